Context: an optimization exercise on an open-source flow, tuned for small area, a short achievable clock period and few clock cycles. The choices shown serve that exercise and are no tape-out recipe. Only simulation tests tie the RTL to the original design; equivalence was not proved. Order is by start time. A run may have started before the one above it ended, and the first run may already hold edits. Some runs may be left out. An edit can pass the tests and still lose a function that they never use.

==> flow/constraint.sdc <==
create_clock -name core_clock -period 35.0 [get_ports {clk}]
set_input_delay 7.0000 -clock core_clock [delete_from_list [all_inputs] [get_ports {clk}]]
set_output_delay 7.0000 -clock core_clock [all_outputs]
set_load 0.01 [all_outputs]
==> flow/config.mk <==
export PLATFORM = sky130hd
export DESIGN_NAME = tema_core
export DESIGN_NICKNAME = tema_core
export VERILOG_FILES = /design/flow/design.v
export SDC_FILE = /design/flow/constraint.sdc
export NUM_CORES = 4
export LEC_CHECK = 0
export CAP_MARGIN = 20
export CORE_MARGIN = 2
export CORE_UTILIZATION = 40
export PLACE_DENSITY = 0.6
export SLEW_MARGIN = 20
==> flow/design.v <==
module tema_stack (
    input  wire        clk,
    input  wire [3:0]  we,        
    input  wire [15:0] wrow,      
    input  wire [31:0] wdata,     
    input  wire [15:0] rrow,      
    output wire [31:0] rdata      
);
    genvar j;
    generate
        for (j = 0; j < 4; j = j + 1) begin : g_bank
            reg [7:0] buf_q [0:15];
            always @(posedge clk) begin
                if (we[j])
                    buf_q[wrow[4*j +: 4]] <= wdata[8*j +: 8];
            end
            assign rdata[8*j +: 8] = buf_q[rrow[4*j +: 4]];
        end
    endgenerate
endmodule
module tema_core #(
    parameter CAP      = 64,           
    parameter AW       = 6,            
    parameter CW       = 7,            
    parameter IME_ADDR = 16'h00FF      
) (
    input  wire        clk,
    input  wire        rst,
    input  wire        tick_req,
    output wire        tick_ready,
    output wire        tick_done,
    output wire [3:0]  outcome,
    output wire [7:0]  info,
    input  wire        host_pc_we,
    input  wire [15:0] host_pc,
    input  wire        irq_we,
    input  wire [7:0]  irq_id,
    input  wire [15:0] bus_present,
    output wire [15:0] pc,
    output wire [CW-1:0] p_count,
    output wire [CW-1:0] p_copy,
    output wire [CW-1:0] r_count,
    output wire [CW-1:0] r_copy,
    output reg         mem_req,
    output reg         mem_we,
    output reg  [15:0] mem_addr,
    output reg  [7:0]  mem_wdata,
    input  wire [7:0]  mem_rdata,
    output reg         io_req,
    output reg         io_we,
    output reg         io_raw,
    output reg  [7:0]  io_addr,
    output reg  [7:0]  io_wdata,
    input  wire [7:0]  io_rdata
);
    localparam [3:0] OC_EXEC  = 4'd0, OC_SVC  = 4'd1, OC_HALT = 4'd2,
                     OC_UNF   = 4'd3, OC_OVF  = 4'd4, OC_DIVZ = 4'd5,
                     OC_BUSF  = 4'd6, OC_DEC  = 4'd7, OC_INVI = 4'd8;
    localparam [4:0] OP_BRK = 5'h00, OP_NOP = 5'h01, OP_LIT = 5'h02, OP_POP = 5'h03,
                     OP_DUP = 5'h04, OP_OVR = 5'h05, OP_ROT = 5'h06, OP_SWP = 5'h07,
                     OP_STS = 5'h08, OP_ADD = 5'h09, OP_SUB = 5'h0A, OP_MUL = 5'h0B,
                     OP_DIV = 5'h0C, OP_AND = 5'h0D, OP_IOR = 5'h0E, OP_XOR = 5'h0F,
                     OP_SHI = 5'h10, OP_EQU = 5'h11, OP_NEQ = 5'h12, OP_GRT = 5'h13,
                     OP_LST = 5'h14, OP_JMP = 5'h15, OP_JNZ = 5'h16, OP_JSR = 5'h17,
                     OP_LDA = 5'h18, OP_STA = 5'h19, OP_LDR = 5'h1A, OP_STR = 5'h1B,
                     OP_BSI = 5'h1C, OP_BSO = 5'h1D;
    localparam [3:0] S_RDY = 4'd0,  S_WAIT = 4'd1,  S_X1  = 4'd2,  S_WR  = 4'd3,
                     S_MUL = 4'd4,  S_DIV  = 4'd5,  S_ACC = 4'd6,  S_RX  = 4'd7,
                     S_LW  = 4'd8,  S_IME  = 4'd9,  S_IME2 = 4'd10, S_SV0 = 4'd11,
                     S_SV1 = 4'd12, S_SV2  = 4'd13;
    reg [3:0]    state;
    reg [15:0]   pc_q;
    reg [7:0]    irqf;
    reg [CW-1:0] pcnt, pcpy, rcnt, rcpy;
    reg          done_q;
    reg [3:0]    outcome_q;
    reg [7:0]    info_q;
    reg [15:0]   bus_q;           
    reg [7:0]    fq0, fq1, fq2, fq3, fq4;
    reg [2:0]    qn;              
    reg          pend;            
    reg [15:0]   fa;              
    reg [31:0]   ops_q;           
    reg [31:0]   res_q;           
    reg [5:0]    wptr_q;          
    reg [2:0]    wrem_q;          
    reg          wstk_q;          
    reg [15:0]   maddr;           
    reg          acc_io_q, acc_we_q;
    reg [1:0]    acc_left;
    reg          rxp;             
    reg          rx_idx;
    reg [7:0]    ld0, ld1;
    reg [15:0]   dv_r, dv_q;
    reg [3:0]    dv_cnt;
    reg          ime_nz;
    reg [7:0]    vec_hi;
    assign tick_ready = (state == S_RDY);
    assign tick_done  = done_q;
    assign outcome    = outcome_q;
    assign info       = info_q;
    assign pc         = pc_q;
    assign p_count    = pcnt;
    assign p_copy     = pcpy;
    assign r_count    = rcnt;
    assign r_copy     = rcpy;
    wire [7:0] ir    = fq0;
    wire [4:0] base  = ir[4:0];
    wire       w16   = ir[5];
    wire       copy  = ir[6];
    wire       swap  = ir[7];
    wire [2:0] n     = w16 ? 3'd2 : 3'd1;
    wire       valid = (base <= OP_BSO);
    reg [2:0] pn;        
    reg [2:0] q;         
    reg [2:0] t;         
    reg       is_mem, is_mul, is_div, acc_io, acc_we;
    always @(*) begin
        pn = 3'd0; q = 3'd0; t = 3'd0;
        is_mem = 1'b0; is_mul = 1'b0; is_div = 1'b0; acc_io = 1'b0; acc_we = 1'b0;
        case (base)
            OP_BRK, OP_NOP: ;
            OP_LIT: q = n;
            OP_POP: pn = n;
            OP_DUP: begin pn = n; q = 3'd2 * n; end
            OP_OVR: begin pn = 3'd2 * n; q = 3'd3 * n; end
            OP_ROT: begin pn = 3'd3 * n; q = 3'd3 * n; end
            OP_SWP: begin pn = 3'd2 * n; q = 3'd2 * n; end
            OP_STS: begin pn = n; t = n; end
            OP_MUL: begin pn = 3'd2 * n; q = n; is_mul = 1'b1; end
            OP_DIV: begin pn = 3'd2 * n; q = n; is_div = 1'b1; end
            OP_ADD, OP_SUB, OP_AND, OP_IOR, OP_XOR:
                    begin pn = 3'd2 * n; q = n; end
            OP_SHI: begin pn = 3'd1 + n; q = n; end
            OP_EQU, OP_NEQ, OP_GRT, OP_LST:
                    begin pn = 3'd2 * n; q = 3'd1; end
            OP_JMP: pn = n;
            OP_JNZ: pn = n + 3'd1;
            OP_JSR: begin pn = n; t = 3'd2; end
            OP_LDA: begin pn = 3'd2; q = n; is_mem = 1'b1; end
            OP_STA: begin pn = 3'd2 + n; is_mem = 1'b1; acc_we = 1'b1; end
            OP_LDR: begin pn = 3'd1; q = n; is_mem = 1'b1; end
            OP_STR: begin pn = 3'd1 + n; is_mem = 1'b1; acc_we = 1'b1; end
            OP_BSI: begin pn = 3'd1; q = n; is_mem = 1'b1; acc_io = 1'b1; end
            OP_BSO: begin pn = 3'd1 + n; is_mem = 1'b1; acc_io = 1'b1; acc_we = 1'b1; end
            default: ;
        endcase
    end
    wire       is_lit = (base == OP_LIT);
    wire [1:0] ilen   = is_lit ? (w16 ? 2'd3 : 2'd2) : 2'd1;
    wire       qok    = (qn != 3'd0) && (!is_lit || (qn > {1'b0, n[1:0]}));
    wire [CW-1:0] s_cnt = swap ? rcnt : pcnt;
    wire [CW-1:0] s_cpy = swap ? rcpy : pcpy;
    wire [CW-1:0] t_cnt = swap ? pcnt : rcnt;
    wire [CW-1:0] avail = copy ? s_cpy : s_cnt;
    wire [CW-1:0] s_base = copy ? s_cnt : (s_cnt - {{(CW-3){1'b0}}, pn});
    wire [7:0] src_need = {1'b0, s_base} + {5'd0, q};
    wire [7:0] tgt_need = {1'b0, t_cnt} + {5'd0, t};
    wire       f_unf    = (avail < {{(CW-3){1'b0}}, pn});
    wire       f_sovf   = src_need > CAP;
    wire       f_tovf   = tgt_need > CAP;
    wire       f_cnt    = !valid || f_unf || f_sovf || f_tovf;
    wire start  = (state == S_RDY) && tick_req;
    wire pc_nz  = (pc_q != 16'h0000);
    wire x0     = (start && (irqf == 8'h00) && pc_nz && qok) || ((state == S_WAIT) && qok);
    wire [31:0] p_bank, r_bank;
    wire        rd_hi = (state == S_X1);
    wire [5:0]  rtop  = avail[5:0] - (rd_hi ? 6'd5 : 6'd1);
    wire [3:0]  rhi   = rtop[5:2];
    wire [1:0]  rlo   = rtop[1:0];
    wire [3:0]  rhm   = rhi - 4'd1;
    wire [15:0] rrow  = {(rlo == 2'd3) ? rhi : rhm,
                         (rlo >= 2'd2) ? rhi : rhm,
                         (rlo >= 2'd1) ? rhi : rhm,
                         rhi};
    wire [31:0] s_bank = swap ? r_bank : p_bank;
    function [7:0] bank_byte(input [31:0] b, input [1:0] k);
        bank_byte = b[8*k +: 8];
    endfunction
    wire [7:0] r0 = bank_byte(s_bank, rlo);
    wire [7:0] r1 = bank_byte(s_bank, rlo - 2'd1);
    wire [7:0] r2 = bank_byte(s_bank, rlo - 2'd2);
    wire [7:0] r3 = bank_byte(s_bank, rlo - 2'd3);
    wire [7:0] o0 = rd_hi ? ops_q[7:0]   : r0;
    wire [7:0] o1 = rd_hi ? ops_q[15:8]  : r1;
    wire [7:0] o2 = rd_hi ? ops_q[23:16] : r2;
    wire [7:0] o3 = rd_hi ? ops_q[31:24] : r3;
    wire [7:0] o4 = r0;
    wire [7:0] o5 = r1;
    wire [15:0] opA = w16 ? {o1, o0} : {8'h00, o0};
    wire [15:0] opB = w16 ? {o3, o2} : {8'h00, o1};
    wire [15:0] shv = w16 ? {o2, o1} : {8'h00, o1};
    wire [15:0] shr = (shv >> o0[3:0]) << o0[7:4];
    wire [16:0] dif = {1'b0, opB} - {1'b0, opA};
    wire        eq  = (opB == opA);
    wire        lt  = dif[16];
    reg [15:0] alu;
    always @(*) begin
        case (base)
            OP_ADD:  alu = opB + opA;
            OP_SUB:  alu = dif[15:0];
            OP_AND:  alu = opB & opA;
            OP_IOR:  alu = opB | opA;
            OP_XOR:  alu = opB ^ opA;
            default: alu = shr;
        endcase
    end
    reg cmp;
    always @(*) begin
        case (base[1:0])
            2'b01:   cmp = eq;              
            2'b10:   cmp = !eq;             
            2'b11:   cmp = !lt && !eq;      
            default: cmp = lt;              
        endcase
    end
    wire [15:0] ret = pc_q + 16'd1;
    wire [15:0] rel = pc_q + {{8{o0[7]}}, o0};
    wire [15:0] jtg = w16 ? {o1, o0} : rel;
    reg [7:0]    wl0, wl1, wl2, wl3, wl4, wl5;
    reg [2:0]    wcnt;
    reg [CW-1:0] wstart;
    reg          wtgt;       
    always @(*) begin
        wl0 = o0; wl1 = o0; wl2 = o1; wl3 = o0; wl4 = o3; wl5 = o2;
        wcnt = 3'd0; wstart = s_base; wtgt = 1'b0;
        case (base)
            OP_LIT: begin wl0 = fq1; wl1 = fq2; wcnt = n; end
            OP_DUP: begin
                wstart = s_cnt;
                if (w16) begin wl0 = o1; wl1 = o0; wl2 = o1; wl3 = o0; end
                else     begin wl0 = o0; wl1 = o0; end
                wcnt = copy ? 3'd2 * n : n;
            end
            OP_OVR: begin
                wstart = s_cnt;
                if (copy) begin
                    if (w16) begin wl0 = o3; wl1 = o2; wl2 = o1; wl3 = o0; wl4 = o3; wl5 = o2; end
                    else     begin wl0 = o1; wl1 = o0; wl2 = o1; end
                    wcnt = 3'd3 * n;
                end else begin
                    if (w16) begin wl0 = o3; wl1 = o2; end
                    else     wl0 = o1;
                    wcnt = n;
                end
            end
            OP_ROT: begin
                if (w16) begin wl0 = o3; wl1 = o2; wl2 = o1; wl3 = o0; wl4 = o5; wl5 = o4; end
                else     begin wl0 = o1; wl1 = o0; wl2 = o2; end
                wcnt = 3'd3 * n;
            end
            OP_SWP: begin
                if (w16) begin wl0 = o1; wl1 = o0; wl2 = o3; wl3 = o2; end
                else     begin wl0 = o0; wl1 = o1; end
                wcnt = 3'd2 * n;
            end
            OP_STS: begin
                wstart = t_cnt; wtgt = 1'b1;
                if (w16) begin wl0 = o1; wl1 = o0; end
                else     wl0 = o0;
                wcnt = n;
            end
            OP_ADD, OP_SUB, OP_AND, OP_IOR, OP_XOR, OP_SHI: begin
                if (w16) begin wl0 = alu[15:8]; wl1 = alu[7:0]; end
                else     wl0 = alu[7:0];
                wcnt = n;
            end
            OP_EQU, OP_NEQ, OP_GRT, OP_LST: begin
                wl0 = {8{cmp}}; wcnt = 3'd1;
            end
            OP_JSR: begin
                wstart = t_cnt; wtgt = 1'b1;
                wl0 = ret[15:8]; wl1 = ret[7:0]; wcnt = 3'd2;
            end
            default: ;
        endcase
    end
    wire rd2    = (pn > 3'd4);                   
    wire single = !is_mem && !is_mul && !is_div && !rd2 && (wcnt <= 3'd2);
    wire wphys  = wtgt ^ swap;                   
    wire f_divz = is_div && (opA == 16'd0);
    wire f_busf = acc_io && !bus_q[o0[7:4]];
    wire [15:0] mA = w16 ? ops_q[15:0]  : {8'h00, ops_q[7:0]};
    wire [15:0] mB = w16 ? ops_q[31:16] : {8'h00, ops_q[15:8]};
    wire [15:0] prod = mB * mA;
    wire [16:0] dv_sh  = {dv_r, dv_q[15]};
    wire [17:0] dv_dif = {1'b0, dv_sh} - {2'b00, mA};
    wire        dv_ge  = !dv_dif[17];
    wire [15:0] dv_qn  = {dv_q[14:0], dv_ge};
    wire commit = (x0 && !f_cnt && single)
               || ((state == S_WR) && (wrem_q <= 3'd2))
               || (state == S_MUL)
               || ((state == S_DIV) && (dv_cnt == 4'd0))
               || ((state == S_ACC) && acc_we_q && (acc_left == 2'd1))
               || (state == S_LW);
    reg        taken;
    reg [15:0] npc;
    always @(*) begin
        taken = 1'b1;
        case (base)
            OP_BRK: npc = 16'h0000;
            OP_JMP, OP_JSR: npc = jtg;
            OP_JNZ: begin
                taken = ((w16 ? o2 : o1) != 8'h00);
                npc = taken ? jtg : ret;
            end
            default: begin
                taken = 1'b0;
                npc = pc_q + {14'd0, ilen};
            end
        endcase
    end
    wire store  = is_mem && acc_we && !acc_io;
    wire qflush = commit && (taken || store);
    reg        w_en, w_r, w_two;
    reg [5:0]  w_a;
    reg [7:0]  w_d0, w_d1;
    always @(*) begin
        w_en = 1'b0; w_r = wphys; w_two = (wcnt >= 3'd2);
        w_a = wstart[5:0]; w_d0 = wl0; w_d1 = wl1;
        case (state)
            S_X1: w_en = 1'b1;
            S_WR: begin
                w_en = 1'b1; w_r = wstk_q; w_two = (wrem_q >= 3'd2); w_a = wptr_q;
                w_d0 = res_q[7:0]; w_d1 = res_q[15:8];
            end
            S_MUL: begin
                w_en = 1'b1; w_r = swap; w_two = w16; w_a = s_base[5:0];
                w_d0 = w16 ? prod[15:8] : prod[7:0]; w_d1 = prod[7:0];
            end
            S_DIV: begin
                w_en = (dv_cnt == 4'd0); w_r = swap; w_two = w16; w_a = s_base[5:0];
                w_d0 = w16 ? dv_qn[15:8] : dv_qn[7:0]; w_d1 = dv_qn[7:0];
            end
            S_LW: begin
                w_en = 1'b1; w_r = swap; w_two = w16; w_a = s_base[5:0];
                w_d0 = ld0; w_d1 = ld1;
            end
            S_SV2: begin
                w_en = 1'b1; w_r = 1'b1; w_two = 1'b1; w_a = rcnt[5:0];
                w_d0 = pc_q[15:8]; w_d1 = pc_q[7:0];
            end
            default:
                w_en = x0 && !f_cnt && !is_mem && !is_mul && !is_div && !rd2 && (wcnt != 3'd0);
        endcase
    end
    wire [5:0]  w_a1 = w_a + 6'd1;
    reg  [3:0]  bk_we;
    reg  [15:0] bk_row;
    reg  [31:0] bk_dat;
    integer j;
    always @(*) begin
        for (j = 0; j < 4; j = j + 1) begin
            if (w_a[1:0] == j[1:0]) begin
                bk_we[j] = w_en;
                bk_row[4*j +: 4] = w_a[5:2];
                bk_dat[8*j +: 8] = w_d0;
            end else begin
                bk_we[j] = w_en && w_two && (w_a1[1:0] == j[1:0]);
                bk_row[4*j +: 4] = w_a1[5:2];
                bk_dat[8*j +: 8] = w_d1;
            end
        end
    end
    tema_stack u_pstack (
        .clk(clk), .we(bk_we & {4{!w_r}}), .wrow(bk_row), .wdata(bk_dat),
        .rrow(rrow), .rdata(p_bank)
    );
    tema_stack u_rstack (
        .clk(clk), .we(bk_we & {4{w_r}}), .wrow(bk_row), .wdata(bk_dat),
        .rrow(rrow), .rdata(r_bank)
    );
    wire ime_rd     = (state == S_RDY) && (irqf != 8'h00);
    wire acc_mem    = (state == S_ACC) && !acc_io_q;
    wire port_busy  = acc_mem || ime_rd || (state == S_SV2);
    wire fetch      = !port_busy && ({1'b0, qn} + {3'd0, pend} <= 4'd4);
    always @(*) begin
        mem_req   = fetch || acc_mem || ime_rd || (state == S_SV2);
        mem_we    = (acc_mem && acc_we_q) || (state == S_SV2);
        mem_addr  = acc_mem ? maddr : port_busy ? IME_ADDR : fa;
        mem_wdata = (state == S_SV2) ? 8'h00 : res_q[7:0];
        io_req    = ((state == S_ACC) && acc_io_q) || (state == S_SV0) || (state == S_SV1);
        io_we     = (state == S_ACC) && acc_we_q;
        io_raw    = (state == S_SV0) || (state == S_SV1);
        io_addr   = (state == S_SV0) ? {irqf[3:0], 4'h0} :
                    (state == S_SV1) ? {irqf[3:0], 4'h1} : maddr[7:0];
        io_wdata  = res_q[7:0];
    end
    wire [1:0] cons = commit ? ilen : 2'd0;
    wire [2:0] qrem = qn - {1'b0, cons};
    reg  [7:0] fq_n [0:4];
    reg  [7:0] qsh  [0:7];
    integer i;
    always @(*) begin
        qsh[0] = fq0; qsh[1] = fq1; qsh[2] = fq2; qsh[3] = fq3; qsh[4] = fq4;
        qsh[5] = fq4; qsh[6] = fq4; qsh[7] = fq4;
        for (i = 0; i < 5; i = i + 1) begin
            if (i[2:0] == qrem)
                fq_n[i] = mem_rdata;
            else
                fq_n[i] = qsh[i[2:0] + {1'b0, cons}];
        end
    end
    always @(posedge clk) begin
        if (rst) begin
            qn   <= 3'd0;
            pend <= 1'b0;
            fa   <= 16'h0000;
        end else if ((state == S_RDY) && !tick_req) begin
            qn   <= 3'd0;
            pend <= 1'b0;
            fa   <= host_pc_we ? host_pc : pc_q;
        end else if (qflush) begin
            qn   <= 3'd0;
            pend <= 1'b0;
            fa   <= npc;
        end else if (state == S_SV2) begin
            qn   <= 3'd0;
            pend <= 1'b0;
            fa   <= {vec_hi, io_rdata};
        end else begin
            qn   <= qrem + {2'b00, pend};
            pend <= fetch;
            if (fetch)
                fa <= fa + 16'd1;
        end
        fq0 <= fq_n[0]; fq1 <= fq_n[1]; fq2 <= fq_n[2]; fq3 <= fq_n[3]; fq4 <= fq_n[4];
    end
    wire svc_ok = (irqf <= 8'd15) && bus_q[irqf[3:0]];
    wire [7:0] rdat = acc_io_q ? io_rdata : mem_rdata;
    always @(posedge clk) begin
        bus_q <= bus_present;
        rxp   <= 1'b0;
        if (rxp) begin
            if (rx_idx) ld1 <= rdat;
            else        ld0 <= rdat;
        end
        if (rst) begin
            state     <= S_RDY;
            pc_q      <= 16'h0000;
            irqf      <= 8'h00;
            pcnt      <= {CW{1'b0}};
            pcpy      <= {CW{1'b0}};
            rcnt      <= {CW{1'b0}};
            rcpy      <= {CW{1'b0}};
            done_q    <= 1'b0;
            outcome_q <= OC_EXEC;
            info_q    <= 8'h00;
        end else begin
            done_q <= 1'b0;
            if (irq_we)
                irqf <= irq_id;
            case (state)
                S_RDY: begin
                    if (host_pc_we)
                        pc_q <= host_pc;
                    if (tick_req) begin
                        if (irqf != 8'h00) begin
                            state <= S_IME;
                        end else if (!pc_nz) begin
                            done_q <= 1'b1; outcome_q <= OC_HALT; info_q <= 8'h00;
                        end else if (!qok) begin
                            state <= S_WAIT;
                        end
                    end
                end
                S_IME: begin
                    ime_nz <= (mem_rdata != 8'h00);
                    state  <= S_IME2;
                end
                S_IME2: begin
                    if (ime_nz) begin
                        if (!svc_ok) begin
                            done_q <= 1'b1; outcome_q <= OC_INVI; info_q <= irqf; state <= S_RDY;
                        end else if ({1'b0, rcnt} + 8'd2 > CAP) begin
                            done_q <= 1'b1; outcome_q <= OC_OVF; info_q <= 8'h01; state <= S_RDY;
                        end else begin
                            state <= S_SV0;
                        end
                    end else if (!pc_nz) begin
                        done_q <= 1'b1; outcome_q <= OC_HALT; info_q <= 8'h00; state <= S_RDY;
                    end else begin
                        state <= S_WAIT;
                    end
                end
                S_SV0: state <= S_SV1;
                S_SV1: begin
                    vec_hi <= io_rdata;
                    state  <= S_SV2;
                end
                S_SV2: begin
                    rcnt      <= rcnt + 7'd2;
                    rcpy      <= rcnt + 7'd2;
                    if (!irq_we)
                        irqf  <= 8'h00;
                    pc_q      <= {vec_hi, io_rdata};
                    done_q    <= 1'b1; outcome_q <= OC_SVC; info_q <= irqf;
                    state     <= S_RDY;
                end
                S_X1: begin
                    res_q  <= {wl5, wl4, wl3, wl2};
                    wptr_q <= wstart[5:0] + 6'd2;
                    wrem_q <= wcnt - 3'd2;
                    wstk_q <= wphys;
                    state  <= S_WR;
                end
                S_WR: begin
                    res_q  <= {16'h0000, res_q[31:16]};
                    wptr_q <= wptr_q + 6'd2;
                    wrem_q <= wrem_q - 3'd2;
                    if (wrem_q <= 3'd2)
                        state <= S_RDY;
                end
                S_MUL: state <= S_RDY;
                S_DIV: begin
                    dv_r   <= dv_ge ? dv_dif[15:0] : dv_sh[15:0];
                    dv_q   <= dv_qn;
                    dv_cnt <= dv_cnt - 4'd1;
                    if (dv_cnt == 4'd0)
                        state <= S_RDY;
                end
                S_ACC: begin
                    res_q    <= {8'h00, res_q[31:8]};
                    maddr    <= acc_io_q ? {maddr[15:4], maddr[3:0] + 4'd1} : maddr + 16'd1;
                    acc_left <= acc_left - 2'd1;
                    if (!acc_we_q) begin
                        rxp    <= 1'b1;
                        rx_idx <= (acc_left == 2'd1) && w16;
                    end
                    if (acc_left == 2'd1)
                        state <= acc_we_q ? S_RDY : S_RX;
                end
                S_RX: state <= S_LW;
                S_LW: state <= S_RDY;
                default: ;
            endcase
            if (x0) begin
                ops_q <= {o3, o2, o1, o0};
                if (!valid) begin
                    done_q <= 1'b1; outcome_q <= OC_DEC; info_q <= ir; state <= S_RDY;
                end else if (f_unf) begin
                    done_q <= 1'b1; outcome_q <= OC_UNF; info_q <= {7'd0, swap}; state <= S_RDY;
                end else if (f_divz) begin
                    done_q <= 1'b1; outcome_q <= OC_DIVZ; info_q <= 8'h00; state <= S_RDY;
                end else if (f_busf) begin
                    done_q <= 1'b1; outcome_q <= OC_BUSF; info_q <= {4'h0, o0[7:4]}; state <= S_RDY;
                end else if (f_sovf) begin
                    done_q <= 1'b1; outcome_q <= OC_OVF; info_q <= {7'd0, swap}; state <= S_RDY;
                end else if (f_tovf) begin
                    done_q <= 1'b1; outcome_q <= OC_OVF; info_q <= {7'd0, !swap}; state <= S_RDY;
                end else if (single) begin
                    state <= S_RDY;
                end else if (rd2) begin
                    state <= S_X1;
                end else if (is_mul) begin
                    state <= S_MUL;
                end else if (is_div) begin
                    dv_r   <= 16'h0000;
                    dv_q   <= w16 ? opB : {opB[7:0], 8'h00};
                    dv_cnt <= w16 ? 4'd15 : 4'd7;
                    state  <= S_DIV;
                end else if (is_mem) begin
                    case (base)
                        OP_LDA, OP_STA: maddr <= {o1, o0};
                        OP_LDR, OP_STR: maddr <= rel;
                        default:        maddr <= {8'h00, o0};
                    endcase
                    case (base)
                        OP_STA:  res_q <= w16 ? {16'h0000, o2, o3} : {24'h000000, o2};
                        default: res_q <= w16 ? {16'h0000, o1, o2} : {24'h000000, o1};
                    endcase
                    acc_io_q <= acc_io;
                    acc_we_q <= acc_we;
                    acc_left <= w16 ? 2'd2 : 2'd1;
                    state    <= S_ACC;
                end else begin
                    res_q  <= {wl5, wl4, wl3, wl2};
                    wptr_q <= wstart[5:0] + 6'd2;
                    wrem_q <= wcnt - 3'd2;
                    wstk_q <= wphys;
                    state  <= S_WR;
                end
            end
            if (commit) begin
                if (swap) begin
                    if (q != 3'd0) begin
                        rcnt <= s_base + {{(CW-3){1'b0}}, q};
                        rcpy <= s_base + {{(CW-3){1'b0}}, q};
                    end else if (copy) begin
                        rcpy <= rcpy - {{(CW-3){1'b0}}, pn};
                    end else begin
                        rcnt <= rcnt - {{(CW-3){1'b0}}, pn};
                        rcpy <= rcnt - {{(CW-3){1'b0}}, pn};
                    end
                end else begin
                    if (q != 3'd0) begin
                        pcnt <= s_base + {{(CW-3){1'b0}}, q};
                        pcpy <= s_base + {{(CW-3){1'b0}}, q};
                    end else if (copy) begin
                        pcpy <= pcpy - {{(CW-3){1'b0}}, pn};
                    end else begin
                        pcnt <= pcnt - {{(CW-3){1'b0}}, pn};
                        pcpy <= pcnt - {{(CW-3){1'b0}}, pn};
                    end
                end
                if (swap) begin
                    if (t != 3'd0) begin
                        pcnt <= pcnt + {{(CW-3){1'b0}}, t};
                        pcpy <= pcnt + {{(CW-3){1'b0}}, t};
                    end else if (!copy) begin
                        pcpy <= pcnt;
                    end
                end else begin
                    if (t != 3'd0) begin
                        rcnt <= rcnt + {{(CW-3){1'b0}}, t};
                        rcpy <= rcnt + {{(CW-3){1'b0}}, t};
                    end else if (!copy) begin
                        rcpy <= rcnt;
                    end
                end
                pc_q   <= npc;
                done_q <= 1'b1; outcome_q <= OC_EXEC; info_q <= ir;
            end
        end
    end
endmodule
==> flow/run.sh <==
#!/bin/bash
# synth_recipe.tcl (not shown) runs the flow's synth.tcl, then flattens the netlist and writes it again
# the make line also repeats each setting of config.mk as NAME=value (left out here)
make -C /OpenROAD-flow-scripts/flow DESIGN_CONFIG=/design/flow/config.mk WORK_HOME=/design/flow/orfs CLKGATE_MAP_FILE= SYNTH_SCRIPT=/design/flow/synth_recipe.tcl finish
==> run notes, run 1 <==
DRT Wirelength=315000 µm; Mean Syn Cell Area=10.6 µm²; Syn Std Cell Area=79200 µm²; Final nets=7820; Final Skew=0.0683 ns; fraction of registers with async set/reset=0; 1st-iter DRT viols=9415; PostCTS Resize Cnt=0; largest net degree at the start of global routing=123; top_reg_cell synth=edfxtp_1; DRT antenna net count=0; Net Count, Synth=7814; fin crit share=0.417; GRT Util Overall=0.302; relative slew slack=0.147; RSZ-0062 raised after global routing=no; GR Overflow Total=0; fill cell count=18252; worst reg2reg setup slack=20.41 ns; CP delay by family, top=compound AO/OA/AOI/OAI gates; CP arrival=15.00 ns; ratio of cells with drive above 1 in the final layout=0.116; hold endpoint=irqf[5]; fin. max-slew vios=0; Post-Synthesis Cells=7473; post-route minimum period=14.59 ns; IO buf count=163; CP max stage delay=0.92 ns; Seq. cell area=38800 µm²; status=timing/DRC/antenna clean; antenna violations before repair=8; fmax=0.0686 GHz; Reg2Reg Depth=41; most used cell, CP=a21o_1; Slowest cell on crit path=edfxtp_1; Max FO, Critical Path=59; buffer and inverter count on the worst path=5; TritonCTS buffer count=148; mux contribution to synthesized area=0.0825; setup TNS=0 ns; first-pass GRT wire length=449000 µm; H-tree levels=4; clock tree buffer depth=3; Crit Path Category=reg -> reg; most frequent cells in the layout=edfxtp_1 (1220), nand2_1 (860), nor2_1 (604); reg2reg end=u_rstack.g_bank[2].buf_q[2][6]; gpl congestion=1.02; top cells by area, synth=edfxtp_1 (46%), nand2_1 (4.1%), mux2i_1 (3.5%); die footprint=202000 µm²; clock latency at the later pin of the worst-skew pair=0.85 ns; DP Area=84000 µm²; Core Rows=163; TritonCTS clock tree=done; Worst EP required=35.42 ns; Vias=66066; CTS Sinks=1326; Netlist cell types=128; Compound-Gate Fraction of Synth Area=0.171; Area Overhead vs Synth=12.2%; post-synth top area cell=edfxtp_1; I/O pins=164; Hold WC Path Type=reg -> reg; routed vias/inst=6.45; hold path cells=2; worst slew pin tran=1.27 ns; Setup-failing EPs final=0; most common cell after layout, fill and taps aside=edfxtp_1; Yosys top cell area share=0.462; Die Ht=449 µm; CTS clk-pin slew, worst paths=0.06 ns; DRT Pass-1 Iters=9; Critical R2R Launch=fq0[6]; Design Area, Final=88900 µm²; core area=197000 µm²; DP HPWL=222000 µm; Initial Utilization=0.402; first element of the critical path=fq0[6]; #FFs+latches synth=1326; Root Buffer=clkbuf_16; Die X=449 µm; largest family of logic cells by synthesized area=compound AO/OA/AOI/OAI gates; Max-Cap Viols=0; DRC Markers=0; kind of end point of the critical path=flip-flop; simple-gate share of the synthesized area=0.139; sequential share of the synthesized area=0.489; multi-input combinational cell area=37600 µm²; # hold bufs at CTS=0; Adder-Cell Fraction of Synth Area=0.0532; number of synthesized flops with an enable pin=1220; startpoint types=flip-flop; setup bufs post-CTS=0; XOR/XNOR Fraction of Synth Area=0.0216; hold_sp=irqf[5]; per-cell routed wire length=30.8 µm; Ys Warns=4; Final Hold Fails=0; vias in the first global route=61542
[registers in the layout, summed over array words and instances (netlist names), 32 cells and up]
name and cells:
ops_q 32, u_rstack.g_bank.buf_q 512, u_pstack.g_bank.buf_q 512, res_q 32
[worst max-delay path by stage]
stage,cells after the start,endpoint,slack [ns]
3_5_place_dp,40,u_pstack.g_bank[2].buf_q[0][6],20.56
6_report,41,u_rstack.g_bank[2].buf_q[2][6],20.41
4_1_cts,40,u_rstack.g_bank[2].buf_q[15][6],20.58
2_1_floorplan,58,u_pstack.g_bank[1].buf_q[0][1],21.30
5_1_grt,43,u_rstack.g_bank[2].buf_q[2][6],19.74
3_3_place_gp,40,u_pstack.g_bank[2].buf_q[0][6],20.89
[worst register-to-register path: cells and delay by family (launching register included)]
| family | cells | cell delay (ns) |
|---|---|---|
| compound gates | 22 | 6.05 |
| xor+xnor | 1 | 0.17 |
| fa+ha+maj | 3 | 1.56 |
| buf+inv | 5 | 2.01 |
| flops | 1 | 0.92 |
| mux | 3 | 1.22 |
| simple gates | 7 | 2.28 |
[layout make-up]
cell class,count,share of cell area
flip-flops and latches,1326,0.436
multi-input cells,5326,0.423
clock buffers,183,0.0436
repair buffers,392,0.0380
well taps,2640,0.0372
inverters,285,0.0121
clock inverters,85,0.0104
diodes,2,0.0000563
[logic make-up after synthesis]
logic type	Yosys count
and+or+nand+nor	2380
buffers and inverters	821
adders and majority gates	280
muxes	497
AOI/OAI and AO/OA	1979
DFF	1326
xor gates and xnor gates	190
[synth_stat cells (all sizes together), types with 21 or more instances]
cell type	instances
a221o	21
a311oi	31
a21oi	448
nor4	33
a21o	47
o22ai	106
mux2i	282
nand3	193
mux2	102
and2	86
o21bai	29
xor2	68
buf	208
clkbuf	328
mux4	113
or3	36
a221oi	101
dfxtp	106
a2111oi	21
a31oi	72
fa	95
inv	280
or2	32
and3	97
o211ai	75
a32oi	39
edfxtp	1220
o221ai	63
nor2	651
a211oi	134
a22o	67
nor3	145
a22oi	85
nor2b	31
o21ai	390
nand2	864
nand4	96
xnor2	119
o31ai	35
nand2b	60
ha	185
[metrics by stage]
stage               worst slack, ns  std cells   util  hold slack, ns
floorplan                     21.30       7473      -           0.470
global placement              20.89       9964  0.426           0.496
detailed placement            20.56       9966  0.426           0.507
CTS                           20.58      10234  0.451           0.519
global route                  19.74      10237  0.451           0.553
finish                        20.41      10239  0.451           0.521
[metal layers]
layer	GRT usage	vias up	wire length, µm
met5	0	-	39
met1	0.410	32702	125000
met4	0.136	6	15900
met2	0.454	4286	138000
li1	-	28333	-
met3	0.0741	739	35700
Testbench counts, summed over its fixed seeds: cycles 52,477.
Power of run 1 is not shown: default switching activity piles up to over one toggle a cycle in this logic, so the estimate is an artifact.
==> inputs of run 2 (changes only) <==
==> flow/design.v (replaced) <==
module tema_stack (
    input  wire        clk,
    input  wire        go,        
    input  wire [3:0]  we,        
    input  wire [15:0] wrow,      
    input  wire [31:0] wdata,     
    input  wire [63:0] rsel,      
    output wire [31:0] rdata      
);
    genvar j, r;
    generate
        for (j = 0; j < 4; j = j + 1) begin : g_bank
            wire [7:0] term [0:15];
            for (r = 0; r < 16; r = r + 1) begin : g_row
                reg [7:0] buf_q;
                always @(posedge clk) begin
                    if (go && we[j] && (wrow[4*j +: 4] == r))
                        buf_q <= wdata[8*j +: 8];
                end
                assign term[r] = buf_q & {8{rsel[16*j + r]}};
            end
            assign rdata[8*j +: 8] = term[0]  | term[1]  | term[2]  | term[3]  |
                                     term[4]  | term[5]  | term[6]  | term[7]  |
                                     term[8]  | term[9]  | term[10] | term[11] |
                                     term[12] | term[13] | term[14] | term[15];
        end
    endgenerate
endmodule
module tema_core #(
    parameter CAP      = 64,           
    parameter AW       = 6,            
    parameter CW       = 7,            
    parameter IME_ADDR = 16'h00FF      
) (
    input  wire        clk,
    input  wire        rst,
    input  wire        tick_req,
    output wire        tick_ready,
    output wire        tick_done,
    output wire [3:0]  outcome,
    output wire [7:0]  info,
    input  wire        host_pc_we,
    input  wire [15:0] host_pc,
    input  wire        irq_we,
    input  wire [7:0]  irq_id,
    input  wire [15:0] bus_present,
    output wire [15:0] pc,
    output wire [CW-1:0] p_count,
    output wire [CW-1:0] p_copy,
    output wire [CW-1:0] r_count,
    output wire [CW-1:0] r_copy,
    output reg         mem_req,
    output reg         mem_we,
    output reg  [15:0] mem_addr,
    output reg  [7:0]  mem_wdata,
    input  wire [7:0]  mem_rdata,
    output reg         io_req,
    output reg         io_we,
    output reg         io_raw,
    output reg  [7:0]  io_addr,
    output reg  [7:0]  io_wdata,
    input  wire [7:0]  io_rdata
);
    localparam [3:0] OC_EXEC  = 4'd0, OC_SVC  = 4'd1, OC_HALT = 4'd2,
                     OC_UNF   = 4'd3, OC_OVF  = 4'd4, OC_DIVZ = 4'd5,
                     OC_BUSF  = 4'd6, OC_DEC  = 4'd7, OC_INVI = 4'd8;
    localparam [4:0] OP_BRK = 5'h00, OP_NOP = 5'h01, OP_LIT = 5'h02, OP_POP = 5'h03,
                     OP_DUP = 5'h04, OP_OVR = 5'h05, OP_ROT = 5'h06, OP_SWP = 5'h07,
                     OP_STS = 5'h08, OP_ADD = 5'h09, OP_SUB = 5'h0A, OP_MUL = 5'h0B,
                     OP_DIV = 5'h0C, OP_AND = 5'h0D, OP_IOR = 5'h0E, OP_XOR = 5'h0F,
                     OP_SHI = 5'h10, OP_EQU = 5'h11, OP_NEQ = 5'h12, OP_GRT = 5'h13,
                     OP_LST = 5'h14, OP_JMP = 5'h15, OP_JNZ = 5'h16, OP_JSR = 5'h17,
                     OP_LDA = 5'h18, OP_STA = 5'h19, OP_LDR = 5'h1A, OP_STR = 5'h1B,
                     OP_BSI = 5'h1C, OP_BSO = 5'h1D;
    localparam [3:0] S_RDY = 4'd0,  S_WAIT = 4'd1,  S_X1  = 4'd2,  S_WR  = 4'd3,
                     S_MUL = 4'd4,  S_DIV  = 4'd5,  S_ACC = 4'd6,  S_RX  = 4'd7,
                     S_IME = 4'd9,  S_IME2 = 4'd10, S_SV0 = 4'd11, S_SV1 = 4'd12,
                     S_SV2 = 4'd13;
    reg [3:0]    state;
    reg [15:0]   pc_q;
    reg [7:0]    irqf;
    reg [CW-1:0] pcnt, pcpy, rcnt, rcpy;
    reg          done_q;
    reg [3:0]    outcome_q;
    reg [7:0]    info_q;
    reg [15:0]   bus_q;           
    reg [7:0]    fq0, fq1, fq2, fq3, fq4;
    reg [2:0]    qn;              
    reg          pend;            
    reg [15:0]   fa;              
    reg          fetch_q;         
    reg          jci_q;           
    reg [31:0]   ops_q;           
    reg [31:0]   res_q;           
    reg [5:0]    wptr_q;          
    reg [2:0]    wrem_q;          
    reg          wstk_q;          
    reg [15:0]   maddr;           
    reg          acc_io_q, acc_we_q;
    reg [1:0]    acc_left;
    reg          st_hit_q;        
    reg          rxp;             
    wire [15:0]  dv_r = res_q[31:16];
    wire [15:0]  dv_q = res_q[15:0];
    wire [7:0]   ld0  = ops_q[7:0];
    reg [3:0]    dv_cnt;
    reg          ime_nz;
    reg [7:0]    vec_hi;
    reg          lt_v, lt_w, jc_q;
    reg [15:0]   jt;
    reg          rdy_q;           
    assign tick_ready = rdy_q;
    assign tick_done  = done_q;
    assign outcome    = outcome_q;
    assign info       = info_q;
    assign pc         = pc_q;
    assign p_count    = pcnt;
    assign p_copy     = pcpy;
    assign r_count    = rcnt;
    assign r_copy     = rcpy;
    wire [7:0] ir    = fq0;
    wire [4:0] base  = ir[4:0];
    wire       w16   = ir[5];
    wire       copy  = ir[6];
    wire       swap  = ir[7];
    wire [2:0] n     = w16 ? 3'd2 : 3'd1;
    wire       valid = (base <= OP_BSO);
    reg [2:0] pn;        
    reg [2:0] q;         
    reg [2:0] t;         
    reg       is_mem, is_mul, is_div, acc_io, acc_we;
    always @(*) begin
        pn = 3'd0; q = 3'd0; t = 3'd0;
        is_mem = 1'b0; is_mul = 1'b0; is_div = 1'b0; acc_io = 1'b0; acc_we = 1'b0;
        case (base)
            OP_BRK, OP_NOP: ;
            OP_LIT: q = n;
            OP_POP: pn = n;
            OP_DUP: begin pn = n; q = 3'd2 * n; end
            OP_OVR: begin pn = 3'd2 * n; q = 3'd3 * n; end
            OP_ROT: begin pn = 3'd3 * n; q = 3'd3 * n; end
            OP_SWP: begin pn = 3'd2 * n; q = 3'd2 * n; end
            OP_STS: begin pn = n; t = n; end
            OP_MUL: begin pn = 3'd2 * n; q = n; is_mul = 1'b1; end
            OP_DIV: begin pn = 3'd2 * n; q = n; is_div = 1'b1; end
            OP_ADD, OP_SUB, OP_AND, OP_IOR, OP_XOR:
                    begin pn = 3'd2 * n; q = n; end
            OP_SHI: begin pn = 3'd1 + n; q = n; end
            OP_EQU, OP_NEQ, OP_GRT, OP_LST:
                    begin pn = 3'd2 * n; q = 3'd1; end
            OP_JMP: pn = n;
            OP_JNZ: pn = n + 3'd1;
            OP_JSR: begin pn = n; t = 3'd2; end
            OP_LDA: begin pn = 3'd2; q = n; is_mem = 1'b1; end
            OP_STA: begin pn = 3'd2 + n; is_mem = 1'b1; acc_we = 1'b1; end
            OP_LDR: begin pn = 3'd1; q = n; is_mem = 1'b1; end
            OP_STR: begin pn = 3'd1 + n; is_mem = 1'b1; acc_we = 1'b1; end
            OP_BSI: begin pn = 3'd1; q = n; is_mem = 1'b1; acc_io = 1'b1; end
            OP_BSO: begin pn = 3'd1 + n; is_mem = 1'b1; acc_io = 1'b1; acc_we = 1'b1; end
            default: ;
        endcase
    end
    wire       is_lit = (base == OP_LIT);
    wire [1:0] ilen   = is_lit ? (w16 ? 2'd3 : 2'd2) : 2'd1;
    wire       qok    = (qn != 3'd0) && (!is_lit || (qn > {1'b0, n[1:0]}));
    wire [CW-1:0] s_cnt = swap ? rcnt : pcnt;
    wire [CW-1:0] s_cpy = swap ? rcpy : pcpy;
    wire [CW-1:0] t_cnt = swap ? pcnt : rcnt;
    wire [CW-1:0] avail = copy ? s_cpy : s_cnt;
    wire [CW-1:0] s_base = copy ? s_cnt : (s_cnt - {{(CW-3){1'b0}}, pn});
    wire [CW-1:0] npn    = -{{(CW-3){1'b0}}, pn};
    wire [CW-1:0] ds_cnt = (q != 3'd0) ? (copy ? {{(CW-3){1'b0}}, q} : {{(CW-3){1'b0}}, q} + npn)
                                       : (copy ? {CW{1'b0}} : npn);
    wire          ss_cpy = (q == 3'd0) && copy;                
    wire [CW-1:0] ds_cpy = (q == 3'd0) ? npn : ds_cnt;
    wire          st_cpy = (t == 3'd0) && copy;                
    wire [CW-1:0] dt     = {{(CW-3){1'b0}}, t};
    wire [CW-1:0] s_cnt_x = s_cnt + ds_cnt;
    wire [CW-1:0] s_cpy_x = (ss_cpy ? s_cpy : s_cnt) + ds_cpy;
    wire [CW-1:0] t_cnt_x = t_cnt + dt;
    wire [CW-1:0] t_cpy_x = st_cpy ? (swap ? pcpy : rcpy) : t_cnt_x;
    wire       f_unf    = (avail < {{(CW-3){1'b0}}, pn});
    wire [2:0] ds_pos   = (q == 3'd0) ? 3'd0 : copy ? q : (q > pn) ? q - pn : 3'd0;
    reg        f_sovf, f_tovf;
    always @(*) begin
        case (ds_pos)
            3'd1:    f_sovf = (s_cnt >= CAP);
            3'd2:    f_sovf = (s_cnt >= CAP - 1);
            3'd3:    f_sovf = (s_cnt >= CAP - 2);
            3'd4:    f_sovf = (s_cnt >= CAP - 3);
            3'd5:    f_sovf = (s_cnt >= CAP - 4);
            3'd6:    f_sovf = (s_cnt >= CAP - 5);
            default: f_sovf = 1'b0;
        endcase
        case (t)
            3'd1:    f_tovf = (t_cnt >= CAP);
            3'd2:    f_tovf = (t_cnt >= CAP - 1);
            default: f_tovf = 1'b0;
        endcase
    end
    wire       f_cnt    = !valid || f_unf || f_sovf || f_tovf;
    wire idle   = (state == S_RDY) && !tick_req;
    wire pc_nz  = (pc_q != 16'h0000);
    wire x0     = (((state == S_RDY) && (irqf == 8'h00) && pc_nz) || (state == S_WAIT)) && qok;
    wire [31:0] p_bank, r_bank;
    wire        rd_hi = (state == S_X1);
    reg  [15:0] rrow;           
    reg  [1:0]  rlo;
    wire [31:0] s_bank = swap ? r_bank : p_bank;
    reg  [63:0] rsel;
    integer jb, rb;
    always @(*)
        for (jb = 0; jb < 4; jb = jb + 1)
            for (rb = 0; rb < 16; rb = rb + 1)
                rsel[16*jb + rb] = (rrow[4*jb +: 4] == rb[3:0]);
    function [7:0] bank_byte(input [31:0] b, input [1:0] k);
        bank_byte = b[8*k +: 8];
    endfunction
    wire [7:0] r0 = bank_byte(s_bank, rlo - 2'd1);
    wire [7:0] r1 = bank_byte(s_bank, rlo - 2'd2);
    wire [7:0] r2 = bank_byte(s_bank, rlo - 2'd3);
    wire [7:0] r3 = bank_byte(s_bank, rlo);
    wire [7:0] o0 = rd_hi ? ops_q[7:0]   : r0;
    wire [7:0] o1 = rd_hi ? ops_q[15:8]  : r1;
    wire [7:0] o2 = rd_hi ? ops_q[23:16] : r2;
    wire [7:0] o3 = rd_hi ? ops_q[31:24] : r3;
    wire [7:0] o4 = r0;
    wire [7:0] o5 = r1;
    function [16:0] padd16(input [15:0] a, input [15:0] b, input ci);
        reg [15:0] g, p, gg, pp;
        integer lv, k;
        begin
            g = a & b;
            p = a ^ b;
            g[0] = g[0] | (p[0] & ci);
            gg = g; pp = p;
            for (lv = 0; lv < 4; lv = lv + 1)
                for (k = 0; k < 16; k = k + 1)
                    if ((k >> lv) & 1) begin
                        gg[k] = gg[k] | (pp[k] & gg[((k >> lv) << lv) - 1]);
                        pp[k] = pp[k] & pp[((k >> lv) << lv) - 1];
                    end
            padd16 = {gg[15], p ^ {gg[14:0], ci}};
        end
    endfunction
    wire [15:0] opA = w16 ? {o1, o0} : {8'h00, o0};
    wire [15:0] opB = w16 ? {o3, o2} : {8'h00, o1};
    wire [15:0] shv = w16 ? {o2, o1} : {8'h00, o1};
    wire [15:0] shr = (shv >> o0[3:0]) << o0[7:4];
    wire        a_sub = (base != OP_ADD);
    wire [16:0] asum  = padd16(opB, a_sub ? ~opA : opA, a_sub);
    wire        eq    = (opB == opA);
    wire        lt    = !asum[16];
    reg [15:0] alu;
    always @(*) begin
        case (base)
            OP_ADD, OP_SUB: alu = asum[15:0];
            OP_AND:  alu = opB & opA;
            OP_IOR:  alu = opB | opA;
            OP_XOR:  alu = opB ^ opA;
            default: alu = shr;
        endcase
    end
    reg cmp;
    always @(*) begin
        case (base[1:0])
            2'b01:   cmp = eq;              
            2'b10:   cmp = !eq;             
            2'b11:   cmp = !lt && !eq;      
            default: cmp = lt;              
        endcase
    end
    wire [15:0] ret = pc_q + {14'd0, ilen};
    wire [8:0]  rel_lo = {1'b0, pc_q[7:0]} + {1'b0, o0};
    wire [7:0]  pch_p  = pc_q[15:8] + 8'd1;
    wire [7:0]  pch_m  = pc_q[15:8] - 8'd1;
    wire [7:0]  rel_hi = (rel_lo[8] == o0[7]) ? pc_q[15:8] : (rel_lo[8] ? pch_p : pch_m);
    wire [15:0] rel    = {rel_hi, rel_lo[7:0]};
    wire [15:0] jtg = w16 ? {o1, o0} : rel;
    reg [7:0]    wl0, wl1, wl2, wl3, wl4, wl5;
    reg [2:0]    wcnt;
    reg [CW-1:0] wstart;
    reg          wtgt;       
    always @(*) begin
        wl0 = o0; wl1 = o0; wl2 = o1; wl3 = o0; wl4 = o3; wl5 = o2;
        wcnt = 3'd0; wstart = s_base; wtgt = 1'b0;
        case (base)
            OP_LIT: begin wl0 = fq1; wl1 = fq2; wcnt = n; end
            OP_DUP: begin
                wstart = s_cnt;
                if (w16) begin wl0 = o1; wl1 = o0; wl2 = o1; wl3 = o0; end
                else     begin wl0 = o0; wl1 = o0; end
                wcnt = copy ? 3'd2 * n : n;
            end
            OP_OVR: begin
                wstart = s_cnt;
                if (copy) begin
                    if (w16) begin wl0 = o3; wl1 = o2; wl2 = o1; wl3 = o0; wl4 = o3; wl5 = o2; end
                    else     begin wl0 = o1; wl1 = o0; wl2 = o1; end
                    wcnt = 3'd3 * n;
                end else begin
                    if (w16) begin wl0 = o3; wl1 = o2; end
                    else     wl0 = o1;
                    wcnt = n;
                end
            end
            OP_ROT: begin
                if (w16) begin wl0 = o3; wl1 = o2; wl2 = o1; wl3 = o0; wl4 = o5; wl5 = o4; end
                else     begin wl0 = o1; wl1 = o0; wl2 = o2; end
                wcnt = 3'd3 * n;
            end
            OP_SWP: begin
                if (w16) begin wl0 = o1; wl1 = o0; wl2 = o3; wl3 = o2; end
                else     begin wl0 = o0; wl1 = o1; end
                wcnt = 3'd2 * n;
            end
            OP_STS: begin
                wstart = t_cnt; wtgt = 1'b1;
                if (w16) begin wl0 = o1; wl1 = o0; end
                else     wl0 = o0;
                wcnt = n;
            end
            OP_ADD, OP_SUB, OP_AND, OP_IOR, OP_XOR, OP_SHI: begin
                if (w16) begin wl0 = alu[15:8]; wl1 = alu[7:0]; end
                else     wl0 = alu[7:0];
                wcnt = n;
            end
            OP_EQU, OP_NEQ, OP_GRT, OP_LST: begin
                wl0 = {8{cmp}}; wcnt = 3'd1;
            end
            OP_JSR: begin
                wstart = t_cnt; wtgt = 1'b1;
                wl0 = ret[15:8]; wl1 = ret[7:0]; wcnt = 3'd2;
            end
            default: ;
        endcase
    end
    wire rd2    = (pn > 3'd4);                   
    wire single = !is_mem && !is_mul && !is_div && !rd2 && (wcnt <= 3'd2);
    wire wphys  = wtgt ^ swap;                   
    wire f_divz = is_div && (opA == 16'd0);
    wire f_busf = acc_io && !bus_q[o0[7:4]];
    wire x0_flt = f_cnt || f_divz || f_busf;
    wire [15:0] mA = w16 ? ops_q[15:0]  : {8'h00, ops_q[7:0]};
    wire [15:0] mB = w16 ? ops_q[31:16] : {8'h00, ops_q[15:8]};
    wire [15:0] prod = mB * mA;
    wire [16:0] dv_sh1  = {dv_r, dv_q[15]};
    wire [17:0] dv_dif1 = {1'b0, dv_sh1} - {2'b00, mA};
    wire        dv_ge1  = !dv_dif1[17];
    wire [15:0] dv_r1   = dv_ge1 ? dv_dif1[15:0] : dv_sh1[15:0];
    wire [16:0] dv_sh2  = {dv_r1, dv_q[14]};
    wire [17:0] dv_dif2 = {1'b0, dv_sh2} - {2'b00, mA};
    wire        dv_ge2  = !dv_dif2[17];
    wire [15:0] dv_r2   = dv_ge2 ? dv_dif2[15:0] : dv_sh2[15:0];
    wire [15:0] dv_qn   = {dv_q[13:0], dv_ge1, dv_ge2};
    wire commit0 = x0 && !f_cnt && single;
    wire commit  = commit0
                || ((state == S_WR) && (wrem_q <= 3'd2))
                || (state == S_MUL)
                || ((state == S_DIV) && (dv_cnt == 4'd0))
                || ((state == S_ACC) && acc_we_q && (acc_left == 2'd1))
                || (state == S_RX);
    reg        taken;
    reg [15:0] npc;
    always @(*) begin
        taken = 1'b1;
        case (base)
            OP_BRK: npc = 16'h0000;
            OP_JMP, OP_JSR: npc = jtg;
            OP_JNZ: begin
                taken = ((w16 ? o2 : o1) != 8'h00);
                npc = taken ? jtg : ret;
            end
            default: begin
                taken = 1'b0;
                npc = ret;
            end
        endcase
    end
    wire acc_mem   = (state == S_ACC) && !acc_io_q;
    wire [15:0] st_off = maddr - pc_q;
    wire        st_hit = acc_mem && acc_we_q && (st_off[15:3] == 13'd0) &&
                         (st_off[2:0] < (qn + {2'b00, pend}));
    wire        jc_hit = jci_q;                  
    wire qflush = commit && (taken || st_hit || (st_hit_q && (state == S_ACC)));
    wire [7:0] rdat = acc_io_q ? io_rdata : mem_rdata;    
    reg        w_en, w_r, w_two;
    reg [5:0]  w_a;
    reg [7:0]  w_d0, w_d1;
    always @(*) begin
        w_en = 1'b0; w_r = wphys; w_two = (wcnt >= 3'd2);
        w_a = wstart[5:0]; w_d0 = wl0; w_d1 = wl1;
        case (state)
            S_X1: w_en = 1'b1;
            S_WR: begin
                w_en = 1'b1; w_r = wstk_q; w_two = (wrem_q >= 3'd2); w_a = wptr_q;
                w_d0 = res_q[7:0]; w_d1 = res_q[15:8];
            end
            S_MUL: begin
                w_en = 1'b1; w_r = swap; w_two = w16; w_a = s_base[5:0];
                w_d0 = w16 ? prod[15:8] : prod[7:0]; w_d1 = prod[7:0];
            end
            S_DIV: begin
                w_en = (dv_cnt == 4'd0); w_r = swap; w_two = w16; w_a = s_base[5:0];
                w_d0 = w16 ? dv_qn[15:8] : dv_qn[7:0]; w_d1 = dv_qn[7:0];
            end
            S_RX: begin
                w_en = 1'b1; w_r = swap; w_two = w16; w_a = s_base[5:0];
                w_d0 = w16 ? ld0 : rdat; w_d1 = rdat;
            end
            S_SV2: begin
                w_en = 1'b1; w_r = 1'b1; w_two = 1'b1; w_a = rcnt[5:0];
                w_d0 = pc_q[15:8]; w_d1 = pc_q[7:0];
            end
            default:
                w_en = x0 && !f_cnt && !is_mem && !is_mul && !is_div && !rd2 && (wcnt != 3'd0);
        endcase
    end
    wire [5:0]  w_a1 = w_a + 6'd1;
    reg  [3:0]  bk_we;
    reg  [15:0] bk_row;
    reg  [31:0] bk_dat;
    integer j;
    always @(*) begin
        for (j = 0; j < 4; j = j + 1) begin
            if (w_a[1:0] == j[1:0]) begin
                bk_we[j] = w_en;
                bk_row[4*j +: 4] = w_a[5:2];
                bk_dat[8*j +: 8] = w_d0;
            end else begin
                bk_we[j] = w_en && w_two && (w_a1[1:0] == j[1:0]);
                bk_row[4*j +: 4] = w_a1[5:2];
                bk_dat[8*j +: 8] = w_d1;
            end
        end
    end
    wire go = !idle;
    tema_stack u_pstack (
        .clk(clk), .go(go), .we(bk_we & {4{!w_r}}), .wrow(bk_row), .wdata(bk_dat),
        .rsel(rsel), .rdata(p_bank)
    );
    tema_stack u_rstack (
        .clk(clk), .go(go), .we(bk_we & {4{w_r}}), .wrow(bk_row), .wdata(bk_dat),
        .rsel(rsel), .rdata(r_bank)
    );
    reg [3:0] state_g;           
    wire svc_ok = (irqf <= 8'd15) && bus_q[irqf[3:0]];
    always @(*) begin
        state_g = state;
        case (state)
            S_RDY:  if (irqf != 8'h00) state_g = S_IME;
                    else if (pc_nz && !qok) state_g = S_WAIT;
            S_IME:  state_g = S_IME2;
            S_IME2: if (ime_nz)
                        state_g = (!svc_ok || ({1'b0, rcnt} + 8'd2 > CAP)) ? S_RDY : S_SV0;
                    else
                        state_g = pc_nz ? S_WAIT : S_RDY;
            S_SV0:  state_g = S_SV1;
            S_SV1:  state_g = S_SV2;
            S_SV2:  state_g = S_RDY;
            S_X1:   state_g = S_WR;
            S_WR:   if (wrem_q <= 3'd2) state_g = S_RDY;
            S_MUL:  state_g = S_RDY;
            S_DIV:  if (dv_cnt == 4'd0) state_g = S_RDY;
            S_ACC:  if (acc_left == 2'd1) state_g = acc_we_q ? S_RDY : S_RX;
            S_RX:   state_g = S_RDY;
            S_WAIT: ;
            default: state_g = S_RDY;
        endcase
        if (x0) begin
            if (x0_flt || single) state_g = S_RDY;
            else if (rd2)         state_g = S_X1;
            else if (is_mul)      state_g = S_MUL;
            else if (is_div)      state_g = S_DIV;
            else if (is_mem)      state_g = S_ACC;
            else                  state_g = S_WR;
        end
    end
    wire       hold    = idle || rst;    
    wire [3:0] state_n = hold ? S_RDY : state_g;
    wire [7:0] irqf_n = rst ? 8'h00 : irq_we ? irq_id : (state == S_SV2) ? 8'h00 : irqf;
    wire        x0_mem   = x0 && is_mem;
    reg  [15:0] maddr_n;
    always @(*) begin
        maddr_n = maddr;
        if (state == S_ACC)
            maddr_n = acc_io_q ? {maddr[15:4], maddr[3:0] + 4'd1} : maddr + 16'd1;
        if (state_g == S_SV0)
            maddr_n = {8'h00, irqf_n[3:0], 4'h0};
        if (state_g == S_SV1)
            maddr_n = {8'h00, irqf_n[3:0], 4'h1};
        if (x0_mem)
            case (base)
                OP_LDA, OP_STA: maddr_n = {o1, o0};
                OP_LDR, OP_STR: maddr_n = rel;
                default:        maddr_n = {8'h00, o0};
            endcase
    end
    wire acc_io_n = x0_mem ? acc_io : acc_io_q;
    wire acc_we_n = x0_mem ? acc_we : acc_we_q;
    reg [31:0] res_n;
    always @(*) begin
        res_n = res_q;
        case (state)
            S_X1:  res_n = {wl5, wl4, wl3, wl2};
            S_WR:  res_n = {16'h0000, res_q[31:16]};
            S_ACC: res_n = {8'h00, res_q[31:8]};
            S_DIV: res_n = {dv_r2, dv_qn};
            default: ;
        endcase
        if (x0) begin
            if (is_div)
                res_n = {16'h0000, w16 ? opB : {opB[7:0], 8'h00}};
            else if (is_mem)
                res_n = (base == OP_STA) ? (w16 ? {16'h0000, o2, o3} : {24'h000000, o2})
                                         : (w16 ? {16'h0000, o1, o2} : {24'h000000, o1});
            else
                res_n = {wl5, wl4, wl3, wl2};
        end
        if (state_g == S_SV2)
            res_n = 32'h00000000;    
    end
    wire [1:0] cons = commit ? ilen : 2'd0;
    wire [2:0] qrem = qn - {1'b0, cons};
    reg  [7:0] fq_n [0:4];
    reg  [7:0] qsh  [0:7];
    integer i;
    always @(*) begin
        qsh[0] = fq0; qsh[1] = fq1; qsh[2] = fq2; qsh[3] = fq3; qsh[4] = fq4;
        qsh[5] = fq4; qsh[6] = fq4; qsh[7] = fq4;
        for (i = 0; i < 5; i = i + 1) begin
            if (i[2:0] == qrem)
                fq_n[i] = mem_rdata;
            else
                fq_n[i] = qsh[i[2:0] + {1'b0, cons}];
        end
    end
    reg  [2:0]  qn_g;
    reg         pend_g;
    reg  [15:0] fa_g;
    always @(*) begin
        if (qflush) begin
            qn_g = 3'd0; pend_g = jc_hit; fa_g = jc_hit ? jt + 16'd1 : npc;
        end else if (state == S_SV2) begin
            qn_g = 3'd0; pend_g = 1'b0; fa_g = {vec_hi, io_rdata};
        end else begin
            qn_g = qrem + {2'b00, pend}; pend_g = fetch_q; fa_g = fa + {15'd0, fetch_q};
        end
    end
    wire [15:0] fa_i   = rst ? 16'h0000 : host_pc_we ? host_pc : pc_q;
    wire [2:0]  qn_n   = hold ? 3'd0 : qn_g;
    wire        pend_n = hold ? 1'b0 : pend_g;
    wire [15:0] fa_n   = hold ? fa_i : fa_g;
    always @(posedge clk) begin
        qn   <= qn_n;
        pend <= pend_n;
        fa   <= fa_n;
        fq0 <= fq_n[0]; fq1 <= fq_n[1]; fq2 <= fq_n[2]; fq3 <= fq_n[3]; fq4 <= fq_n[4];
    end
    function jmatch(input [7:0] b, input w);
        jmatch = (b[7:6] == 2'b00) && (b[5] == w) &&
                 ((b[4:0] == OP_JMP) || (b[4:0] == OP_JNZ) || (b[4:0] == OP_JSR));
    endfunction
    wire       lt_set = commit && is_lit && !swap;
    wire       lt_hld = lt_v && !x0 && ((state == S_RDY) || (state == S_WAIT));
    wire       lt_v_n = !rst && !idle && (commit ? (is_lit && !swap) : lt_hld);
    wire       lt_w_n = lt_set ? w16 : lt_w;
    wire       jc_c   = is_lit && !swap && ((qrem_c + {2'b00, pend}) != 3'd0) && jmatch(nb_c, w16);
    wire       jc_h   = lt_hld && ((qn + {2'b00, pend}) != 3'd0) && jmatch(nb_h, lt_w);
    wire       jc_g   = commit ? jc_c : jc_h;
    wire       jc_n   = !hold && jc_g;
    wire [15:0] lt8   = npc + {{8{fq1[7]}}, fq1};       
    wire [15:0] jt_n  = lt_set ? (w16 ? {fq1, fq2} : lt8) : jt;
    always @(posedge clk) begin
        lt_v <= lt_v_n;
        jc_q <= jc_n;
        lt_w <= lt_w_n;
        jt   <= jt_n;
    end
    wire ime_rd_i  = (irqf_n != 8'h00);
    wire acc_mem_g = (state_g == S_ACC) && !acc_io_n;
    wire ime_rd_g  = (state_g == S_RDY) && ime_rd_i;
    wire sv2_g     = (state_g == S_SV2);
    wire busy_g    = acc_mem_g || ime_rd_g || sv2_g;
    wire fetch_g   = !busy_g && !jc_g && ({1'b0, qn_g} + {3'd0, pend_g} <= 4'd4);
    wire jci_g     = jc_g && !busy_g;
    wire [15:0] maddr_g = acc_mem_g ? maddr_n : (ime_rd_g || sv2_g) ? IME_ADDR : jc_g ? jt_n : fa_g;
    always @(posedge clk) begin
        fetch_q   <= hold ? !ime_rd_i : fetch_g;
        jci_q     <= !hold && jci_g;
        mem_req   <= hold || fetch_g || jci_g || acc_mem_g || ime_rd_g || sv2_g;
        mem_we    <= !hold && ((acc_mem_g && acc_we_n) || sv2_g);
        mem_addr  <= hold ? (ime_rd_i ? IME_ADDR : fa_i) : maddr_g;
        mem_wdata <= res_n[7:0];
        io_req    <= !hold && (((state_g == S_ACC) && acc_io_n) || (state_g == S_SV0) || (state_g == S_SV1));
        io_we     <= !hold && (state_g == S_ACC) && acc_we_n;
        io_raw    <= !hold && ((state_g == S_SV0) || (state_g == S_SV1));
        io_addr   <= maddr_n[7:0];
        io_wdata  <= res_n[7:0];
    end
    wire [CW-1:0] pcnt_c = swap ? t_cnt_x : s_cnt_x;
    wire [CW-1:0] pcpy_c = swap ? t_cpy_x : s_cpy_x;
    wire [CW-1:0] rcnt_c = swap ? s_cnt_x : t_cnt_x;
    wire [CW-1:0] rcpy_c = swap ? s_cpy_x : t_cpy_x;
    wire [CW-1:0] rcnt_2 = rcnt + 7'd2;
    wire [CW-1:0] rcnt_h = (state == S_SV2) ? rcnt_2 : rcnt;
    wire [CW-1:0] rcpy_h = (state == S_SV2) ? rcnt_2 : rcpy;
    wire [CW-1:0] pcnt_g = commit ? pcnt_c : pcnt;
    wire [CW-1:0] pcpy_g = commit ? pcpy_c : pcpy;
    wire [CW-1:0] rcnt_g = commit ? rcnt_c : rcnt_h;
    wire [CW-1:0] rcpy_g = commit ? rcpy_c : rcpy_h;
    wire [CW-1:0] pcnt_n = rst ? {CW{1'b0}} : idle ? pcnt : pcnt_g;
    wire [CW-1:0] pcpy_n = rst ? {CW{1'b0}} : idle ? pcpy : pcpy_g;
    wire [CW-1:0] rcnt_n = rst ? {CW{1'b0}} : idle ? rcnt : rcnt_g;
    wire [CW-1:0] rcpy_n = rst ? {CW{1'b0}} : idle ? rcpy : rcpy_g;
    always @(posedge clk) begin
        pcnt <= pcnt_n; pcpy <= pcpy_n; rcnt <= rcnt_n; rcpy <= rcpy_n;
    end
    function [17:0] window(input [CW-1:0] c, input dn);
        reg [4:0] h5;
        reg [3:0] hi, hm;
        begin
            h5 = c[6:2] - {4'd0, dn};
            hi = h5[3:0];
            hm = h5[3:0] - 4'd1;
            window = {c[1:0], hm,
                      (c[1:0] == 2'd3) ? hi : hm,
                      (c[1:0] >= 2'd2) ? hi : hm,
                      (c[1:0] != 2'd0) ? hi : hm};
        end
    endfunction
    wire [2:0] qrem_c = qn - {1'b0, ilen};
    wire [7:0] nb_c   = (qrem_c == 3'd0) ? mem_rdata : (ilen == 2'd1) ? fq1 : (ilen == 2'd2) ? fq2 : fq3;
    wire [7:0] nb_h   = (qn == 3'd0) ? mem_rdata : fq0;
    function [17:0] win4(input [1:0] sc, input [17:0] a, input [17:0] b, input [17:0] c, input [17:0] d);
        case (sc)
            2'b00:   win4 = a;
            2'b01:   win4 = b;
            2'b10:   win4 = c;
            default: win4 = d;
        endcase
    endfunction
    wire [17:0] win_c  = win4(nb_c[7:6], window(pcnt_c, 1'b0), window(pcpy_c, 1'b0),
                                         window(rcnt_c, 1'b0), window(rcpy_c, 1'b0));
    wire [17:0] win_h  = win4(nb_h[7:6], window(pcnt, 1'b0), window(pcpy, 1'b0),
                                         window(rcnt_h, 1'b0), window(rcpy_h, 1'b0));
    wire [17:0] win_x1 = window(avail, 1'b1);
    wire        x1_nxt = x0 && !f_cnt && rd2;
    always @(posedge clk) begin
        if (x1_nxt)
            {rlo, rrow} <= win_x1;
        else if (commit)
            {rlo, rrow} <= win_c;
        else
            {rlo, rrow} <= win_h;
    end
    always @(posedge clk) begin
        bus_q    <= bus_present;
        state    <= state_n;
        rdy_q    <= (state_n == S_RDY);
        irqf     <= irqf_n;
        maddr    <= maddr_n;
        acc_io_q <= acc_io_n;
        acc_we_q <= acc_we_n;
        res_q    <= res_n;
        rxp      <= (state == S_ACC) && !acc_we_q;
        if (rst) begin
            pc_q      <= 16'h0000;
            done_q    <= 1'b0;
            outcome_q <= OC_EXEC;
            info_q    <= 8'h00;
        end else begin
            done_q <= 1'b0;
            case (state)
                S_RDY: begin
                    if (irqf == 8'h00 && !pc_nz) begin
                        done_q <= 1'b1; outcome_q <= OC_HALT; info_q <= 8'h00;
                    end
                end
                S_IME: ime_nz <= (mem_rdata != 8'h00);
                S_IME2: begin
                    if (ime_nz) begin
                        if (!svc_ok) begin
                            done_q <= 1'b1; outcome_q <= OC_INVI; info_q <= irqf;
                        end else if ({1'b0, rcnt} + 8'd2 > CAP) begin
                            done_q <= 1'b1; outcome_q <= OC_OVF; info_q <= 8'h01;
                        end
                    end else if (!pc_nz) begin
                        done_q <= 1'b1; outcome_q <= OC_HALT; info_q <= 8'h00;
                    end
                end
                S_SV1: vec_hi <= io_rdata;
                S_SV2: begin
                    pc_q   <= {vec_hi, io_rdata};
                    done_q <= 1'b1; outcome_q <= OC_SVC; info_q <= irqf;
                end
                S_X1: begin
                    wptr_q <= wstart[5:0] + 6'd2;
                    wrem_q <= wcnt - 3'd2;
                    wstk_q <= wphys;
                end
                S_WR: begin
                    wptr_q <= wptr_q + 6'd2;
                    wrem_q <= wrem_q - 3'd2;
                end
                S_DIV: begin
                    dv_cnt <= dv_cnt - 4'd1;
                end
                S_ACC: begin
                    st_hit_q <= st_hit_q || st_hit;
                    acc_left <= acc_left - 2'd1;
                end
                default: ;
            endcase
            if (rxp)
                ops_q[7:0] <= rdat;
            if (x0) begin
                ops_q <= {o3, o2, o1, o0};
                if (!valid) begin
                    done_q <= 1'b1; outcome_q <= OC_DEC; info_q <= ir;
                end else if (f_unf) begin
                    done_q <= 1'b1; outcome_q <= OC_UNF; info_q <= {7'd0, swap};
                end else if (f_divz) begin
                    done_q <= 1'b1; outcome_q <= OC_DIVZ; info_q <= 8'h00;
                end else if (f_busf) begin
                    done_q <= 1'b1; outcome_q <= OC_BUSF; info_q <= {4'h0, o0[7:4]};
                end else if (f_sovf) begin
                    done_q <= 1'b1; outcome_q <= OC_OVF; info_q <= {7'd0, swap};
                end else if (f_tovf) begin
                    done_q <= 1'b1; outcome_q <= OC_OVF; info_q <= {7'd0, !swap};
                end
                dv_cnt   <= w16 ? 4'd7 : 4'd3;
                acc_left <= w16 ? 2'd2 : 2'd1;
                st_hit_q <= 1'b0;
                wptr_q   <= wstart[5:0] + 6'd2;
                wrem_q   <= wcnt - 3'd2;
                wstk_q   <= wphys;
            end
            if (commit) begin
                pc_q   <= npc;
                done_q <= 1'b1; outcome_q <= OC_EXEC; info_q <= ir;
            end
            if (idle) begin
                done_q <= 1'b0;
                pc_q   <= host_pc_we ? host_pc : pc_q;
            end
        end
    end
endmodule
==> flow/flow/run.sh (new file) <==
#!/bin/bash
# Standard layout flow, with the timing repair aiming at a shorter period
# than the design's: SETUP_SLACK_MARGIN asks repair_timing for that much
# setup slack at the design's own clock and constraints.
set -e
cp standard.sh standard_sh.txt
echo "export SETUP_SLACK_MARGIN = 26.6" >> config.mk
bash standard.sh > standard.log 2>&1
==> flow/standard.sh (new file) <==
#!/bin/bash
# synth_recipe.tcl (not shown) runs the flow's synth.tcl, then flattens the netlist and writes it again
# the make line also repeats each setting of config.mk as NAME=value (left out here)
make -C /OpenROAD-flow-scripts/flow DESIGN_CONFIG=/design/flow/config.mk WORK_HOME=/design/flow/orfs CLKGATE_MAP_FILE= SYNTH_SCRIPT=/design/flow/synth_recipe.tcl "${@:-finish}"
--- a/flow/config.mk
+++ b/flow/config.mk
@@ -5,8 +5,10 @@
 export SDC_FILE = /design/flow/constraint.sdc
 export NUM_CORES = 4
 export LEC_CHECK = 0
+export ABC_AREA = 1
 export CAP_MARGIN = 20
 export CORE_MARGIN = 2
-export CORE_UTILIZATION = 40
-export PLACE_DENSITY = 0.6
+export CORE_UTILIZATION = 55
+export PLACE_DENSITY = 0.7
 export SLEW_MARGIN = 20
+export SETUP_SLACK_MARGIN = 26.6
removed: flow/run.sh
==> run 2 against run 1 <==
Compared with the run above: still clean; maximum frequency is 72% higher; worst setup slack better by 6.1 ns; register-to-register slack better by 6.4 ns; final area is 2.8% higher; non-clock buffer count is 47 higher; critical path depth is 30 lower; critical endpoint is now u_pstack.g_bank[1].g_row[10].buf_q[6].
==> run notes, run 2 <==
status=timing/DRC/antenna clean; gpl congestion=1.09; Die Ht=381 µm; Max FO, Critical Path=16; DRT Pass-1 Iters=13; Reg2Reg Depth=33; DRT Wirelength=332000 µm; Final nets=10108; hold endpoint=rxp; fraction of registers with async set/reset=0; H-tree levels=4; TritonCTS buffer count=141; vias in the first global route=68734; most frequent cells in the layout=nand2_1 (2452), edfxtp_1 (1123), nor2_1 (870); clock latency at the later pin of the worst-skew pair=0.82 ns; 1st-iter DRT viols=12742; Initial Utilization=0.554; largest family of logic cells by synthesized area=simple AND/OR/NAND/NOR gates; Hold WC Path Type=reg -> reg; Commonest cells post-synth=nand2_1 (2582), edfxtp_1 (1123), nor2_1 (1059); DRC Markers=0; most used cell, CP=nand2_1; Netlist cell types=70; antenna violations before repair=15; reg2reg end=fq1[3]; # hold bufs at CTS=0; top_reg_cell synth=edfxtp_1; die footprint=145000 µm²; Crit Path Category=in -> reg; Mean Syn Cell Area=8.27 µm²; Root Buffer=clkbuf_16; buffer and inverter count on the worst path=3; sequential share of the synthesized area=0.486; CTS Sinks=1338; clock tree buffer depth=3; simple-gate share of the synthesized area=0.253; core area=141000 µm²; fmax=0.118 GHz; CP arrival=9.00 ns; Worst EP required=35.50 ns; Post-Synthesis Cells=9463; most common cell after layout, fill and taps aside=nand2_1; first-pass GRT wire length=470000 µm; CP max stage delay=0.49 ns; Final Hold Fails=0; Adder-Cell Fraction of Synth Area=0.0645; relative slew slack=0.224; Slowest cell on crit path=clkdlybuf4s50_1; CTS clk-pin slew, worst paths=0.06 ns; fin. max-slew vios=0; GRT Util Overall=0.443; TritonCTS clock tree=done; CP delay by family, top=simple AND/OR/NAND/NOR gates; Net Count, Synth=9868; Syn Std Cell Area=78300 µm²; post-route minimum period=8.50 ns; routed vias/inst=6.39; Yosys top cell area share=0.431; Area Overhead vs Synth=16.6%; hold path cells=1; top cells by area, synth=edfxtp_1 (43%), nand2_1 (12%), dfxtp_1 (5.5%); #FFs+latches synth=1338; worst reg2reg setup slack=26.82 ns; Die X=381 µm; ratio of cells with drive above 1 in the final layout=0.126; top-count cell post-synth=nand2_1; fin crit share=0.243; post-synth top area cell=edfxtp_1; IO buf count=163; mux contribution to synthesized area=0.000383; XOR/XNOR Fraction of Synth Area=0.0219; Final Skew=0.0629 ns; I/O pins=164; RSZ-0062 raised after global routing=yes; Setup-failing EPs final=0; Critical R2R Launch=fq0[5]; setup TNS=0 ns; worst slew pin tran=1.16 ns; Max-Cap Viols=0; DP HPWL=235000 µm; Core Rows=138; kind of end point of the critical path=flip-flop; crit-path cells=clkdlybuf4s50_1, nand2_1, o21ai_4, nand2_1, nand2_1, inv_1, o2111ai_1, inv_1, nand2_4, nand2_2, nand2_4; number of synthesized flops with an enable pin=1123; largest net degree at the start of global routing=79; Compound-Gate Fraction of Synth Area=0.109; GR Overflow Total=0; Vias=74814; Ys Warns=4; hold_sp=acc_we_q; startpoint types=input port; per-cell routed wire length=28.4 µm; Hold Slack=0.464 ns; DRT antenna net count=0
run 2: changes by cell type after synthesis, sizes merged, moves of 106 or more:
cell and change:
nand2 +1731, nand3 +663, inv +628, nor2 +429, mux2i -279, o21ai +236, mux4 -113, dfxtp +109
clkbuf -106
run 2: worst max-delay path by stage:
stage	cells after the start	start	slack, ns	endpoint
2_1_floorplan	13	mem_rdata[7]	26.45	mem_addr[12]
3_5_place_dp	11	mem_rdata[7]	24.38	u_pstack.g_bank[1].g_row[9].buf_q[7]
6_report	11	io_rdata[6]	26.50	u_pstack.g_bank[1].g_row[10].buf_q[6]
5_1_grt	46	rrow[11]	26.47	mem_addr[14]
4_1_cts	11	io_rdata[6]	26.50	u_pstack.g_bank[3].g_row[4].buf_q[6]
3_3_place_gp	6	tick_req	24.38	u_pstack.g_bank[1].g_row[9].buf_q[1]
run 2: routing by layer:
| layer | vias to the layer above | GRT usage | routed length [µm] |
|---|---|---|---|
| li1 | 32589 | - | - |
| met2 | 5943 | 0.634 | 138000 |
| met5 | - | 0 | 207 |
| met1 | 35100 | 0.598 | 124000 |
| met3 | 1167 | 0.149 | 49400 |
| met4 | 15 | 0.224 | 20500 |
run 2: metrics by stage:
stage                      util  setup slack, ns  std cells  cell area (µm²)
after floorplan               -            26.45       9463            78700
after global placement    0.581            24.38      11281            82100
after detailed placement  0.581            24.38      11281            82100
after CTS                 0.639            26.50      11668            90300
after global routing      0.646            26.47      11713            91300
final                     0.646            26.50      11715            91300
run 2: cell type report:
class,instances,area [µm²]
Antenna cell,7,17.5
Inverter,930,3580
Fill cell,11724,50100
Clock inverter,75,996
Multi-Input combinational cell,6853,38300
Tap cell,1890,2360
Timing Repair Buffer,439,3910
Clock buffer,183,3820
Sequential cell,1338,38300
run 2: logic make-up (layout without fill, tap and decap cells):
family                   Yosys count  in the layout
XOR/XNOR                         196            196
buffers and inverters           1307           1627
multiplexers                       3              3
flip-flops                      1338           1338
AND/OR/NAND/NOR                 4794           4829
adder cells (fa/ha/maj)          344            344
AO/OA/AOI/OAI                   1481           1481
other                              0              7
run 2: repair_timing:
action                     4_1_cts  5_1_grt
setup buffers                   98       33
gates resized for setup        973      202
gates cloned                    31        7
pin swaps                       72       57
hold endpoints to repair         0        0
setup endpoints to repair     2221     1781
Testbench counts for the RTL of run 2, summed over its fixed seeds: cycles 46,440.
Power of run 2 is left out for the same reason.
==> inputs of run 3 (changes only) <==
--- a/flow/config.mk
+++ b/flow/config.mk
@@ -9,6 +9,8 @@
 export CAP_MARGIN = 20
 export CORE_MARGIN = 2
 export CORE_UTILIZATION = 55
+export CTS_CLUSTER_DIAMETER = 60
+export CTS_CLUSTER_SIZE = 24
 export PLACE_DENSITY = 0.7
 export SLEW_MARGIN = 20
 export SETUP_SLACK_MARGIN = 26.6
==> run 3 against run 2 <==
Compared with the run above: worst hold slack gained 0.051 ns; largest cell class is now sequential cells; critical path type unchanged; final area shrank 1.4%; final cell count shrank 0.72%; critical endpoint is now u_pstack.g_bank[3].g_row[15].buf_q[4]; utilization shrank 0.91 points; still clean; first-iteration DRC count shrank 5.1%; clock skew grew 0.045 ns.
==> run notes, run 3 <==
Ys Warns=4; fill cell count=11931; DRT antenna net count=0; fraction of registers with async set/reset=0; DRC Markers=0; Area Overhead vs Synth=15.0%; #FFs+latches synth=1338; CP arrival=8.98 ns; antenna violations before repair=17; Root Buffer=clkbuf_16; 1st-iter DRT viols=12096; top-count cell post-synth=nand2_1; relative slew slack=0.236; Worst EP required=35.51 ns; Setup-failing EPs final=0; ratio of cells with drive above 1 in the final layout=0.120; Hold WC Path Type=reg -> reg; sequential share of the synthesized area=0.486; Net Count, Synth=9868; CP max stage delay=0.47 ns; most common cell after layout, fill and taps aside=nand2_1; Hold Slack=0.515 ns; largest net degree at the start of global routing=79; Compound-Gate Fraction of Synth Area=0.109; simple-gate share of the synthesized area=0.253; fmax=0.118 GHz; clock latency at the later pin of the worst-skew pair=0.84 ns; core area=141000 µm²; clock tree buffer depth=3; Yosys top cell area share=0.431; post-synth top area cell=edfxtp_1; Slowest cell on crit path=clkdlybuf4s50_1; status=timing/DRC/antenna clean; worst slew pin tran=1.13 ns; GR Overflow Total=0; top_reg_cell synth=edfxtp_1; mux contribution to synthesized area=0.000383; kind of end point of the critical path=flip-flop; Post-Synthesis Cells=9463; number of synthesized flops with an enable pin=1123; per-cell routed wire length=28.0 µm; IO buf count=163; vias in the first global route=67818; Adder-Cell Fraction of Synth Area=0.0645; gpl congestion=1.09; crit-path cells=clkdlybuf4s50_1, nand2_1, o21ai_4, nand2_1, a21oi_2, nor3_2, nand2_2, buf_4, nand2_1, nand2_4, clkbuf_16; startpoint types=input port; Die Ht=381 µm; TritonCTS clock tree=done; largest family of logic cells by synthesized area=simple AND/OR/NAND/NOR gates; GRT Util Overall=0.435; Commonest cells post-synth=nand2_1 (2582), edfxtp_1 (1123), nor2_1 (1059); Syn Std Cell Area=78300 µm²; H-tree levels=3; Mean Syn Cell Area=8.27 µm²; XOR/XNOR Fraction of Synth Area=0.0219; DRT Pass-1 Iters=14; DP Area=82100 µm²; # hold bufs at CTS=0; Initial Utilization=0.554; Final nets=10057; Design Area, Final=90000 µm²; fin. max-slew vios=0; Max FO, Critical Path=16; setup TNS=0 ns; Die X=381 µm; Vias=73869; Final Skew=0.108 ns; Max-Cap Viols=0; fin crit share=0.242; die footprint=145000 µm²; DP HPWL=235000 µm; Core Rows=138; Final Hold Fails=0; RSZ-0062 raised after global routing=yes; Netlist cell types=70; top cells by area, synth=edfxtp_1 (43%), nand2_1 (12%), dfxtp_1 (5.5%); DRT Wirelength=326000 µm; most used cell, CP=nand2_1; most frequent cells in the layout=nand2_1 (2465), edfxtp_1 (1123), nor2_1 (867); CTS clk-pin slew, worst paths=0.08 ns; routed vias/inst=6.35; Crit Path Category=in -> reg; TritonCTS buffer count=103; post-route minimum period=8.47 ns; first-pass GRT wire length=462000 µm; CTS Sinks=1338; I/O pins=164
## run 3: per-stage QoR
| stage | instances | utilization | setup slack (ns) |
|---|---|---|---|
| floorplan | 9463 | - | 26.45 |
| global placement | 11281 | 0.581 | 24.38 |
| detailed placement | 11281 | 0.581 | 24.38 |
| CTS | 11582 | 0.630 | 26.56 |
| global route | 11626 | 0.637 | 26.53 |
| finish | 11631 | 0.637 | 26.53 |
## run 3: worst paths after layout
| path | startpoint | endpoint | slack [ns] | cells past startpoint |
|---|---|---|---|---|
| worst min-delay path | acc_we_q | rxp | 0.51 | 1 |
| worst max register to register | fq0[7] | mem_addr[14] | 26.86 | 45 |
| worst max-delay path | io_rdata[4] | u_pstack.g_bank[3].g_row[15].buf_q[4] | 26.53 | 11 |
| worst min register to register | acc_we_q | rxp | 0.51 | 1 |
## run 3: layout make-up
type / instances / area (µm²) / area share
Sequential cell: 1338 / 38300 / 0.425
Inverter: 930 / 3590 / 0.0399
Antenna cell: 12 / 30.0 / 0.000334
Timing Repair Buffer: 438 / 3970 / 0.0440
Clock buffer: 109 / 2660 / 0.0296
Multi-Input combinational cell: 6841 / 38000 / 0.422
Clock inverter: 73 / 1070 / 0.0119
Tap cell: 1890 / 2360 / 0.0263
## run 3: repair_timing
item | CTS | global route
endpoints found under the setup margin | 2221 | 1792
setup buffers | 96 | 33
pin swaps | 72 | 47
gates cloned | 23 | 4
gates resized for setup | 915 | 213
## run 3: kinds of logic after synthesis
kind of cell | after synthesis
adder cells (fa/ha/maj) | 344
multiplexers | 3
buffers and inverters | 1307
XOR/XNOR | 196
AO/OA/AOI/OAI | 1481
flip-flops | 1338
AND/OR/NAND/NOR | 4794
## run 3: layer usage
metal	routed length, µm	part of all wire	global-route usage
met3	46900	0.14	0.135
met5	43	0.00013	0
met1	124000	0.38	0.596
met2	135000	0.41	0.621
met4	20100	0.062	0.222
## run 3: worst max-delay path: cells and delay by family
family / cells / cell delay [ns]
simple gates: 6 / 0.87
buf+inv: 3 / 0.88
compound gates: 2 / 0.20
Power of run 3 is left out for the same reason.
==> inputs of run 4 (changes only) <==
--- a/flow/config.mk
+++ b/flow/config.mk
@@ -9,8 +9,7 @@
 export CAP_MARGIN = 20
 export CORE_MARGIN = 2
 export CORE_UTILIZATION = 55
-export CTS_CLUSTER_DIAMETER = 60
-export CTS_CLUSTER_SIZE = 24
+export CTS_BUF_LIST = sky130_fd_sc_hd__clkbuf_8
 export PLACE_DENSITY = 0.7
 export SLEW_MARGIN = 20
 export SETUP_SLACK_MARGIN = 26.6
==> run 4 against run 3 <==
Compared with the run above: still clean on timing, DRC and antenna; sequential share of layout area down 0.11 points; first-iteration DRC count about the same; count of clock-buffer cells in the layout up 117; register-to-register slack worse by 0.06 ns; synthesized area unchanged; maximum frequency down 1.2%; die area unchanged; non-clock buffer count down 15; final area up 0.36%; synthesized cell count unchanged; critical path depth down 10; largest cell class unchanged; highest routed layer unchanged.
==> run notes, run 4 <==
relative slew slack=0.191; gpl congestion=1.09; Max-Cap Viols=0; setup ws final=26.43 ns; H-tree levels=4; kind of end point of the critical path=primary output; DRC Markers=0; fin. max-slew vios=0; post-synth top area cell=edfxtp_1; die footprint=145000 µm²; DRT Pass-1 Iters=9; CP max stage delay=0.43 ns; Hold WC Path Type=reg -> reg; largest family of logic cells by synthesized area=simple AND/OR/NAND/NOR gates; #FFs+latches synth=1338; clock tree buffer depth=3; Die X=381 µm; GR Overflow Total=0; DP HPWL=235000 µm; fmax=0.117 GHz; Commonest cells post-synth=nand2_1 (2582), edfxtp_1 (1123), nor2_1 (1059); CP delay by family, top=flip-flops; Mean Syn Cell Area=8.27 µm²; CTS clk-pin slew, worst paths=0.08 ns; core area=141000 µm²; Root Buffer=clkbuf_8; top-count cell post-synth=nand2_1; most frequent cells in the layout=nand2_1 (2478), edfxtp_1 (1123), inv_1 (903); 1st-iter DRT viols=12106; crit-path cells=buf_2; TritonCTS buffer count=214; top cells by area, synth=edfxtp_1 (43%), nand2_1 (12%), dfxtp_1 (5.5%); per-cell routed wire length=27.5 µm; GRT Util Overall=0.432; buffer and inverter count on the worst path=1; post-route minimum period=8.57 ns; DRT Wirelength=325000 µm; Final Skew=0.0757 ns; largest net degree at the start of global routing=79; Netlist cell types=70; Post-Synthesis Cells=9463; Initial Utilization=0.554; pre-CTS setup slack=24.38 ns; IO buf count=163; I/O pins=164; antenna violations before repair=17; Slowest cell on crit path=dfxtp_4; Net Count, Synth=9868; Vias=74205; XOR/XNOR Fraction of Synth Area=0.0219; CP arrival=1.57 ns; ratio of cells with drive above 1 in the final layout=0.127; setup TNS=0 ns; Core Util, Final=0.639; RSZ-0062 raised after global routing=yes; fraction of registers with async set/reset=0; Max FO, Critical Path=3; clock latency at the later pin of the worst-skew pair=1.00 ns; TritonCTS clock tree=done; top_reg_cell synth=edfxtp_1; Crit Path Category=reg -> out; sequential share of the synthesized area=0.486; Adder-Cell Fraction of Synth Area=0.0645; Die Ht=381 µm; DRT antenna net count=0; vias in the first global route=68295; Setup-failing EPs final=0; Ys Warns=4; mux contribution to synthesized area=0.000383; most common cell after layout, fill and taps aside=nand2_1; Area Overhead vs Synth=15.4%; number of synthesized flops with an enable pin=1123; Worst EP required=28.00 ns; Compound-Gate Fraction of Synth Area=0.109; first-pass GRT wire length=460000 µm; Final Hold Fails=0; status=timing/DRC/antenna clean; Yosys top cell area share=0.431; Syn Std Cell Area=78300 µm²; Final nets=10145; routed vias/inst=6.28; simple-gate share of the synthesized area=0.253; CTS Sinks=1338; fin crit share=0.245; worst slew pin tran=1.20 ns; Core Rows=138; startpoint types=flip-flop
-- run 4: cell types whose count changed in the layout (fill, tap and decap cells not counted), moves of 16 or more --
cell	previous run	this run
inv_1	855	903
buf_6	20	108
nor2_4	107	141
inv_6	18	2
dfxtp_1	128	112
nor2_2	106	62
clkdlybuf4s15_1	29	0
clkinv_1	16	60
clkbuf_16	106	0
clkbuf_8	3	226
nand2_4	52	32
clkinv_2	7	41
clkdlybuf4s15_2	40	0
buf_2	26	7
-- run 4: routing by layer --
layer,track usage,up-vias,wire (µm)
met3,0.133,1062,46600
met4,0.218,12,20000
met1,0.593,34813,124000
li1,-,32643,-
met2,0.618,5675,135000
met5,0,-,85
-- run 4: cell families after synthesis --
family                     count (synthesis)
AOI/OAI and AO/OA                       1481
xor gates and xnor gates                 196
adders and majority gates                344
buffers and inverters                   1307
DFF                                     1338
muxes                                      3
and+or+nand+nor                         4794
-- run 4: metrics by stage --
stage / hold slack [ns] / area, µm² / instances
after floorplan: 0.413 / 78700 / 9463
after detailed placement: 0.452 / 82100 / 11281
after CTS: 0.455 / 88900 / 11765
final: 0.460 / 90400 / 11813
after global routing: 0.478 / 90300 / 11811
after global placement: 0.447 / 82100 / 11281
-- run 4: area by class of cell --
cell class,count,area (µm²)
Antenna cell,7,17.5
Timing Repair Buffer,423,3840
Fill cell,11983,51100
Clock inverter,166,1380
Clock buffer,226,3110
Tap cell,1890,2360
Multi-Input combinational cell,6833,37700
Sequential cell,1338,38300
Inverter,930,3560
-- run 4: path summary, 6_finish.rpt --
check	start	to	slack, ns	cells after the start
worst min-delay path	acc_we_q	rxp	0.46	1
worst max register to register	rrow[15]	mem_addr[14]	26.80	48
worst min register to register	acc_we_q	rxp	0.46	1
worst max-delay path	io_wdata[1]	mem_wdata[1]	26.43	1
-- run 4: what timing repair did --
action,in CTS,in global routing
gates resized for setup,985,258
pin swaps,23,35
setup endpoints to repair,2204,1855
hold buffers,0,0
cloned,6,9
setup buffers,86,32
Power of run 4 is left out for the same reason.
==> inputs of run 5 (changes only) <==
--- a/flow/config.mk
+++ b/flow/config.mk
@@ -8,8 +8,10 @@
 export ABC_AREA = 1
 export CAP_MARGIN = 20
 export CORE_MARGIN = 2
-export CORE_UTILIZATION = 55
+export CORE_UTILIZATION = 60
 export CTS_BUF_LIST = sky130_fd_sc_hd__clkbuf_8
-export PLACE_DENSITY = 0.7
+export CTS_CLUSTER_DIAMETER = 60
+export CTS_CLUSTER_SIZE = 16
+export PLACE_DENSITY = 0.72
 export SLEW_MARGIN = 20
 export SETUP_SLACK_MARGIN = 26.6
==> run 5 against run 4 <==
Compared with the run above: sequential share of layout area grew 1.2 points; non-clock buffer count grew 11; worst setup slack lost 0.044 ns; final cell count shrank 2.8%; global-route usage grew 1.7 points; flip-flop and latch count is the same; count of clock-buffer cells in the layout shrank 110; synthesized cell count is the same; utilization grew 4.0 points; critical path type is now in -> reg.
==> run notes, run 5 <==
status=timing/DRC/antenna clean; 1st-iter DRT viols=13662; Yosys top cell area share=0.431; WP depth=6; sequential share of the synthesized area=0.486; CP arrival=9.17 ns; most used cell, CP=nor2_2; Commonest cells post-synth=nand2_1 (2582), edfxtp_1 (1123), nor2_1 (1059); post-route minimum period=8.62 ns; buffer and inverter count on the worst path=2; hold path cells=1; Setup-failing EPs final=0; DP HPWL=222000 µm; Reg2Reg Depth=34; fin. max-slew vios=0; DRT Pass-1 Iters=9; gpl congestion=1.11; Net Count, Synth=9868; number of synthesized flops with an enable pin=1123; Area Overhead vs Synth=12.3%; Slowest cell on crit path=nand2_2; most common cell after layout, fill and taps aside=nand2_1; fmax=0.116 GHz; ratio of cells with drive above 1 in the final layout=0.121; crit-path cells=clkdlybuf4s50_1, nor2_2, buf_6, nor2_4, nand2_2, nor2_2; top_reg_cell synth=edfxtp_1; GR Overflow Total=0; #FFs+latches synth=1338; GRT Util Overall=0.449; die footprint=133000 µm²; Root Buffer=clkbuf_8; Crit Path Category=in -> reg; worst slew pin tran=1.30 ns; most frequent cells in the layout=nand2_1 (2462), edfxtp_1 (1123), inv_1 (876); fraction of registers with async set/reset=0; DRT antenna net count=0; per-cell routed wire length=27.2 µm; Max FO, Critical Path=18; Initial Utilization=0.605; vias in the first global route=67263; Hold WC Path Type=reg -> reg; startpoint types=input port; I/O pins=164; first-pass GRT wire length=437000 µm; top cells by area, synth=edfxtp_1 (43%), nand2_1 (12%), dfxtp_1 (5.5%); Syn Std Cell Area=78300 µm²; kind of end point of the critical path=flip-flop; H-tree levels=3; fin crit share=0.246; Max-Cap Viols=0; CTS clk-pin slew, worst paths=0.09 ns; # hold bufs at CTS=0; CP max stage delay=0.52 ns; Mean Syn Cell Area=8.27 µm²; clock latency at the later pin of the worst-skew pair=0.95 ns; relative slew slack=0.123; clock tree buffer depth=3; CTS Sinks=1338; Ys Warns=4; Final nets=10074; post-synth top area cell=edfxtp_1; routed vias/inst=6.46; Core Rows=132; antenna violations before repair=8; CP delay by family, top=simple AND/OR/NAND/NOR gates; TritonCTS buffer count=115; Die Ht=365 µm; DRC Markers=0; Netlist cell types=70; worst reg2reg setup slack=26.85 ns; largest net degree at the start of global routing=119; TritonCTS clock tree=done; RSZ-0062 raised after global routing=yes; Vias=74210; Final Skew=0.0817 ns; setup TNS=0 ns; DRT Wirelength=312000 µm; top-count cell post-synth=nand2_1; Die X=365 µm; IO buf count=163; Worst EP required=35.56 ns; core area=129000 µm²; Final Hold Fails=0; Post-Synthesis Cells=9463
[run 5: timing repair]
item,4_1_cts,5_1_grt
resized for setup,944,233
pin swaps,35,44
endpoints found under the hold margin,0,0
endpoints found under the setup margin,2265,1778
cloned,17,17
setup buffers,86,62
[run 5: path summary, 6_finish.rpt]
| path | startpoint | end |
|---|---|---|
| worst max register to register | fq0[5] | u_pstack.g_bank[0].g_row[2].buf_q[7] |
| worst min-delay path | acc_we_q | rxp |
| worst min register to register | acc_we_q | rxp |
| worst max-delay path | tick_req | u_pstack.g_bank[3].g_row[10].buf_q[3] |
[run 5: area by class of cell]
type,count,area [µm²]
sequential,1338,38300
tap,1742,2180
timing repair inverter,1,7.51
antenna,3,7.51
clock inverter,69,682
inverter,930,3560
timing repair buffer,434,3970
fill,10643,41600
multi-input combinational,6849,37600
clock buffer,116,1600
[run 5: per-stage QoR]
| stage | setup WS [ns] | cells | utilization | hold WS (ns) | cell area [µm²] |
|---|---|---|---|---|---|
| 2_1_floorplan | 26.45 | 9463 | - | 0.413 | 78700 |
| 3_3_place_gp | 24.37 | 11112 | 0.632 | 0.446 | 81800 |
| 3_5_place_dp | 24.29 | 11112 | 0.632 | 0.473 | 81800 |
| 4_1_cts | 26.49 | 11400 | 0.667 | 0.480 | 86300 |
| 5_1_grt | 26.37 | 11480 | 0.679 | 0.514 | 87900 |
| 6_report | 26.38 | 11482 | 0.679 | 0.475 | 87900 |
[run 5: logic make-up (layout without fill, tap and decap cells)]
logic type,count (synthesis),in the layout,synth area share
mux,3,3,0.000384
buf+inv,1307,1550,0.0655
simple gates,4794,4825,0.253
xor+xnor,196,196,0.0219
other cells,0,3,0
flops,1338,1338,0.486
fa+ha+maj,344,344,0.0645
compound gates,1481,1481,0.109
[run 5: layer usage]
layer / global-route usage / routed length (µm)
met1: 0.596 / 112000
met2: 0.643 / 128000
met3: 0.164 / 50700
met4: 0.232 / 21300
met5: 0 / 51
Power of run 5 is left out for the same reason.

afterwards: timing with drivers on the ports:
The results above use ideal ports. As a check the final layouts listed here were re-extracted and re-timed, cells and wires unchanged. Step 1, drivers: a clkbuf_16 drives clk and a buf_2 each remaining input, both assumed. Step 2, shift: input delay + t, output delay - t, t = (earliest + latest rising clock arrival at the registers) / 2. This alone moves slack from input paths to output paths. Three values: ideal ports, drivers, drivers and shift; two values: the first two.
run | shift t [ns] | setup slack, ns | latest minus earliest clock arrival (ns) | worst slew at a driven data input, ns
run 1 | 0.903 | 20.415 / 20.415 / 20.415 | 0.069 / 0.069 | 0.06
run 2 | 0.880 | 26.502 / 26.518 / 25.693 | 0.063 / 0.062 | 0.12
run 3 | 0.880 | 26.530 / 26.514 / 25.717 | 0.108 / 0.108 | 0.12
run 4 | 1.042 | 26.429 / 26.351 / 25.519 | 0.076 / 0.076 | 0.10
run 5 | 0.993 | 26.385 / 26.414 / 25.449 | 0.081 / 0.082 | 0.07
After both steps every run listed still meets setup and hold. The setup slack of run 5, which loses most, moves by +0.029 ns with the drivers and by -0.936 ns with both steps.
